This design comes from an exercise in tuning for small area on the open sky130 flow, not from production work.
Where RTL was checked, it was by simulation tests only, not by an equivalence proof against the original.
Order is by start time. A run may have started before the one above it ended, and the first run may already hold edits.
Some runs may be left out. An edit can pass the tests and still lose a function that they never use.
Function not checked in runs 4 and 6: the RTL went through the layout flow alone.
No driver is modelled on the clock port, so clocking that relies on it looks cheaper here than on a real chip.

==> design/flow/design.v <==
module hrx_capture (
    input  wire        clk,
    input  wire        rst,
    input  wire        line_in,
    input  wire        tick,
    output wire        rec_valid,    
    output wire [31:0] rec_lo,       
    output wire [31:0] rec_hi,       
    output wire [31:0] since_edge,   
    output wire        edge_seen     
);
    reg        line_q;
    reg [31:0] cnt;
    reg        pend_valid;
    reg [31:0] pend_dur;
    wire [31:0] dur = (tick && cnt != 32'hFFFF_FFFF) ? cnt + 32'd1 : cnt;
    assign edge_seen  = (line_in != line_q);
    assign since_edge = dur;
    assign rec_valid  = edge_seen && !line_in && pend_valid;
    assign rec_lo     = pend_dur;
    assign rec_hi     = dur;
    always @(posedge clk) begin
        if (rst) begin
            line_q     <= 1'b1;
            cnt        <= 32'd0;
            pend_valid <= 1'b0;
            pend_dur   <= 32'd0;
        end else begin
            line_q <= line_in;
            if (edge_seen) begin
                cnt <= 32'd0;
                if (line_in) begin
                    pend_dur   <= dur;
                    pend_valid <= 1'b1;
                end else if (pend_valid) begin
                    pend_dur   <= 32'd0;
                    pend_valid <= 1'b0;
                end
            end else begin
                cnt <= dur;
            end
        end
    end
endmodule
module hrx_classify (
    input  wire [31:0] lo,
    input  wire [31:0] hi,
    output reg  [2:0]  sym
);
    localparam [2:0] SYM_INVALID  = 3'd0;
    localparam [2:0] SYM_BIT0     = 3'd1;
    localparam [2:0] SYM_BIT1     = 3'd2;
    localparam [2:0] SYM_PREAMBLE = 3'd3;
    localparam [2:0] SYM_IDLE     = 3'd4;
    wire hi_idle  = (hi >= 32'd50000);
    wire hi_pre   = (hi >= 32'd4400) && (hi <= 32'd5600);
    wire hi_long  = (hi >= 32'd2400) && (hi <= 32'd3600);
    wire hi_short = (hi >= 32'd400)  && (hi <= 32'd1600);
    wire lo_bit   = (lo >= 32'd400)  && (lo <= 32'd1600);
    always @(*) begin
        if (hi_idle)
            sym = SYM_IDLE;
        else if (hi_pre)
            sym = SYM_PREAMBLE;
        else if (lo_bit && hi_long)
            sym = SYM_BIT1;
        else if (lo_bit && hi_short)
            sym = SYM_BIT0;
        else
            sym = SYM_INVALID;
    end
endmodule
module hrx_framer (
    input  wire        clk,
    input  wire        rst,
    input  wire        sym_valid,
    input  wire [2:0]  sym,
    input  wire        idle_timeout,
    output reg         frame_valid,
    output reg  [95:0] frame_data,
    output reg         frame_long,
    output reg         frame_heater,
    output reg         diag_valid,
    output reg  [3:0]  diag_code,
    output reg  [3:0]  diag_trig,
    output reg  [3:0]  diag_len
);
    localparam [2:0] SYM_INVALID  = 3'd0;
    localparam [2:0] SYM_BIT0     = 3'd1;
    localparam [2:0] SYM_BIT1     = 3'd2;
    localparam [2:0] SYM_PREAMBLE = 3'd3;
    localparam [2:0] SYM_IDLE     = 3'd4;
    localparam [3:0] DIAG_BAD_LENGTH    = 4'd1;
    localparam [3:0] DIAG_BAD_CHECKSUM  = 4'd2;
    localparam [3:0] DIAG_OVERLONG      = 4'd3;
    localparam [3:0] DIAG_INVALID_PULSE = 4'd4;
    localparam [3:0] TRIG_PREAMBLE   = 4'd1;
    localparam [3:0] TRIG_IDLE       = 4'd2;
    localparam [3:0] TRIG_SYNTH_IDLE = 4'd3;
    localparam [3:0] TRIG_BIT        = 4'd4;
    localparam [3:0] TRIG_INVALID    = 4'd5;
    localparam [3:0] FR_MAX_LEN            = 4'd12;
    localparam [3:0] MIN_INVALID_RESET_LEN = 4'd9;
    reg        fr_started;
    reg [7:0]  fr_cur;
    reg [2:0]  fr_bidx;
    reg [3:0]  fr_len;
    reg [7:0]  fr_buf [0:11];
    reg [7:0] sum_cap;    
    reg [7:0] sum_inv;    
    reg [7:0] chk_cap;    
    integer   i;
    always @(*) begin
        sum_cap = 8'd0;
        sum_inv = 8'd0;
        if (fr_len == 4'd12) begin
            for (i = 0; i <= 10; i = i + 1) begin
                sum_cap = sum_cap + fr_buf[i];
                sum_inv = sum_inv + ~fr_buf[i];
            end
            chk_cap = fr_buf[11];
        end else begin
            for (i = 1; i <= 7; i = i + 1) begin
                sum_cap = sum_cap + fr_buf[i];
                sum_inv = sum_inv + ~fr_buf[i];
            end
            chk_cap = fr_buf[8];
        end
    end
    wire len_ok     = (fr_len == 4'd9) || (fr_len == 4'd12);
    wire is_ctrl    = (sum_cap == chk_cap);
    wire is_heater  = (sum_inv == ~chk_cap);
    reg [95:0] out_bytes;
    always @(*) begin
        for (i = 0; i < 12; i = i + 1) begin
            if (i < fr_len && !is_ctrl)
                out_bytes[8*i +: 8] = ~fr_buf[i];
            else
                out_bytes[8*i +: 8] = fr_buf[i];
        end
    end
    wire is_bit   = (sym == SYM_BIT0) || (sym == SYM_BIT1);
    wire bit_val  = (sym == SYM_BIT1);
    reg       do_end;
    reg [3:0] end_trig;
    always @(*) begin
        do_end   = 1'b0;
        end_trig = 4'd0;
        if (sym_valid) begin
            if (fr_started && sym == SYM_PREAMBLE) begin
                do_end   = 1'b1;
                end_trig = TRIG_PREAMBLE;
            end else if (fr_started && sym == SYM_IDLE) begin
                do_end   = 1'b1;
                end_trig = TRIG_IDLE;
            end
        end else if (idle_timeout && fr_started) begin
            do_end   = 1'b1;
            end_trig = TRIG_SYNTH_IDLE;
        end
    end
    wire [7:0] cur_next = fr_cur | ({7'd0, bit_val} << fr_bidx);
    always @(posedge clk) begin
        if (rst) begin
            fr_started   <= 1'b0;
            fr_cur       <= 8'd0;
            fr_bidx      <= 3'd0;
            fr_len       <= 4'd0;
            for (i = 0; i < 12; i = i + 1)
                fr_buf[i] <= 8'd0;
            frame_valid  <= 1'b0;
            frame_data   <= 96'd0;
            frame_long   <= 1'b0;
            frame_heater <= 1'b0;
            diag_valid   <= 1'b0;
            diag_code    <= 4'd0;
            diag_trig    <= 4'd0;
            diag_len     <= 4'd0;
        end else begin
            frame_valid <= 1'b0;
            diag_valid  <= 1'b0;
            if (do_end) begin
                if (!len_ok) begin
                    diag_valid <= 1'b1;
                    diag_code  <= DIAG_BAD_LENGTH;
                    diag_trig  <= end_trig;
                    diag_len   <= fr_len;
                end else if (is_ctrl || is_heater) begin
                    frame_valid  <= 1'b1;
                    frame_data   <= out_bytes;
                    frame_long   <= (fr_len == 4'd12);
                    frame_heater <= !is_ctrl;
                end else begin
                    diag_valid <= 1'b1;
                    diag_code  <= DIAG_BAD_CHECKSUM;
                    diag_trig  <= end_trig;
                    diag_len   <= fr_len;
                end
            end
            if (sym_valid && sym == SYM_PREAMBLE) begin
                fr_started <= 1'b1;
                fr_cur     <= 8'd0;
                fr_bidx    <= 3'd0;
                fr_len     <= 4'd0;
                for (i = 0; i < 12; i = i + 1)
                    fr_buf[i] <= 8'd0;
            end else if (do_end) begin
                fr_started <= 1'b0;
                fr_cur     <= 8'd0;
                fr_bidx    <= 3'd0;
                fr_len     <= 4'd0;
                for (i = 0; i < 12; i = i + 1)
                    fr_buf[i] <= 8'd0;
            end else if (sym_valid && fr_started && is_bit) begin
                if (fr_bidx != 3'd7) begin
                    fr_cur  <= cur_next;
                    fr_bidx <= fr_bidx + 3'd1;
                end else if (fr_len == FR_MAX_LEN) begin
                    diag_valid <= 1'b1;
                    diag_code  <= DIAG_OVERLONG;
                    diag_trig  <= TRIG_BIT;
                    diag_len   <= fr_len;
                    fr_started <= 1'b0;
                    fr_cur     <= 8'd0;
                    fr_bidx    <= 3'd0;
                    fr_len     <= 4'd0;
                    for (i = 0; i < 12; i = i + 1)
                        fr_buf[i] <= 8'd0;
                end else begin
                    fr_buf[fr_len] <= cur_next;
                    fr_len         <= fr_len + 4'd1;
                    fr_cur         <= 8'd0;
                    fr_bidx        <= 3'd0;
                end
            end else if (sym_valid && fr_started && sym == SYM_INVALID &&
                         fr_len >= MIN_INVALID_RESET_LEN) begin
                diag_valid <= 1'b1;
                diag_code  <= DIAG_INVALID_PULSE;
                diag_trig  <= TRIG_INVALID;
                diag_len   <= fr_len;
                fr_started <= 1'b0;
                fr_cur     <= 8'd0;
                fr_bidx    <= 3'd0;
                fr_len     <= 4'd0;
                for (i = 0; i < 12; i = i + 1)
                    fr_buf[i] <= 8'd0;
            end
        end
    end
endmodule
module hayward_rx (
    input  wire        clk,
    input  wire        rst,           
    input  wire        line_in,       
    input  wire        tick,          
    output wire        frame_valid,
    output wire [95:0] frame_data,    
    output wire        frame_long,    
    output wire        frame_heater,  
    output wire        diag_valid,
    output wire [3:0]  diag_code,
    output wire [3:0]  diag_trig,
    output wire [3:0]  diag_len
);
    wire        rec_valid;
    wire [31:0] rec_lo;
    wire [31:0] rec_hi;
    wire [31:0] since_edge;
    wire        edge_seen;
    hrx_capture u_capture (
        .clk        (clk),
        .rst        (rst),
        .line_in    (line_in),
        .tick       (tick),
        .rec_valid  (rec_valid),
        .rec_lo     (rec_lo),
        .rec_hi     (rec_hi),
        .since_edge (since_edge),
        .edge_seen  (edge_seen)
    );
    wire [2:0] sym;
    hrx_classify u_classify (
        .lo  (rec_lo),
        .hi  (rec_hi),
        .sym (sym)
    );
    wire idle_timeout = !edge_seen && (since_edge >= 32'd50000);
    hrx_framer u_framer (
        .clk          (clk),
        .rst          (rst),
        .sym_valid    (rec_valid),
        .sym          (sym),
        .idle_timeout (idle_timeout),
        .frame_valid  (frame_valid),
        .frame_data   (frame_data),
        .frame_long   (frame_long),
        .frame_heater (frame_heater),
        .diag_valid   (diag_valid),
        .diag_code    (diag_code),
        .diag_trig    (diag_trig),
        .diag_len     (diag_len)
    );
endmodule
==> design/flow/run.sh <==
#!/bin/bash
# synth_recipe.tcl (not shown) runs the flow's synth.tcl, then flattens the netlist and writes it again
# the make line also repeats each setting of config.mk as NAME=value (left out here)
make -C /OpenROAD-flow-scripts/flow DESIGN_CONFIG=/design/flow/config.mk WORK_HOME=/design/flow/orfs CLKGATE_MAP_FILE= SYNTH_SCRIPT=/design/flow/synth_recipe.tcl finish
==> design/flow/config.mk <==
export PLATFORM = sky130hd
export DESIGN_NAME = hayward_rx
export DESIGN_NICKNAME = hayward_rx
export VERILOG_FILES = /design/flow/design.v
export SDC_FILE = /design/flow/constraint.sdc
export NUM_CORES = 4
export LEC_CHECK = 0
export CAP_MARGIN = 20
export CORE_MARGIN = 2
export CORE_UTILIZATION = 40
export SLEW_MARGIN = 20
==> design/flow/constraint.sdc <==
create_clock -name core_clock -period 10.0 [get_ports {clk}]
set_input_delay 2.0000 -clock core_clock [delete_from_list [all_inputs] [get_ports {clk}]]
set_output_delay 2.0000 -clock core_clock [all_outputs]
set_load 0.01 [all_outputs]
==> summary.txt, run 1 <==
----------------------------------------------------
[Outcome]
  Result of the run ... no timing/DRC/antenna violations

[Critical path]
  Critical path buffer and inverter count ... 4
  Stage delay of the slowest cell on the critical path ... 620 ps
  Sort of element at the end of the critical path ... flip-flop
  Max Fanout on Critical Path ... 68
  Cells along the critical path ... inv_1, fa_1, inv_1, fa_1, fa_1, fa_1, inv_1, fa_1, ha_1, fa_1, xnor2_1, nor4_1, nand4_1, a22oi_1, o21ai_0, a21oi_4, buf_4, nor2_1, a211oi_1
  Kind of start point of the critical path ... flip-flop
  Critical Path Most Common Cell ... sky130_fd_sc_hd__fa_1
  Data required time of the critical path ... 10,440 ps
  Master of the slowest instance on the critical path ... sky130_fd_sc_hd__a22oi_1
  Crit Path Class ... flip-flop to flip-flop
  Family of cells with the greatest summed delay on the critical path ... adder cells
  Worst endpoint data arrival time ... 7460 ps

[Clock network]
  Gates resized, CTS repair ... 0
  Max clock buf depth ... 3
  Post-CTS setup buffers ... 0
  Library cell used as clock root buffer ... sky130_fd_sc_hd__clkbuf_16
  TritonCTS sink count ... 290
  Reg clk slew, reported paths ... 60 ps
  Clock insertion delay at the later pin of the skew report ... 540 ps
  H-tree depth ... 2
  Clock tree from TritonCTS ... built
  Cts-stage hold buffer count ... 0
  TritonCTS buffer count ... 34

[Floorplan]
  Die extent in y ... 217 um
  Row cnt ... 78
  Die footprint ... 47,100 um2
  Total I/O pin count ... 116
  Die Wd ... 217 um
  Core outline area ... 45,100 um2
  Starting Density ... 0.403

[Job]
  Max-cap check violation count ... 0

[Route]
  Vias ... 13,300
  Drt via density ... 5.23
  Number of search-and-repair iterations in the first detailed-routing pass ... 5
  Number of remaining DRC errors ... 0
  Routed len/inst ... 20.0 um
  Antenna violation net count after detailed routing ... 0
  Violation count after the first detailed-route iteration ... 941
  Final Routed Wirelength ... 50,900 um

[Min path]
  Hold/Removal Path Class ... flip-flop to flip-flop

[Timing]
  Achievable Freq ... 0.142 GHz
  RSZ-0062 raised after global routing ... no
  Setup violators final ... 0
  Setup clock skew after layout ... 18.3 ps
  Post-route fraction of the period consumed by the critical path ... 0.702
  Setup TNS ... 0 ps
  Pins Over Slew Limit ... 0
  Post-layout min period ... 7020 ps
  Slew margin rel. ... 0.217
  Transition time at the pin with the least slew margin ... 1170 ps
  Hold violation count in the final report ... 0

[Placement]
  Routability Congestion ... 0.951
  Number of buffers added on ports ... 115
  HPWL after detailed placement ... 39,900 um

[GRT]
  GR Overflow Total ... 0
  Wire length of the first global-routing pass ... 79,200 um
  Initial antenna violation count ... 0
  Largest net degree at the start of global routing ... 128
  GRT Overall Usage ... 0.220
  Vias in the first global route ... 13,300

[Yosys]
  Share of async-settable or async-resettable flops after synthesis ... 0
  Synth Cell Area ... 18,200 um2
  Biggest area consumer among synthesized cells ... sky130_fd_sc_hd__dfxtp_1
  Count of flip-flops with a built-in enable after synthesis ... 96
  Number of distinct library cells after synthesis ... 82
  Dominant register cell in the synthesized netlist ... sky130_fd_sc_hd__dfxtp_1
  Count of mapped cells out of synthesis ... 1,846
  Part of the Yosys area used for sequential elements ... 0.372
  Count of state elements after synthesis ... 290
  Top area cells in the synthesized netlist ... sky130_fd_sc_hd__dfxtp_1, sky130_fd_sc_hd__fa_1, sky130_fd_sc_hd__edfxtp_1
  Dominant cell by count in the synthesized netlist ... sky130_fd_sc_hd__nor2_1
  Proportion of netlist area held by the largest area contributor ... 0.214
  Warnings, synthesis ... 3
  Commonest cells in the netlist ... sky130_fd_sc_hd__nor2_1, sky130_fd_sc_hd__inv_1, sky130_fd_sc_hd__dfxtp_1
  Mapped Avg Cell Area ... 9.84 um2

[Cells and area]
  Relative area change from synthesis to final layout ... 14.8%
  Filler instances ... 4,315
  Sequential Area ... 6770 um2
  Share of post-route cells with drive strength above 1 ... 0.0545
  Layout Nets ... 2,130
  Area occupied by multi-input gates ... 10,100 um2
  Antenna diodes ... 0

----------------------------------------------------
==> stage by stage <==
step	util	cell area [um2]	hold slack, ps	setup WS (ps)	std cells
final	0.463	20900	449	2980	2546
after global routing	0.463	20900	484	2720	2546
after CTS	0.462	20900	453	3100	2546
after detailed placement	0.439	19800	440	2650	2487
after global placement	0.439	19800	430	2680	2487
after floorplan	-	18200	416	4090	1846
==> cells by family after synthesis <==
family | count (synthesis) | share of synthesized area
AO/OA/AOI/OAI | 282 | 0.106
XOR/XNOR | 202 | 0.0996
adder cells (fa/ha/maj) | 203 | 0.205
buffers and inverters | 329 | 0.0718
flip-flops | 290 | 0.372
multiplexers | 5 | 0.00310
AND/OR/NAND/NOR | 535 | 0.143
==> path summary, 6_finish.rpt <==
path / startpoint / end / slack [ps] / cells after the start
worst max-delay path: u_framer.fr_buf[5][2]$_SDFFCE_PN0P_ / u_framer.frame_data[80]$_SDFFE_PP0P_ / 2980 / 19
worst max register to register: u_framer.fr_buf[5][2]$_SDFFCE_PN0P_ / u_framer.frame_data[80]$_SDFFE_PP0P_ / 2980 / 19
worst min-delay path: u_capture.pend_dur[23]$_SDFFE_PP0P_ / u_capture.pend_dur[23]$_SDFFE_PP0P_ / 450 / 2
worst min register to register: u_capture.pend_dur[23]$_SDFFE_PP0P_ / u_capture.pend_dur[23]$_SDFFE_PP0P_ / 450 / 2
==> worst register-to-register path: stages (launching register included) <==
cell                       delay [ps]
sky130_fd_sc_hd__edfxtp_1         450
sky130_fd_sc_hd__inv_1            100
sky130_fd_sc_hd__fa_1             610
sky130_fd_sc_hd__inv_1            120
sky130_fd_sc_hd__fa_1             570
sky130_fd_sc_hd__fa_1             450
sky130_fd_sc_hd__fa_1             540
sky130_fd_sc_hd__inv_1             60
sky130_fd_sc_hd__fa_1             470
sky130_fd_sc_hd__ha_1             250
sky130_fd_sc_hd__fa_1             460
sky130_fd_sc_hd__xnor2_1          140
sky130_fd_sc_hd__nor4_1           290
sky130_fd_sc_hd__nand4_1          150
sky130_fd_sc_hd__a22oi_1          620
sky130_fd_sc_hd__o21ai_0          410
sky130_fd_sc_hd__a21oi_4          270
sky130_fd_sc_hd__buf_4            550
sky130_fd_sc_hd__nor2_1           150
sky130_fd_sc_hd__a211oi_1         240
==> cells in the final DEF (no fill, tap or decap), types with 6 or more instances in the layout <==
cell	synthesis	routed
sky130_fd_sc_hd__nand4_1	21	21
sky130_fd_sc_hd__nand2_1	78	77
sky130_fd_sc_hd__clkdlybuf4s50_1	0	114
sky130_fd_sc_hd__o21ai_0	53	53
sky130_fd_sc_hd__nor4_1	24	24
sky130_fd_sc_hd__or4_1	6	6
sky130_fd_sc_hd__clkbuf_1	47	11
sky130_fd_sc_hd__a21oi_1	48	40
sky130_fd_sc_hd__a31oi_1	7	6
sky130_fd_sc_hd__edfxtp_1	96	96
sky130_fd_sc_hd__o21ai_1	6	6
sky130_fd_sc_hd__and2_1	8	8
sky130_fd_sc_hd__clkbuf_16	0	35
sky130_fd_sc_hd__a211oi_1	104	104
sky130_fd_sc_hd__inv_1	244	244
sky130_fd_sc_hd__nor3_2	7	7
sky130_fd_sc_hd__xnor2_1	163	163
sky130_fd_sc_hd__a21oi_2	0	7
sky130_fd_sc_hd__nand3_2	9	9
sky130_fd_sc_hd__buf_4	5	9
sky130_fd_sc_hd__nand3_1	25	25
sky130_fd_sc_hd__nor2b_1	9	9
sky130_fd_sc_hd__nor2_1	275	274
sky130_fd_sc_hd__nor3_1	18	18
sky130_fd_sc_hd__and3_1	17	17
sky130_fd_sc_hd__ha_1	46	46
sky130_fd_sc_hd__xor2_1	36	36
sky130_fd_sc_hd__fa_1	157	157
sky130_fd_sc_hd__dfxtp_1	194	194
sky130_fd_sc_hd__o211ai_1	7	7
sky130_fd_sc_hd__a21o_1	7	7
==> layer usage <==
layer,GRT usage,share of wire,vias to the layer above
met5,0,0,-
met4,0.0509,0.017,0
met3,0.0351,0.062,63
met2,0.342,0.45,405
met1,0.321,0.47,6573
li1,-,-,6281
==> sequential cells by signal, indices dropped and copies added, names as in the netlist, 3 cells and up <==
name                 count
u_framer.diag_trig       4
u_framer.fr_bidx         3
u_capture.pend_dur      32
u_framer.diag_code       4
u_framer.diag_len        4
u_framer.fr_len          4
u_framer.fr_cur          8
u_framer.frame_data     96
u_framer.fr_buf         96
u_capture.cnt           32
==> cell type report <==
| cell class | count | share of cell area |
|---|---|---|
| clock inverter | 8 | 0.00246 |
| timing repair buffer | 124 | 0.0589 |
| tap | 600 | 0.0360 |
| sequential | 290 | 0.324 |
| clock buffer | 51 | 0.0473 |
| multi-input combinational | 1227 | 0.487 |
| inverter | 246 | 0.0443 |
Power of run 1 is not shown: the default activity estimate is doubtful for this run.
==> run 2, diff against run 1 <==
==> design/flow/design.v (replaced) <==
module hrx_capture (
    input  wire        clk,
    input  wire        rst,
    input  wire        line_in,
    input  wire        tick,
    output wire        rec_valid,    
    output wire        rec_lo_bit,   
    output wire [15:0] dur,          
    output wire        edge_seen     
);
    reg        line_q;
    reg [15:0] cnt;
    reg        pend_valid;
    reg        pend_lo_bit;
    assign dur = cnt + {15'd0, tick & ~(&cnt)};
    wire lo_bit = (dur >= 16'd400) && (dur <= 16'd1600);
    assign edge_seen  = (line_in != line_q);
    assign rec_valid  = edge_seen && !line_in && pend_valid;
    assign rec_lo_bit = pend_lo_bit;
    always @(posedge clk) begin
        if (rst) begin
            line_q     <= 1'b1;
            cnt        <= 16'd0;
            pend_valid <= 1'b0;
        end else begin
            line_q <= line_in;
            cnt    <= edge_seen ? 16'd0 : dur;
            if (edge_seen) begin
                if (line_in)
                    pend_valid <= 1'b1;
                else
                    pend_valid <= 1'b0;
            end
        end
        if (edge_seen && line_in)
            pend_lo_bit <= lo_bit;
    end
endmodule
module hrx_classify (
    input  wire        lo_bit,
    input  wire [15:0] hi,
    output wire        s_idle,
    output wire        s_pre,
    output wire        s_bit1,
    output wire        s_bit0,
    output wire        s_inv
);
    wire hi_long  = (hi >= 16'd2400) && (hi <= 16'd3600);
    wire hi_short = (hi >= 16'd400)  && (hi <= 16'd1600);
    assign s_idle = (hi >= 16'd50000);
    assign s_pre  = (hi >= 16'd4400) && (hi <= 16'd5600);
    assign s_bit1 = lo_bit && hi_long;
    assign s_bit0 = lo_bit && hi_short;
    assign s_inv  = !(s_idle || s_pre || s_bit1 || s_bit0);
endmodule
module hrx_framer (
    input  wire        clk,
    input  wire        rst,
    input  wire        sym_valid,
    input  wire        s_idle,
    input  wire        s_pre,
    input  wire        s_bit1,
    input  wire        s_bit0,
    input  wire        s_inv,
    input  wire        idle_timeout,
    output reg         frame_valid,
    output wire [95:0] frame_data,
    output wire        frame_long,
    output wire        frame_heater,
    output reg         diag_valid,
    output wire [3:0]  diag_code,
    output wire [3:0]  diag_trig,
    output reg  [3:0]  diag_len
);
    localparam [2:0] DIAG_BAD_LENGTH    = 3'd1;
    localparam [2:0] DIAG_BAD_CHECKSUM  = 3'd2;
    localparam [2:0] DIAG_OVERLONG      = 3'd3;
    localparam [2:0] DIAG_INVALID_PULSE = 3'd4;
    localparam [2:0] TRIG_PREAMBLE   = 3'd1;
    localparam [2:0] TRIG_IDLE       = 3'd2;
    localparam [2:0] TRIG_SYNTH_IDLE = 3'd3;
    localparam [2:0] TRIG_BIT        = 3'd4;
    localparam [2:0] TRIG_INVALID    = 3'd5;
    reg        fr_started;
    reg [2:0]  fr_bidx;
    reg [3:0]  fr_len;
    reg [11:0] ch [0:7];      
    reg [4:0]  pc;            
    reg [7:0]  acc;           
    reg [2:0]  dcode;
    reg [2:0]  dtrig;
    assign diag_code = {1'b0, dcode};
    assign diag_trig = {1'b0, dtrig};
    wire pre_ev  = sym_valid && s_pre;
    wire bit_ev  = sym_valid && fr_started && (s_bit0 || s_bit1);
    wire byte_dn = bit_ev && (fr_bidx == 3'd7);
    wire ovl_ev  = byte_dn && (fr_len == 4'd12);
    wire inv_ev  = sym_valid && fr_started && s_inv && (fr_len >= 4'd9);
    reg       do_end;
    reg [2:0] end_trig;
    always @(*) begin
        do_end   = 1'b0;
        end_trig = TRIG_PREAMBLE;
        if (sym_valid) begin
            if (fr_started && s_pre) begin
                do_end   = 1'b1;
                end_trig = TRIG_PREAMBLE;
            end else if (fr_started && s_idle) begin
                do_end   = 1'b1;
                end_trig = TRIG_IDLE;
            end
        end else if (idle_timeout && fr_started) begin
            do_end   = 1'b1;
            end_trig = TRIG_SYNTH_IDLE;
        end
    end
    wire len9   = (fr_len == 4'd9);
    wire len12  = (fr_len == 4'd12);
    wire len_ok = len9 || len12;
    wire       L12   = diag_len[2];            
    wire       busy  = (pc != 5'd0);
    wire       pass1 = (pc >= 5'd3)  && (pc <= 5'd14);
    wire       pass2 = (pc >= 5'd15) && (pc <= 5'd26);
    wire [4:0] pos5  = pass1 ? (pc - 5'd3) : (pc - 5'd15);
    wire [3:0] pos   = pos5[3:0];
    wire       last  = (pc == 5'd26);
    wire data_pos  = L12 || (pos <= 4'd8);
    wire check_pos = L12 ? (pos == 4'd11) : (pos == 4'd8);
    wire add_pos   = L12 ? (pos <= 4'd10) : (pos >= 4'd1 && pos <= 4'd7);
    wire [7:0] h_code = L12 ? 8'hF6 : 8'hFA;    
    wire       is_ctrl   = (acc == 8'd0);
    wire       is_heater = (acc == h_code);
    wire inv = check_pos ^ (pass2 && is_heater);
    wire [7:0] bottom;
    wire [7:0] fb;
    genvar g;
    generate
        for (g = 0; g < 8; g = g + 1) begin : g_fb
            assign bottom[g] = ch[g][0];
            assign fb[g]     = data_pos && (bottom[g] ^ inv);
        end
    endgenerate
    wire post_shift = pass1 || pass2 || ((pc == 5'd1 || pc == 5'd2) && !L12);
    integer j;
    always @(posedge clk) begin
        for (j = 0; j < 8; j = j + 1) begin
            if (busy) begin
                if (post_shift)
                    ch[j] <= {fb[j], ch[j][11:1]};
            end else if (bit_ev && fr_bidx == j && !len12) begin
                ch[j] <= {s_bit1, ch[j][11:1]};
            end else if (do_end && len9 && j >= fr_bidx) begin
                ch[j] <= {1'b0, ch[j][11:1]};
            end
        end
    end
    always @(posedge clk) begin
        if (rst) begin
            fr_started  <= 1'b0;
            pc          <= 5'd0;
            frame_valid <= 1'b0;
            diag_valid  <= 1'b0;
        end else begin
            frame_valid <= 1'b0;
            diag_valid  <= 1'b0;
            if (busy)
                pc <= last ? 5'd0 : pc + 5'd1;
            if (last) begin
                frame_valid <= is_ctrl || is_heater;
                diag_valid  <= !(is_ctrl || is_heater);
            end
            if (do_end) begin
                fr_started <= 1'b0;
                if (len_ok)
                    pc <= 5'd1;
                else
                    diag_valid <= 1'b1;
            end
            if (pre_ev)
                fr_started <= 1'b1;
            if (ovl_ev) begin
                diag_valid <= 1'b1;
                fr_started <= 1'b0;
            end
            if (inv_ev) begin
                diag_valid <= 1'b1;
                fr_started <= 1'b0;
            end
        end
        if (pre_ev) begin
            fr_bidx <= 3'd0;
            fr_len  <= 4'd0;
        end else if (bit_ev) begin
            fr_bidx <= fr_bidx + 3'd1;
            if (byte_dn && !len12)
                fr_len <= fr_len + 4'd1;
        end
        if (do_end) begin
            dcode    <= len_ok ? DIAG_BAD_CHECKSUM : DIAG_BAD_LENGTH;
            dtrig     <= end_trig;
            diag_len  <= fr_len;
            acc       <= 8'd0;
        end else if (ovl_ev) begin
            dcode     <= DIAG_OVERLONG;
            dtrig     <= TRIG_BIT;
            diag_len  <= fr_len;
        end else if (inv_ev) begin
            dcode     <= DIAG_INVALID_PULSE;
            dtrig     <= TRIG_INVALID;
            diag_len  <= fr_len;
        end else if (pass1 && (add_pos || check_pos)) begin
            acc <= acc + fb + {7'd0, check_pos};
        end
    end
    generate
        for (g = 0; g < 96; g = g + 1) begin : g_out
            assign frame_data[g] = ch[g % 8][g / 8];
        end
    endgenerate
    assign frame_long   = L12;
    assign frame_heater = !is_ctrl;
endmodule
module hayward_rx (
    input  wire        clk,
    input  wire        rst,           
    input  wire        line_in,       
    input  wire        tick,          
    output wire        frame_valid,
    output wire [95:0] frame_data,    
    output wire        frame_long,    
    output wire        frame_heater,  
    output wire        diag_valid,
    output wire [3:0]  diag_code,
    output wire [3:0]  diag_trig,
    output wire [3:0]  diag_len
);
    wire        rec_valid;
    wire        rec_lo_bit;
    wire [15:0] dur;
    wire        edge_seen;
    hrx_capture u_capture (
        .clk        (clk),
        .rst        (rst),
        .line_in    (line_in),
        .tick       (tick),
        .rec_valid  (rec_valid),
        .rec_lo_bit (rec_lo_bit),
        .dur        (dur),
        .edge_seen  (edge_seen)
    );
    wire s_idle, s_pre, s_bit1, s_bit0, s_inv;
    hrx_classify u_classify (
        .lo_bit (rec_lo_bit),
        .hi     (dur),
        .s_idle (s_idle),
        .s_pre  (s_pre),
        .s_bit1 (s_bit1),
        .s_bit0 (s_bit0),
        .s_inv  (s_inv)
    );
    wire idle_timeout = !edge_seen && s_idle;
    hrx_framer u_framer (
        .clk          (clk),
        .rst          (rst),
        .sym_valid    (rec_valid),
        .s_idle       (s_idle),
        .s_pre        (s_pre),
        .s_bit1       (s_bit1),
        .s_bit0       (s_bit0),
        .s_inv        (s_inv),
        .idle_timeout (idle_timeout),
        .frame_valid  (frame_valid),
        .frame_data   (frame_data),
        .frame_long   (frame_long),
        .frame_heater (frame_heater),
        .diag_valid   (diag_valid),
        .diag_code    (diag_code),
        .diag_trig    (diag_trig),
        .diag_len     (diag_len)
    );
endmodule
==> run 2 against run 1 <==
  * Highest routed layer unchanged
  * Still clean
  * Via count down 62%
  * Largest cell class is now sequential cells
  * Fmax up 9.4%
  * Utilization up 5.5 points
  * First-iteration DRC count down 62%
  * Sequential cell count down 142
  * Critical endpoint is now u_framer.ch[2][10]$_DFFE_PP_
==> summary.txt, run 2 <==
----------------------------------------------------
[Critical path]
  Data required time of the critical path ... 10,040 ps
  Max Fanout on Critical Path ... 15
  Sort of element at the end of the critical path ... flip-flop
  Internal reg-to-reg setup slack ... 4310 ps
  Kind of start point of the critical path ... input pin
  Crit Path Class ... input pin to flip-flop
  Worst endpoint data arrival time ... 6460 ps
  Reg2reg path depth ... 14

[Timing]
  Setup violators final ... 0
  Pins Over Slew Limit ... 0
  Setup clock skew after layout ... 11.8 ps
  Hold violation count in the final report ... 0
  Achievable Freq ... 0.156 GHz
  Slew margin rel. ... 0.317
  Post-route fraction of the period consumed by the critical path ... 0.642
  Worst Slack Setup Final ... 3580 ps
  Post-layout min period ... 6420 ps
  Setup TNS ... 0 ps
  RSZ-0062 raised after global routing ... no
  Transition time at the pin with the least slew margin ... 1020 ps

[Yosys]
  Count of mapped cells out of synthesis ... 600
  Proportion of netlist area held by the largest area contributor ... 0.462
  Top area cells in the synthesized netlist ... sky130_fd_sc_hd__edfxtp_1, sky130_fd_sc_hd__dfxtp_1, sky130_fd_sc_hd__ha_1
  Number of distinct library cells after synthesis ... 68
  Post-synthesis share of cell area spent on xor and xnor gates ... 0.0481
  Complex-gate fraction of the synthesized area ... 0.117
  Count of flip-flops with a built-in enable after synthesis ... 107
  Count of state elements after synthesis ... 148
  Warnings, synthesis ... 3
  Synth Cell Area ... 6950 um2
  Fraction of the mapped netlist area in adder cells ... 0.0508
  Share of async-settable or async-resettable flops after synthesis ... 0
  Part of the Yosys area used for sequential elements ... 0.580
  Mapped Avg Cell Area ... 11.6 um2
  Commonest cells in the netlist ... sky130_fd_sc_hd__edfxtp_1, sky130_fd_sc_hd__nor2_1, sky130_fd_sc_hd__nand2_1
  Biggest area consumer among synthesized cells ... sky130_fd_sc_hd__edfxtp_1
  Fraction of synthesized area in multiplexers ... 0.0211
  Combinational family with the most area after synthesis ... simple AND/OR/NAND/NOR gates
  Fraction of the mapped netlist area in simple logic gates ... 0.148
  Dominant register cell in the synthesized netlist ... sky130_fd_sc_hd__edfxtp_1
  Dominant cell by count in the synthesized netlist ... sky130_fd_sc_hd__edfxtp_1

[GRT]
  Wire length of the first global-routing pass ... 25,400 um
  GR Overflow Total ... 0
  Met1 track demand over resource ... 0.233
  Grt met3 use ... 0.0447
  Largest net degree at the start of global routing ... 18
  Global route hottest layer ... met2
  GRT Overall Usage ... 0.178
  Met2 track demand over resource ... 0.289
  Initial antenna violation count ... 0
  Vias in the first global route ... 4,924

[Floorplan]
  Total I/O pin count ... 116
  Die extent in y ... 136 um
  Row cnt ... 48
  Die Wd ... 136 um
  Core outline area ... 17,100 um2
  Starting Density ... 0.406
  Die footprint ... 18,400 um2

[Cells and area]
  Layout Cell Area excl Fill ... 8860 um2
  Layout Nets ... 741
  Register name with the most flops ... u_framer.ch
  Commonest non-fill, non-tap cells in the layout ... sky130_fd_sc_hd__clkdlybuf4s50_1, sky130_fd_sc_hd__edfxtp_1, sky130_fd_sc_hd__nor2_1
  Area occupied by multi-input gates ... 2710 um2
  Relative area change from synthesis to final layout ... 27.5%
  Filler instances ... 1,489
  Registers with the highest flip-flop counts ... u_framer.ch: 96 flops, u_capture.cnt: 16 flops, u_framer.acc: 8 flops
  Utilization of the core after routing ... 0.518
  Commonest non-fill, non-tap cell in the layout ... sky130_fd_sc_hd__clkdlybuf4s50_1
  Sequential Area ... 4030 um2
  Max reg flops ... 96
  Antenna diodes ... 0
  Share of post-route cells with drive strength above 1 ... 0.0802

[Route]
  Drt via density ... 5.38
  Number of search-and-repair iterations in the first detailed-routing pass ... 5
  Final Routed Wirelength ... 16,100 um
  Violation count after the first detailed-route iteration ... 355
  Number of remaining DRC errors ... 0
  Vias ... 5,104
  Antenna violation net count after detailed routing ... 0
  Routed len/inst ... 16.9 um

[Placement]
  Pre-CTS worst setup slack ... 3090 ps
  Routability Congestion ... 0.883
  Number of buffers added on ports ... 113
  Post-placement cell area ... 8260 um2
  HPWL after detailed placement ... 11,500 um

[Clock network]
  Post-CTS setup buffers ... 0
  Library cell used as clock root buffer ... sky130_fd_sc_hd__clkbuf_16
  TritonCTS sink count ... 148
  Clock insertion delay at the later pin of the skew report ... 420 ps
  Clock tree from TritonCTS ... built
  TritonCTS buffer count ... 17
  Reg clk slew, reported paths ... 60 ps
  Max clock buf depth ... 2
  H-tree depth ... 4
  Gates resized, CTS repair ... 0
  Cts-stage hold buffer count ... 0

[Min path]
  Hold/Removal Path Class ... flip-flop to flip-flop
  Hold Crit Depth ... 0

[Job]
  Max-cap check violation count ... 0

[Outcome]
  Result of the run ... no timing/DRC/antenna violations

----------------------------------------------------
run 2: cell types whose count changed in the layout (fill, tap and decap cells not counted), sizes merged, moves of 33 or more:
cell / delta
nor2: -224
inv: -217
nand2: -35
fa: -155
a211oi: -98
xnor2: -142
clkbuf: -33
dfxtp: -153
o21ai: -35
run 2: kinds of logic after synthesis:
group,Yosys count
muxes,14
DFF,148
AOI/OAI and AO/OA,122
buffers and inverters,53
adders and majority gates,27
other,1
xor gates and xnor gates,36
and+or+nand+nor,199
run 2: routing by layer:
metal,vias to the layer above,part of all wire,routed length [um]
met2,172,0.48,7680
met3,25,0.051,824
li1,2440,-,-
met4,0,0.018,282
met1,2467,0.45,7270
met5,-,0,0
run 2: metrics by stage:
step / std cells / hold slack [ps]
final: 948 / 449
after global routing: 948 / 460
after CTS: 945 / 453
after detailed placement: 913 / 432
after global placement: 913 / 432
after floorplan: 601 / 476
run 2: worst max-delay path: stages:
cell and delay, ps:
sky130_fd_sc_hd__clkdlybuf4s50_1 450, sky130_fd_sc_hd__o31a_1 120, sky130_fd_sc_hd__ha_1 330, sky130_fd_sc_hd__ha_1 530
sky130_fd_sc_hd__and4_1 440, sky130_fd_sc_hd__and4_1 280, sky130_fd_sc_hd__mux2i_1 250, sky130_fd_sc_hd__nand2_1 100
sky130_fd_sc_hd__nor2_1 100, sky130_fd_sc_hd__o2111ai_1 260, sky130_fd_sc_hd__a211oi_1 390, sky130_fd_sc_hd__buf_4 240
sky130_fd_sc_hd__or2_2 140, sky130_fd_sc_hd__a22oi_1 60, sky130_fd_sc_hd__o21ai_1 740
run 2: final timing paths:
| kind | from | end |
|---|---|---|
| worst max-delay path | tick | u_framer.ch[2][10]$_DFFE_PP_ |
| worst min-delay path | u_framer.ch[1][1]$_DFFE_PP_ | u_framer.ch[1][0]$_DFFE_PP_ |
| worst max register to register | u_capture.cnt[5]$_SDFF_PP0_ | u_framer.ch[5][3]$_DFFE_PP_ |
| worst min register to register | u_framer.ch[1][1]$_DFFE_PP_ | u_framer.ch[1][0]$_DFFE_PP_ |
run 2: final cells by class:
class,count,share of cell area
Multi-Input combinational cell,400,0.305
Clock buffer,18,0.0484
Timing Repair Buffer,120,0.134
Clock inverter,14,0.0160
Inverter,23,0.00974
Sequential cell,148,0.455
Tap cell,225,0.0318
Power of run 2 is not shown: the default activity estimate is doubtful for this run.
==> run 3, diff against run 2 <==
--- a/design/flow/design.v
+++ b/design/flow/design.v
@@ -81,21 +81,34 @@
     localparam [2:0] TRIG_SYNTH_IDLE = 3'd3;
     localparam [2:0] TRIG_BIT        = 3'd4;
     localparam [2:0] TRIG_INVALID    = 3'd5;
+    localparam [1:0] ST_IDLE = 2'd0;    
+    localparam [1:0] ST_P1   = 2'd1;    
+    localparam [1:0] ST_W2   = 2'd2;    
+    localparam [1:0] ST_P2   = 2'd3;    
     reg        fr_started;
-    reg [2:0]  fr_bidx;
+    reg [2:0]  fr_bidx;       
     reg [3:0]  fr_len;
+    reg        pw;            
+    reg        pbit;
     reg [11:0] ch [0:7];      
-    reg [4:0]  pc;            
-    reg [7:0]  acc;           
+    reg [3:0]  q;
+    reg [1:0]  st;
+    reg [7:0]  acc;
     reg [2:0]  dcode;
     reg [2:0]  dtrig;
     assign diag_code = {1'b0, dcode};
     assign diag_trig = {1'b0, dtrig};
+    wire len12   = (fr_len == 4'd12);
+    wire len9    = (fr_len == 4'd9);
+    wire len_ok  = len9 || len12;
     wire pre_ev  = sym_valid && s_pre;
     wire bit_ev  = sym_valid && fr_started && (s_bit0 || s_bit1);
-    wire byte_dn = bit_ev && (fr_bidx == 3'd7);
-    wire ovl_ev  = byte_dn && (fr_len == 4'd12);
-    wire inv_ev  = sym_valid && fr_started && s_inv && (fr_len >= 4'd9);
+    wire ovl_ev  = bit_ev && len12 && (fr_bidx == 3'd7);
+    wire       pend_byte = pw && (fr_bidx == 3'd7);
+    wire [3:0] len_inc   = fr_len + 4'd1;
+    wire [3:0] eff_len   = pend_byte ? len_inc : fr_len;
+    wire inv_ev  = sym_valid && fr_started && s_inv &&
+                   (eff_len >= 4'd9);
     reg       do_end;
     reg [2:0] end_trig;
     always @(*) begin
@@ -114,92 +127,93 @@
             end_trig = TRIG_SYNTH_IDLE;
         end
     end
-    wire len9   = (fr_len == 4'd9);
-    wire len12  = (fr_len == 4'd12);
-    wire len_ok = len9 || len12;
-    wire       L12   = diag_len[2];            
-    wire       busy  = (pc != 5'd0);
-    wire       pass1 = (pc >= 5'd3)  && (pc <= 5'd14);
-    wire       pass2 = (pc >= 5'd15) && (pc <= 5'd26);
-    wire [4:0] pos5  = pass1 ? (pc - 5'd3) : (pc - 5'd15);
-    wire [3:0] pos   = pos5[3:0];
-    wire       last  = (pc == 5'd26);
-    wire data_pos  = L12 || (pos <= 4'd8);
-    wire check_pos = L12 ? (pos == 4'd11) : (pos == 4'd8);
-    wire add_pos   = L12 ? (pos <= 4'd10) : (pos >= 4'd1 && pos <= 4'd7);
-    wire [7:0] h_code = L12 ? 8'hF6 : 8'hFA;    
-    wire       is_ctrl   = (acc == 8'd0);
-    wire       is_heater = (acc == h_code);
-    wire inv = check_pos ^ (pass2 && is_heater);
+    wire commit  = pw && (q == fr_len);
+    wire commit_byte = commit && (fr_bidx == 3'd7);
+    wire p1   = (st == ST_P1);
+    wire p2   = (st == ST_P2);
+    wire q11  = (q == 4'd11);
+    wire L12p = fr_len[2];       
+    wire L12  = diag_len[2];     
+    wire chk_pos = L12p ? (q == 4'd11) : (q == 4'd8);
+    wire add_pos = L12p ? (q <= 4'd10) : (q >= 4'd1 && q <= 4'd7);
+    wire is_ctrl   = (acc == 8'd0);
+    wire is_heater = (acc == (L12 ? 8'hF6 : 8'hFA));
+    wire keep      = L12 || (q <= 4'd8);
     wire [7:0] bottom;
-    wire [7:0] fb;
     genvar g;
     generate
-        for (g = 0; g < 8; g = g + 1) begin : g_fb
+        for (g = 0; g < 8; g = g + 1) begin : g_bot
             assign bottom[g] = ch[g][0];
-            assign fb[g]     = data_pos && (bottom[g] ^ inv);
         end
     endgenerate
-    wire post_shift = pass1 || pass2 || ((pc == 5'd1 || pc == 5'd2) && !L12);
     integer j;
     always @(posedge clk) begin
         for (j = 0; j < 8; j = j + 1) begin
-            if (busy) begin
-                if (post_shift)
-                    ch[j] <= {fb[j], ch[j][11:1]};
-            end else if (bit_ev && fr_bidx == j && !len12) begin
-                ch[j] <= {s_bit1, ch[j][11:1]};
-            end else if (do_end && len9 && j >= fr_bidx) begin
-                ch[j] <= {1'b0, ch[j][11:1]};
-            end
+            if (commit && fr_bidx == j)
+                ch[j] <= {pbit, ch[j][11:1]};
+            else if (p2)
+                ch[j] <= {(bottom[j] ^ is_heater) & keep, ch[j][11:1]};
+            else
+                ch[j] <= {bottom[j], ch[j][11:1]};
         end
     end
     always @(posedge clk) begin
         if (rst) begin
             fr_started  <= 1'b0;
-            pc          <= 5'd0;
+            pw          <= 1'b0;
+            q           <= 4'd0;
+            st          <= ST_IDLE;
             frame_valid <= 1'b0;
             diag_valid  <= 1'b0;
         end else begin
             frame_valid <= 1'b0;
             diag_valid  <= 1'b0;
-            if (busy)
-                pc <= last ? 5'd0 : pc + 5'd1;
-            if (last) begin
-                frame_valid <= is_ctrl || is_heater;
-                diag_valid  <= !(is_ctrl || is_heater);
-            end
+            q <= q11 ? 4'd0 : q + 4'd1;
+            if (p1 && chk_pos)
+                st <= ST_IDLE;
+            if (q11) begin
+                if (st == ST_W2)
+                    st <= ST_P2;
+                if (p2) begin
+                    st          <= ST_IDLE;
+                    frame_valid <= is_ctrl || is_heater;
+                    diag_valid  <= !(is_ctrl || is_heater);
+                end
+            end
+            if (commit_byte && (fr_len == 4'd8 || fr_len == 4'd11))
+                st <= ST_P1;
+            if (commit)
+                pw <= 1'b0;
             if (do_end) begin
                 fr_started <= 1'b0;
                 if (len_ok)
-                    pc <= 5'd1;
+                    st <= ST_W2;
                 else
                     diag_valid <= 1'b1;
             end
             if (pre_ev)
                 fr_started <= 1'b1;
-            if (ovl_ev) begin
+            if (bit_ev && !len12)
+                pw <= 1'b1;
+            if (ovl_ev || inv_ev) begin
                 diag_valid <= 1'b1;
                 fr_started <= 1'b0;
             end
-            if (inv_ev) begin
-                diag_valid <= 1'b1;
-                fr_started <= 1'b0;
-            end
-        end
+        end
+        if (bit_ev && !len12)
+            pbit <= s_bit1;
         if (pre_ev) begin
             fr_bidx <= 3'd0;
             fr_len  <= 4'd0;
-        end else if (bit_ev) begin
+        end else if (commit || (bit_ev && len12)) begin
             fr_bidx <= fr_bidx + 3'd1;
-            if (byte_dn && !len12)
-                fr_len <= fr_len + 4'd1;
+            if (commit_byte)
+                fr_len <= len_inc;
         end
         if (do_end) begin
-            dcode    <= len_ok ? DIAG_BAD_CHECKSUM : DIAG_BAD_LENGTH;
+            dcode     <= len_ok ? DIAG_BAD_CHECKSUM : DIAG_BAD_LENGTH;
             dtrig     <= end_trig;
             diag_len  <= fr_len;
-            acc       <= 8'd0;
         end else if (ovl_ev) begin
             dcode     <= DIAG_OVERLONG;
             dtrig     <= TRIG_BIT;
@@ -207,10 +221,12 @@
         end else if (inv_ev) begin
             dcode     <= DIAG_INVALID_PULSE;
             dtrig     <= TRIG_INVALID;
-            diag_len  <= fr_len;
-        end else if (pass1 && (add_pos || check_pos)) begin
-            acc <= acc + fb + {7'd0, check_pos};
-        end
+            diag_len  <= eff_len;
+        end
+        if (commit_byte)
+            acc <= 8'd0;
+        else if (p1 && (add_pos || chk_pos))
+            acc <= acc + (bottom ^ {8{chk_pos}}) + {7'd0, chk_pos};
     end
     generate
         for (g = 0; g < 96; g = g + 1) begin : g_out
==> run 3 against run 2 <==
  * Critical path type unchanged
  * Non-clock buffer count down 6
  * Critical path depth down 2
  * Area after synthesis down 13%
  * Worst setup slack better by 530 ps
  * Register-to-register slack better by 300 ps
  * Still clean on timing, DRC and antenna
  * Synthesized cell count down 3.2%
  * Worst hold slack worse by 100 ps
  * Via count down 11%
==> summary.txt, run 3 <==
----------------------------------------------------
[Critical path]
  Stage delay of the slowest cell on the critical path ... 570 ps
  Worst endpoint data arrival time ... 5950 ps
  Kind of start point of the critical path ... input pin
  Critical Path Most Common Cell ... sky130_fd_sc_hd__ha_1
  Master of the slowest instance on the critical path ... sky130_fd_sc_hd__and3_1
  Max Fanout on Critical Path ... 12
  Sort of element at the end of the critical path ... flip-flop
  Critical path buffer and inverter count ... 1
  Internal reg-to-reg setup slack ... 4610 ps
  Cells along the critical path ... clkdlybuf4s50_1, o31a_1, ha_1, ha_1, and3_1, nand4b_1, a311o_1, and2_1, a221oi_2, a31oi_1, or3b_4, o21ai_2, nand2b_1
  Crit Path Class ... input pin to flip-flop
  Family of cells with the greatest summed delay on the critical path ... simple AND/OR/NAND/NOR gates
  Data required time of the critical path ... 10,060 ps

[Yosys]
  Dominant cell by count in the synthesized netlist ... sky130_fd_sc_hd__dfxtp_1
  Synth Cell Area ... 6080 um2
  Biggest area consumer among synthesized cells ... sky130_fd_sc_hd__dfxtp_1
  Top area cells in the synthesized netlist ... sky130_fd_sc_hd__dfxtp_1, sky130_fd_sc_hd__edfxtp_1, sky130_fd_sc_hd__ha_1
  Mapped Avg Cell Area ... 10.5 um2
  Part of the Yosys area used for sequential elements ... 0.517
  Commonest cells in the netlist ... sky130_fd_sc_hd__dfxtp_1, sky130_fd_sc_hd__nor2_1, sky130_fd_sc_hd__nand2_1
  Share of async-settable or async-resettable flops after synthesis ... 0
  Dominant register cell in the synthesized netlist ... sky130_fd_sc_hd__dfxtp_1
  Count of mapped cells out of synthesis ... 581
  Warnings, synthesis ... 3
  Count of state elements after synthesis ... 151
  Count of flip-flops with a built-in enable after synthesis ... 12
  Number of distinct library cells after synthesis ... 78
  Proportion of netlist area held by the largest area contributor ... 0.458

[Cells and area]
  Max reg flops ... 96
  Antenna diodes ... 0
  Registers with the highest flip-flop counts ... u_framer.ch: 96 flops, u_capture.cnt: 16 flops, u_framer.acc: 8 flops
  Commonest non-fill, non-tap cell in the layout ... sky130_fd_sc_hd__dfxtp_1
  Relative area change from synthesis to final layout ... 29.6%
  Layout Nets ... 711
  Commonest non-fill, non-tap cells in the layout ... sky130_fd_sc_hd__dfxtp_1, sky130_fd_sc_hd__clkdlybuf4s50_1, sky130_fd_sc_hd__nor2_1
  Share of post-route cells with drive strength above 1 ... 0.0891
  Register name with the most flops ... u_framer.ch

[Clock network]
  Cts-stage hold buffer count ... 0
  Clock insertion delay at the later pin of the skew report ... 420 ps
  Post-CTS setup buffers ... 0
  H-tree depth ... 4
  Reg clk slew, reported paths ... 60 ps
  Library cell used as clock root buffer ... sky130_fd_sc_hd__clkbuf_16
  TritonCTS sink count ... 151
  Clock tree from TritonCTS ... built
  TritonCTS buffer count ... 17
  Max clock buf depth ... 2
  Gates resized, CTS repair ... 0

[Placement]
  Routability Congestion ... 0.876
  HPWL after detailed placement ... 9820 um
  Number of buffers added on ports ... 113

[Timing]
  Final hold slack ... 348 ps
  Slew margin rel. ... 0.552
  Transition time at the pin with the least slew margin ... 665 ps
  Post-route fraction of the period consumed by the critical path ... 0.589
  Pins Over Slew Limit ... 0
  Post-layout min period ... 5890 ps
  Hold violation count in the final report ... 0
  Setup clock skew after layout ... 6.21 ps
  Setup violators final ... 0
  Achievable Freq ... 0.170 GHz
  RSZ-0062 raised after global routing ... no
  Setup TNS ... 0 ps

[Route]
  Vias ... 4,531
  Number of remaining DRC errors ... 0
  Number of search-and-repair iterations in the first detailed-routing pass ... 5
  Violation count after the first detailed-route iteration ... 291
  Drt via density ... 5.13
  Routed len/inst ... 15.7 um
  Final Routed Wirelength ... 13,900 um
  Antenna violation net count after detailed routing ... 0

[GRT]
  GRT Overall Usage ... 0.173
  GR Overflow Total ... 0
  Initial antenna violation count ... 0
  Wire length of the first global-routing pass ... 22,300 um
  Vias in the first global route ... 4,390
  Largest net degree at the start of global routing ... 19

[Floorplan]
  Starting Density ... 0.404
  Total I/O pin count ... 116
  Row cnt ... 45
  Die extent in y ... 127 um
  Die footprint ... 16,200 um2
  Die Wd ... 127 um
  Core outline area ... 15,000 um2

[Outcome]
  Result of the run ... no timing/DRC/antenna violations

[Min path]
  Hold/Removal Path Class ... flip-flop to flip-flop

[Job]
  Max-cap check violation count ... 0

----------------------------------------------------
==> run 3: cell types whose count changed after synthesis, sizes merged, moves of 9 or more <==
cell / delta
buf: +9
o21ai: -10
a21oi: -13
edfxtp: -95
xor2: +11
dfxtp: +98
==> run 3: area by class of cell <==
class	count	area, um2
Clock buffer	21	492
Timing Repair Buffer	114	1140
Tap cell	188	235
Multi-Input combinational cell	383	2700
Fill cell	1328	7150
Inverter	16	60.1
Sequential cell	151	3140
Clock inverter	11	109
==> run 3: per-stage QoR <==
stage,setup WS (ps),area (um2),util,std cells
finish,4110,7880,0.524,884
global route,3850,7880,0.524,884
CTS,4150,7880,0.524,884
detailed placement,3710,7280,0.484,852
global placement,3870,7280,0.484,852
floorplan,4850,6080,-,582
==> run 3: worst paths after layout <==
check                              start                               to  cells after the start
max                                 tick  u_framer.dcode[2]$_SDFFCE_PP0P_                     13
min            u_framer.ch[6][8]$_DFF_P_        u_framer.ch[6][7]$_DFF_P_                      0
max reg2reg  u_capture.cnt[5]$_SDFF_PP0_  u_framer.dcode[2]$_SDFFCE_PP0P_                     15
min reg2reg    u_framer.ch[6][8]$_DFF_P_        u_framer.ch[6][7]$_DFF_P_                      0
==> run 3: routing by layer <==
| layer | GRT usage | share of wire |
|---|---|---|
| met5 | 0 | 0 |
| met4 | 0.0627 | 0.018 |
| met3 | 0.0536 | 0.052 |
| met2 | 0.272 | 0.48 |
| met1 | 0.226 | 0.45 |
==> run 3: cells by family after synthesis <==
logic type | synth area share
other | 0.000617
and+or+nand+nor | 0.170
AOI/OAI and AO/OA | 0.125
xor gates and xnor gates | 0.0778
DFF | 0.517
muxes | 0.0210
adders and majority gates | 0.0506
buffers and inverters | 0.0389
==> run 3: worst reg2reg max path, delay by kind of cell, from the launching register on <==
kind	cells	cell delay [ps]
simple gates	7	2480
compound gates	5	1070
flops	1	730
fa+ha+maj	2	610
xor+xnor	1	160
Power of run 3 is not shown: the default activity estimate is doubtful for this run.
==> run 4, diff against run 3 <==
--- a/design/flow/design.v
+++ b/design/flow/design.v
@@ -5,32 +5,37 @@
     input  wire        tick,
     output wire        rec_valid,    
     output wire        rec_lo_bit,   
-    output wire [15:0] dur,          
+    output wire [6:0]  dq,           
+    output wire        dr_zero,      
+    output wire        lo_bit,       
     output wire        edge_seen     
 );
     reg        line_q;
-    reg [15:0] cnt;
+    reg [8:0]  r;
+    reg [6:0]  q;
     reg        pend_valid;
     reg        pend_lo_bit;
-    assign dur = cnt + {15'd0, tick & ~(&cnt)};
-    wire lo_bit = (dur >= 16'd400) && (dur <= 16'd1600);
+    wire       inc  = tick && !(&q);
+    wire       wrap = inc && (r == 9'd399);
+    wire [8:0] dr   = wrap ? 9'd0 : r + {8'd0, inc};
+    assign     dq   = q + {6'd0, wrap};
+    assign dr_zero  = (dr == 9'd0);
+    assign lo_bit = (dq >= 7'd1) && ((dq <= 7'd3) || (dq == 7'd4 && dr_zero));
     assign edge_seen  = (line_in != line_q);
     assign rec_valid  = edge_seen && !line_in && pend_valid;
     assign rec_lo_bit = pend_lo_bit;
     always @(posedge clk) begin
         if (rst) begin
             line_q     <= 1'b1;
-            cnt        <= 16'd0;
+            r          <= 9'd0;
+            q          <= 7'd0;
             pend_valid <= 1'b0;
         end else begin
             line_q <= line_in;
-            cnt    <= edge_seen ? 16'd0 : dur;
-            if (edge_seen) begin
-                if (line_in)
-                    pend_valid <= 1'b1;
-                else
-                    pend_valid <= 1'b0;
-            end
+            r      <= edge_seen ? 9'd0 : dr;
+            q      <= edge_seen ? 7'd0 : dq;
+            if (edge_seen)
+                pend_valid <= line_in;
         end
         if (edge_seen && line_in)
             pend_lo_bit <= lo_bit;
@@ -38,17 +43,18 @@
 endmodule
 module hrx_classify (
     input  wire        lo_bit,
-    input  wire [15:0] hi,
+    input  wire [6:0]  dq,
+    input  wire        dr_zero,
+    input  wire        hi_short,
     output wire        s_idle,
     output wire        s_pre,
     output wire        s_bit1,
     output wire        s_bit0,
     output wire        s_inv
 );
-    wire hi_long  = (hi >= 16'd2400) && (hi <= 16'd3600);
-    wire hi_short = (hi >= 16'd400)  && (hi <= 16'd1600);
-    assign s_idle = (hi >= 16'd50000);
-    assign s_pre  = (hi >= 16'd4400) && (hi <= 16'd5600);
+    wire hi_long = (dq >= 7'd6) && ((dq <= 7'd8) || (dq == 7'd9 && dr_zero));
+    assign s_idle = (dq >= 7'd125);
+    assign s_pre  = (dq >= 7'd11) && ((dq <= 7'd13) || (dq == 7'd14 && dr_zero));
     assign s_bit1 = lo_bit && hi_long;
     assign s_bit0 = lo_bit && hi_short;
     assign s_inv  = !(s_idle || s_pre || s_bit1 || s_bit0);
@@ -72,15 +78,9 @@
     output wire [3:0]  diag_trig,
     output reg  [3:0]  diag_len
 );
-    localparam [2:0] DIAG_BAD_LENGTH    = 3'd1;
-    localparam [2:0] DIAG_BAD_CHECKSUM  = 3'd2;
-    localparam [2:0] DIAG_OVERLONG      = 3'd3;
-    localparam [2:0] DIAG_INVALID_PULSE = 3'd4;
     localparam [2:0] TRIG_PREAMBLE   = 3'd1;
     localparam [2:0] TRIG_IDLE       = 3'd2;
     localparam [2:0] TRIG_SYNTH_IDLE = 3'd3;
-    localparam [2:0] TRIG_BIT        = 3'd4;
-    localparam [2:0] TRIG_INVALID    = 3'd5;
     localparam [1:0] ST_IDLE = 2'd0;    
     localparam [1:0] ST_P1   = 2'd1;    
     localparam [1:0] ST_W2   = 2'd2;    
@@ -94,10 +94,10 @@
     reg [3:0]  q;
     reg [1:0]  st;
     reg [7:0]  acc;
-    reg [2:0]  dcode;
-    reg [2:0]  dtrig;
-    assign diag_code = {1'b0, dcode};
-    assign diag_trig = {1'b0, dtrig};
+    reg [2:0]  dkind;
+    wire dk_z = !(dkind[1] || dkind[0]);
+    assign diag_code = {1'b0, dk_z && dkind[2], dkind[2] ^ dk_z, !dkind[2]};
+    assign diag_trig = {1'b0, dk_z, dkind[1], dkind[0] || (dk_z && dkind[2])};
     wire len12   = (fr_len == 4'd12);
     wire len9    = (fr_len == 4'd9);
     wire len_ok  = len9 || len12;
@@ -211,16 +211,13 @@
                 fr_len <= len_inc;
         end
         if (do_end) begin
-            dcode     <= len_ok ? DIAG_BAD_CHECKSUM : DIAG_BAD_LENGTH;
-            dtrig     <= end_trig;
+            dkind     <= {len_ok, end_trig[1:0]};
             diag_len  <= fr_len;
         end else if (ovl_ev) begin
-            dcode     <= DIAG_OVERLONG;
-            dtrig     <= TRIG_BIT;
+            dkind     <= 3'b000;
             diag_len  <= fr_len;
         end else if (inv_ev) begin
-            dcode     <= DIAG_INVALID_PULSE;
-            dtrig     <= TRIG_INVALID;
+            dkind     <= 3'b100;
             diag_len  <= eff_len;
         end
         if (commit_byte)
@@ -252,7 +249,9 @@
 );
     wire        rec_valid;
     wire        rec_lo_bit;
-    wire [15:0] dur;
+    wire [6:0]  dq;
+    wire        dr_zero;
+    wire        short_win;
     wire        edge_seen;
     hrx_capture u_capture (
         .clk        (clk),
@@ -261,18 +260,22 @@
         .tick       (tick),
         .rec_valid  (rec_valid),
         .rec_lo_bit (rec_lo_bit),
-        .dur        (dur),
+        .dq         (dq),
+        .dr_zero    (dr_zero),
+        .lo_bit     (short_win),
         .edge_seen  (edge_seen)
     );
     wire s_idle, s_pre, s_bit1, s_bit0, s_inv;
     hrx_classify u_classify (
-        .lo_bit (rec_lo_bit),
-        .hi     (dur),
-        .s_idle (s_idle),
-        .s_pre  (s_pre),
-        .s_bit1 (s_bit1),
-        .s_bit0 (s_bit0),
-        .s_inv  (s_inv)
+        .lo_bit   (rec_lo_bit),
+        .dq       (dq),
+        .dr_zero  (dr_zero),
+        .hi_short (short_win),
+        .s_idle   (s_idle),
+        .s_pre    (s_pre),
+        .s_bit1   (s_bit1),
+        .s_bit0   (s_bit0),
+        .s_inv    (s_inv)
     );
     wire idle_timeout = !edge_seen && s_idle;
     hrx_framer u_framer (
==> design/flow/flow/run.sh (new file) <==
#!/bin/bash
# The standard ORFS layout (standard.sh), with three changes that
# only affect how much buffering the layout adds:
#  - ports are buffered with the smallest buffer, sky130_fd_sc_hd__buf_1;
#  - the clock tree is built from small clock buffers and without dummy
#    loads;
#  - power recovery downsizes cells on paths with positive slack.
# Each tool's full output is in orfs/logs/ (one log per step); make's own
# output is in standard.log.
set -euo pipefail
bash standard.sh \
  "BUFFER_PORTS_ARGS=-buffer_cell sky130_fd_sc_hd__buf_1" \
  "CTS_ARGS=-sink_clustering_enable -repair_clock_nets -dont_use_dummy_load -buf_list {sky130_fd_sc_hd__clkbuf_4 sky130_fd_sc_hd__clkbuf_8}" \
  "RECOVER_POWER=100" \
  finish > standard.log 2>&1
==> design/flow/standard.sh (new file) <==
#!/bin/bash
# synth_recipe.tcl (not shown) runs the flow's synth.tcl, then flattens the netlist and writes it again
# the make line also repeats each setting of config.mk as NAME=value (left out here)
make -C /OpenROAD-flow-scripts/flow DESIGN_CONFIG=/design/flow/config.mk WORK_HOME=/design/flow/orfs CLKGATE_MAP_FILE= SYNTH_SCRIPT=/design/flow/synth_recipe.tcl "${@:-finish}"
removed: design/flow/run.sh
==> run 4 against run 3 <==
  * Cell area fell by 20%
  * Worst hold slack worse by 21 ps
  * Register-to-register slack improved by 1000 ps
  * Sequential share of layout area grew 8.8 points
  * Utilization fell by 5.4 points
  * Wire length is 19% lower
  * Clock skew rose by 27 ps
  * Highest routed layer unchanged
==> summary.txt, run 4 <==
----------------------------------------------------
[Outcome]
  Result of the run ... no timing/DRC/antenna violations

[Timing]
  Setup TNS ... 0 ps
  Post-layout min period ... 5220 ps
  Achievable Freq ... 0.192 GHz
  Pins Over Slew Limit ... 0
  Post-route fraction of the period consumed by the critical path ... 0.522
  Setup violators final ... 0
  Slew margin rel. ... 0.437
  Hold violation count in the final report ... 0
  Setup clock skew after layout ... 33.3 ps
  Transition time at the pin with the least slew margin ... 842 ps
  RSZ-0062 raised after global routing ... no

[Critical path]
  Cells along the critical path ... buf_1, o21ai_0, inv_1, ha_1, nand3_1, or3_1, a311oi_1, a31oi_1, nor4bb_1, clkbuf_1, o21ai_0, nand3_1, mux2_2
  Stage delay of the slowest cell on the critical path ... 520 ps
  Worst endpoint data arrival time ... 5400 ps
  Master of the slowest instance on the critical path ... sky130_fd_sc_hd__a311oi_1
  Reg2reg path depth ... 12
  Critical path destination ... u_framer.diag_len[1]$_DFFE_PP_
  Launch point of the critical path ... tick
  Max Fanout on Critical Path ... 10
  Sort of element at the end of the critical path ... flip-flop
  Kind of start point of the critical path ... input pin
  Critical register-to-register path endpoint ... u_framer.diag_len[1]$_DFFE_PP_
  Internal reg-to-reg setup slack ... 5620 ps
  Crit Path Class ... input pin to flip-flop
  FF-to-FF Start ... u_capture.q[2]$_SDFF_PP0_
  Data required time of the critical path ... 10,180 ps

[Yosys]
  Count of mapped cells out of synthesis ... 517
  Count of state elements after synthesis ... 148
  Mapped Avg Cell Area ... 10.6 um2
  Count of flip-flops with a built-in enable after synthesis ... 9
  Share of async-settable or async-resettable flops after synthesis ... 0
  Biggest area consumer among synthesized cells ... sky130_fd_sc_hd__dfxtp_1
  Part of the Yosys area used for sequential elements ... 0.555
  Commonest cells in the netlist ... sky130_fd_sc_hd__dfxtp_1, sky130_fd_sc_hd__nor2_1, sky130_fd_sc_hd__ha_1, sky130_fd_sc_hd__xor2_1, sky130_fd_sc_hd__xnor2_1
  Proportion of netlist area held by the largest area contributor ... 0.506
  Top area cells in the synthesized netlist ... sky130_fd_sc_hd__dfxtp_1, sky130_fd_sc_hd__ha_1, sky130_fd_sc_hd__edfxtp_1
  Dominant cell by count in the synthesized netlist ... sky130_fd_sc_hd__dfxtp_1
  Warnings, synthesis ... 3
  Dominant register cell in the synthesized netlist ... sky130_fd_sc_hd__dfxtp_1
  Number of distinct library cells after synthesis ... 62
  Synth Cell Area ... 5500 um2

[Floorplan]
  Row cnt ... 42
  Core outline area ... 13,300 um2
  Total I/O pin count ... 116
  Die Wd ... 121 um
  Die footprint ... 14,700 um2
  Die extent in y ... 121 um
  Starting Density ... 0.412

[Cells and area]
  Share of post-route cells with drive strength above 1 ... 0.0510
  Antenna diodes ... 0
  Registers with the highest flip-flop counts ... u_framer.ch: 96 flops, u_capture.r: 9 flops, u_framer.acc: 8 flops
  Max reg flops ... 96
  Register name with the most flops ... u_framer.ch
  Commonest non-fill, non-tap cells in the layout ... sky130_fd_sc_hd__dfxtp_1, sky130_fd_sc_hd__buf_1, sky130_fd_sc_hd__nor2_1
  Utilization of the core after routing ... 0.470
  Relative area change from synthesis to final layout ... 14.0%
  Filler instances ... 1,295
  Layout Nets ... 660
  Commonest non-fill, non-tap cell in the layout ... sky130_fd_sc_hd__dfxtp_1

[Min path]
  Hold wc startpoint ... u_framer.ch[2][4]$_DFF_P_
  Hold/Removal Path Class ... flip-flop to flip-flop

[GRT]
  Wire length of the first global-routing pass ... 17,900 um
  Vias in the first global route ... 3,755
  Initial antenna violation count ... 0
  Largest net degree at the start of global routing ... 17
  GRT Overall Usage ... 0.156
  Global route hottest layer ... met2
  Met2 track demand over resource ... 0.246
  Met1 track demand over resource ... 0.194
  GR Overflow Total ... 0
  Grt met3 use ... 0.0564

[Route]
  Drt via density ... 4.89
  Final Routed Wirelength ... 11,300 um
  Antenna violation net count after detailed routing ... 0
  Routed len/inst ... 14.0 um
  Violation count after the first detailed-route iteration ... 293
  Number of search-and-repair iterations in the first detailed-routing pass ... 4
  Number of remaining DRC errors ... 0
  Vias ... 3,930

[Clock network]
  TritonCTS sink count ... 148
  H-tree depth ... 4
  Reg clk slew, reported paths ... 100 ps
  Max clock buf depth ... 2
  Clock insertion delay at the later pin of the skew report ... 440 ps
  Cts-stage hold buffer count ... 0
  Gates resized, CTS repair ... 0
  TritonCTS buffer count ... 17
  Clock tree from TritonCTS ... built
  Post-CTS setup buffers ... 0
  Library cell used as clock root buffer ... sky130_fd_sc_hd__clkbuf_8

[Placement]
  Routability Congestion ... 0.850
  Number of buffers added on ports ... 113
  HPWL after detailed placement ... 8370 um

[Job]
  Max-cap check violation count ... 0

----------------------------------------------------
-- run 4: how the worst min path moves through the flow --
stage          cells past startpoint                        end  slack (ps)
2_1_floorplan                      0  u_framer.ch[0][0]$_DFF_P_         380
3_3_place_gp                       0  u_framer.ch[4][3]$_DFF_P_         330
3_5_place_dp                       0  u_framer.ch[3][4]$_DFF_P_         330
4_1_cts                            0  u_framer.ch[0][2]$_DFF_P_         330
5_1_grt                            0  u_framer.ch[6][8]$_DFF_P_         350
6_report                           0  u_framer.ch[2][3]$_DFF_P_         330
-- run 4: through the flow --
stage / hold slack (ps) / area (um2) / std cells / setup WS, ps
detailed placement: 334 / 6050 / 786 / 4850
CTS: 334 / 6290 / 803 / 5310
global placement: 331 / 6050 / 786 / 5010
floorplan: 382 / 5510 / 518 / 5270
global route: 346 / 6270 / 803 / 4450
finish: 326 / 6270 / 803 / 4780
-- run 4: per-layer routing --
metal	up-vias	wire [um]
li1	1971	-
met1	1852	5130
met2	91	5390
met3	16	544
met4	0	199
met5	-	0
-- run 4: logic make-up (layout without fill, tap and decap cells) --
logic type | count (synthesis) | in the layout | share of synthesized area
flops | 148 | 148 | 0.555
fa+ha+maj | 27 | 27 | 0.0627
simple gates | 158 | 158 | 0.147
compound gates | 71 | 71 | 0.0918
other cells | 1 | 2 | 0.000681
buf+inv | 49 | 158 | 0.0396
xor+xnor | 51 | 51 | 0.0812
mux | 12 | 12 | 0.0225
-- run 4: critical path: cells and delay by family --
family	cells	cell delay [ps]
buf+inv	3	610
fa+ha+maj	1	310
simple gates	4	940
compound gates	4	1200
mux	1	340
-- run 4: final cells by class --
class                   count  area, um2  area share
repair buffers            117        447      0.0712
well taps                 176        220      0.0351
multi-input cells         321       2230       0.355
flip-flops and latches    148       3050       0.487
inverters                  24       90.1      0.0144
clock buffers              17        234      0.0373
Power of run 4 is not shown: the default activity estimate is doubtful for this run.
==> run 5, diff against run 4 <==
--- a/design/flow/design.v
+++ b/design/flow/design.v
@@ -76,7 +76,7 @@
     output reg         diag_valid,
     output wire [3:0]  diag_code,
     output wire [3:0]  diag_trig,
-    output reg  [3:0]  diag_len
+    output wire [3:0]  diag_len
 );
     localparam [2:0] TRIG_PREAMBLE   = 3'd1;
     localparam [2:0] TRIG_IDLE       = 3'd2;
@@ -86,6 +86,7 @@
     localparam [1:0] ST_W2   = 2'd2;    
     localparam [1:0] ST_P2   = 2'd3;    
     reg        fr_started;
+    reg        fr_fresh;      
     reg [2:0]  fr_bidx;       
     reg [3:0]  fr_len;
     reg        pw;            
@@ -98,8 +99,8 @@
     wire dk_z = !(dkind[1] || dkind[0]);
     assign diag_code = {1'b0, dk_z && dkind[2], dkind[2] ^ dk_z, !dkind[2]};
     assign diag_trig = {1'b0, dk_z, dkind[1], dkind[0] || (dk_z && dkind[2])};
-    wire len12   = (fr_len == 4'd12);
-    wire len9    = (fr_len == 4'd9);
+    wire len12   = !fr_fresh && (fr_len == 4'd12);
+    wire len9    = !fr_fresh && (fr_len == 4'd9);
     wire len_ok  = len9 || len12;
     wire pre_ev  = sym_valid && s_pre;
     wire bit_ev  = sym_valid && fr_started && (s_bit0 || s_bit1);
@@ -107,8 +108,9 @@
     wire       pend_byte = pw && (fr_bidx == 3'd7);
     wire [3:0] len_inc   = fr_len + 4'd1;
     wire [3:0] eff_len   = pend_byte ? len_inc : fr_len;
-    wire inv_ev  = sym_valid && fr_started && s_inv &&
+    wire inv_ev  = sym_valid && fr_started && s_inv && !fr_fresh &&
                    (eff_len >= 4'd9);
+    assign diag_len = eff_len;
     reg       do_end;
     reg [2:0] end_trig;
     always @(*) begin
@@ -133,7 +135,7 @@
     wire p2   = (st == ST_P2);
     wire q11  = (q == 4'd11);
     wire L12p = fr_len[2];       
-    wire L12  = diag_len[2];     
+    wire L12  = fr_len[2];       
     wire chk_pos = L12p ? (q == 4'd11) : (q == 4'd8);
     wire add_pos = L12p ? (q <= 4'd10) : (q >= 4'd1 && q <= 4'd7);
     wire is_ctrl   = (acc == 8'd0);
@@ -202,7 +204,11 @@
         end
         if (bit_ev && !len12)
             pbit <= s_bit1;
-        if (pre_ev) begin
+        if (pre_ev)
+            fr_fresh <= 1'b1;
+        if (bit_ev)
+            fr_fresh <= 1'b0;
+        if ((bit_ev || do_end) && fr_fresh) begin
             fr_bidx <= 3'd0;
             fr_len  <= 4'd0;
         end else if (commit || (bit_ev && len12)) begin
@@ -210,16 +216,12 @@
             if (commit_byte)
                 fr_len <= len_inc;
         end
-        if (do_end) begin
-            dkind     <= {len_ok, end_trig[1:0]};
-            diag_len  <= fr_len;
-        end else if (ovl_ev) begin
-            dkind     <= 3'b000;
-            diag_len  <= fr_len;
-        end else if (inv_ev) begin
-            dkind     <= 3'b100;
-            diag_len  <= eff_len;
-        end
+        if (do_end)
+            dkind <= {len_ok, end_trig[1:0]};
+        else if (ovl_ev)
+            dkind <= 3'b000;
+        else if (inv_ev)
+            dkind <= 3'b100;
         if (commit_byte)
             acc <= 8'd0;
         else if (p1 && (add_pos || chk_pos))
==> design/flow/flow/run.sh (replaced) <==
#!/bin/bash
# The standard ORFS layout (standard.sh) with these changes:
#  - synthesis maps the logic with an area-oriented ABC script (synth.tcl,
#    area.script) and leaves adders to ABC instead of the adder map; the
#    registers are the standard synthesis's;
#  - ports are buffered with the smallest buffer, sky130_fd_sc_hd__buf_1;
#  - the clock tree is built without dummy loads, and clock buffers are
#    downsized where the clock slew allows (post_cts.tcl);
#  - power recovery downsizes cells on paths with positive slack.
# Each tool's full output is in orfs/logs/ (one log per step); make's own
# output is in standard.log.
set -euo pipefail
F=$PWD/flow
export FLOW_ABC_SCRIPT=$F/area.script
bash standard.sh \
  "SYNTH_SCRIPT=$F/synth.tcl" \
  "ADDER_MAP_FILE=" \
  "BUFFER_PORTS_ARGS=-buffer_cell sky130_fd_sc_hd__buf_1" \
  "CTS_ARGS=-sink_clustering_enable -repair_clock_nets -dont_use_dummy_load -buf_list {sky130_fd_sc_hd__clkbuf_4 sky130_fd_sc_hd__clkbuf_8}" \
  "POST_CTS_TCL=$F/post_cts.tcl" \
  "RECOVER_POWER=100" \
  finish > standard.log 2>&1
==> design/flow/flow/area.script (new file) <==
strash
&get -n
&fraig -x
&put
scorr
dc2
strash
&get -n
&deepsyn -T 30
&dch -f
&nf -R 1000 -p -E 100
&put
==> design/flow/flow/post_cts.tcl (new file) <==
proc max_ff_clk_slew {} {
  set m 0
  foreach pin [get_pins -hierarchical */CLK] {
    set s [get_property $pin slew_max]
    if {$s > $m} { set m $s }
  }
  return $m
}
set_propagated_clock [all_clocks]
estimate_parasitics -placement
puts "post_cts: max flip-flop clock slew [max_ff_clk_slew]"
foreach {from to} {sky130_fd_sc_hd__clkbuf_8 sky130_fd_sc_hd__clkbuf_4} {
  foreach inst [get_cells -filter "ref_name == $from" *] {
    replace_cell $inst $to
    estimate_parasitics -placement
    set m [max_ff_clk_slew]
    if {$m > 0.105} {
      replace_cell $inst $from
      estimate_parasitics -placement
    } else {
      puts "post_cts: [get_full_name $inst] -> $to (max slew $m)"
    }
  }
}
puts "post_cts: max flip-flop clock slew [max_ff_clk_slew]"
detailed_placement
==> design/flow/flow/synth.tcl (new file) <==
# The standard flow's synthesis script (synth_recipe.tcl) with one change: ABC maps the
# logic with the area-oriented script in area.script instead of ORFS's
# speed script. Everything before ABC, flip-flop mapping included, is the
# standard synthesis, so the registers keep their names and cell types.
proc synth {args} { yosys synth -nofsm -noshare {*}$args }
proc abc {args} {
  set i [lsearch -exact $args -script]
  if {$i >= 0} { set args [lreplace $args $i [expr {$i + 1}] -script $::env(FLOW_ABC_SCRIPT)] }
  yosys abc {*}$args
}
source $::env(SCRIPTS_DIR)/synth.tcl
# left out here: clear keep_hierarchy, flatten, clean up, hide names made inside functions, write 1_2_yosys.v
==> run 5 against run 4 <==
  * Non-clock buffer count fell by 3
  * Cell count fell by 12%
  * Count of clock-buffer cells in the layout did not move
  * Via count fell by 12%
  * Fmax rose by 6.4%
  * Synthesized cell count fell by 16%
  * Sequential share of layout area rose by 6.9 points
  * Worst hold slack got worse by 1.5 ps
  * Cell area fell by 15%
  * Global-route usage rose by 0.54 points
  * Critical endpoint is now u_framer.dkind[0]$_SDFFCE_PN0P_
==> summary.txt, run 5 <==
----------------------------------------------------
[Outcome]
  Result of the run ... no timing/DRC/antenna violations

[Yosys]
  Count of mapped cells out of synthesis ... 435
  Top area cells in the synthesized netlist ... sky130_fd_sc_hd__dfxtp_1, sky130_fd_sc_hd__nor2_1, sky130_fd_sc_hd__a21oi_1
  Warnings, synthesis ... 3
  Fraction of the mapped netlist area in adder cells ... 0.00875
  Commonest cells in the netlist ... sky130_fd_sc_hd__dfxtp_1, sky130_fd_sc_hd__nor2_1, sky130_fd_sc_hd__a21oi_1
  Part of the Yosys area used for sequential elements ... 0.646
  Complex-gate fraction of the synthesized area ... 0.106
  Post-synthesis share of cell area spent on xor and xnor gates ... 0.0325
  Combinational family with the most area after synthesis ... simple AND/OR/NAND/NOR gates
  Number of distinct library cells after synthesis ... 41
  Share of async-settable or async-resettable flops after synthesis ... 0
  Fraction of the mapped netlist area in simple logic gates ... 0.188
  Mapped Avg Cell Area ... 10.5 um2
  Fraction of synthesized area in multiplexers ... 0.00219
  Biggest area consumer among synthesized cells ... sky130_fd_sc_hd__dfxtp_1
  Dominant register cell in the synthesized netlist ... sky130_fd_sc_hd__dfxtp_1
  Synth Cell Area ... 4570 um2
  Count of flip-flops with a built-in enable after synthesis ... 5
  Proportion of netlist area held by the largest area contributor ... 0.613
  Dominant cell by count in the synthesized netlist ... sky130_fd_sc_hd__dfxtp_1
  Count of state elements after synthesis ... 145

[Cells and area]
  Share of post-route cells with drive strength above 1 ... 0.0302
  Relative area change from synthesis to final layout ... 16.2%
  Register name with the most flops ... u_framer.ch
  Registers with the highest flip-flop counts ... u_framer.ch: 96 flops, u_capture.r: 9 flops, u_framer.acc: 8 flops
  Commonest non-fill, non-tap cell in the layout ... sky130_fd_sc_hd__dfxtp_1
  Sequential Area ... 2950 um2
  Filler instances ... 1,096
  Max reg flops ... 96
  Layout Nets ... 569
  Area occupied by multi-input gates ... 1550 um2
  Antenna diodes ... 0
  Commonest non-fill, non-tap cells in the layout ... sky130_fd_sc_hd__dfxtp_1, sky130_fd_sc_hd__buf_1, sky130_fd_sc_hd__nor2_1

[Critical path]
  Internal reg-to-reg setup slack ... 5460 ps
  Worst endpoint data arrival time ... 5140 ps
  Stage delay of the slowest cell on the critical path ... 290 ps
  Kind of start point of the critical path ... input pin
  FF-to-FF Start ... u_framer.fr_len[2]$_SDFFE_PP0P_
  Critical Path Most Common Cell ... sky130_fd_sc_hd__and3_1
  Max Fanout on Critical Path ... 5
  Cells along the critical path ... buf_1, o21a_1, and2_0, and3_1, and3_1, and2_0, and3_1, nand2_1, o41ai_1, nor2b_1, o32ai_1, nand4_1, a21oi_1, nand3_1, nor2b_1, o21bai_1, nand2b_1
  Sort of element at the end of the critical path ... flip-flop
  Reg2reg path depth ... 18
  Critical register-to-register path endpoint ... u_framer.acc[7]$_SDFFE_PP0P_
  Crit Path Class ... input pin to flip-flop
  Master of the slowest instance on the critical path ... sky130_fd_sc_hd__a21oi_1
  Data required time of the critical path ... 10,240 ps

[Timing]
  Hold violation count in the final report ... 0
  RSZ-0062 raised after global routing ... no
  Setup clock skew after layout ... 29.0 ps
  Achievable Freq ... 0.204 GHz
  Post-layout min period ... 4910 ps
  Setup violators final ... 0
  Slew margin rel. ... 0.245
  Setup TNS ... 0 ps
  Transition time at the pin with the least slew margin ... 1120 ps
  Pins Over Slew Limit ... 0
  Post-route fraction of the period consumed by the critical path ... 0.491

[Job]
  Max-cap check violation count ... 0

[Floorplan]
  Die Wd ... 111 um
  Die extent in y ... 111 um
  Starting Density ... 0.406
  Row cnt ... 39
  Die footprint ... 12,300 um2
  Core outline area ... 11,300 um2
  Total I/O pin count ... 116

[Route]
  Antenna violation net count after detailed routing ... 0
  Vias ... 3,478
  Drt via density ... 4.93
  Number of remaining DRC errors ... 0
  Routed len/inst ... 13.2 um
  Final Routed Wirelength ... 9330 um
  Violation count after the first detailed-route iteration ... 156
  Number of search-and-repair iterations in the first detailed-routing pass ... 4

[Placement]
  HPWL after detailed placement ... 6800 um
  Number of buffers added on ports ... 113
  Routability Congestion ... 0.815

[GRT]
  Grt met3 use ... 0.0503
  Largest net degree at the start of global routing ... 17
  GR Overflow Total ... 0
  Vias in the first global route ... 3,409
  Wire length of the first global-routing pass ... 15,800 um
  GRT Overall Usage ... 0.162
  Met1 track demand over resource ... 0.192
  Initial antenna violation count ... 0
  Met2 track demand over resource ... 0.259
  Global route hottest layer ... met2

[Clock network]
  Clock insertion delay at the later pin of the skew report ... 540 ps
  Reg clk slew, reported paths ... 90 ps
  TritonCTS sink count ... 145
  Clock tree from TritonCTS ... built

[Min path]
  Hold Crit Depth ... 0
  Hold/Removal Path Class ... flip-flop to flip-flop
  Hold wc startpoint ... u_framer.ch[1][8]$_DFF_P_
  End point of the most critical hold path ... u_framer.ch[1][7]$_DFF_P_

----------------------------------------------------
==> run 5: cell types whose count changed in the layout (fill, tap and decap cells not counted), moves of 8 or more <==
cell,before,now
sky130_fd_sc_hd__ha_1,26,0
sky130_fd_sc_hd__inv_1,24,0
sky130_fd_sc_hd__xor2_1,26,4
sky130_fd_sc_hd__nor3_1,6,25
sky130_fd_sc_hd__a21oi_1,21,34
sky130_fd_sc_hd__clkbuf_4,0,12
sky130_fd_sc_hd__clkbuf_8,17,5
sky130_fd_sc_hd__xnor2_1,25,13
sky130_fd_sc_hd__clkinv_1,0,11
sky130_fd_sc_hd__mux2i_1,9,1
sky130_fd_sc_hd__nand3_1,17,9
==> run 5: layout make-up <==
cell class / instances / area share
inverter: 11 / 0.00777
timing repair buffer: 114 / 0.0805
sequential: 145 / 0.556
tap: 143 / 0.0337
clock buffer: 17 / 0.0299
multi-input combinational: 276 / 0.292
==> run 5: metrics by stage <==
step / utilization / cell area (um2) / instances / hold slack, ps / worst slack, ps
3_5_place_dp: 0.458 / 5160 / 689 / 333 / 4560
2_1_floorplan: - / 4580 / 436 / 382 / 5110
5_1_grt: 0.471 / 5310 / 706 / 324 / 4660
6_report: 0.471 / 5310 / 706 / 325 / 5090
3_3_place_gp: 0.458 / 5160 / 689 / 332 / 4720
==> run 5: how the worst max path moves through the flow <==
stage / start / endpoint / slack, ps / cells past startpoint
after floorplan: tick / u_framer.dkind[0]$_SDFFCE_PN0P_ / 5110 / 16
after global placement: tick / u_framer.dkind[0]$_SDFFCE_PN0P_ / 4720 / 17
after detailed placement: tick / u_framer.dkind[1]$_SDFFCE_PN0P_ / 4560 / 17
after global routing: tick / u_framer.dkind[0]$_SDFFCE_PN0P_ / 4660 / 17
final: tick / u_framer.dkind[0]$_SDFFCE_PN0P_ / 5090 / 17
==> run 5: kinds of logic after synthesis <==
group	count (synthesis)
AO/OA/AOI/OAI	80
AND/OR/NAND/NOR	172
multiplexers	1
flip-flops	145
XOR/XNOR	17
other	1
buffers and inverters	15
adder cells (fa/ha/maj)	4
==> run 5: per-layer routing <==
| layer | up-vias | share of wire |
|---|---|---|
| met1 | 1601 | 0.46 |
| li1 | 1782 | - |
| met2 | 82 | 0.47 |
| met4 | 0 | 0.018 |
| met5 | - | 0 |
| met3 | 13 | 0.052 |
==> run 5: critical path: cells and delay by family <==
kind	cells	cell delay (ps)
buffers and inverters	1	110
AO/OA/AOI/OAI	5	1000
AND/OR/NAND/NOR	11	2050
Power of run 5 is not shown: the default activity estimate is doubtful for this run.
==> run 6, diff against run 5 <==
--- a/design/flow/design.v
+++ b/design/flow/design.v
@@ -69,11 +69,11 @@
     input  wire        s_bit0,
     input  wire        s_inv,
     input  wire        idle_timeout,
-    output reg         frame_valid,
+    output wire        frame_valid,
     output wire [95:0] frame_data,
     output wire        frame_long,
     output wire        frame_heater,
-    output reg         diag_valid,
+    output wire        diag_valid,
     output wire [3:0]  diag_code,
     output wire [3:0]  diag_trig,
     output wire [3:0]  diag_len
@@ -95,6 +95,7 @@
     reg [3:0]  q;
     reg [1:0]  st;
     reg [7:0]  acc;
+    reg        ev;            
     reg [2:0]  dkind;
     wire dk_z = !(dkind[1] || dkind[0]);
     assign diag_code = {1'b0, dk_z && dkind[2], dkind[2] ^ dk_z, !dkind[2]};
@@ -134,18 +135,22 @@
     wire p1   = (st == ST_P1);
     wire p2   = (st == ST_P2);
     wire q11  = (q == 4'd11);
-    wire L12p = fr_len[2];       
     wire L12  = fr_len[2];       
-    wire chk_pos = L12p ? (q == 4'd11) : (q == 4'd8);
-    wire add_pos = L12p ? (q <= 4'd10) : (q >= 4'd1 && q <= 4'd7);
+    wire chk_pos = L12 ? (q == 4'd11) : (q == 4'd8);
+    wire add_pos = L12 ? (q <= 4'd10) : (q >= 4'd1 && q <= 4'd7);
     wire is_ctrl   = (acc == 8'd0);
     wire is_heater = (acc == (L12 ? 8'hF6 : 8'hFA));
     wire keep      = L12 || (q <= 4'd8);
+    wire hx = p1 ? (chk_pos || (L12 && q == 4'd8))
+                 : (p2 && (is_heater ^ chk_pos));
+    wire kx = !(p2 && !keep);
     wire [7:0] bottom;
+    wire [7:0] fb;
     genvar g;
     generate
         for (g = 0; g < 8; g = g + 1) begin : g_bot
             assign bottom[g] = ch[g][0];
+            assign fb[g]     = (bottom[g] ^ hx) && kx;
         end
     endgenerate
     integer j;
@@ -153,10 +158,8 @@
         for (j = 0; j < 8; j = j + 1) begin
             if (commit && fr_bidx == j)
                 ch[j] <= {pbit, ch[j][11:1]};
-            else if (p2)
-                ch[j] <= {(bottom[j] ^ is_heater) & keep, ch[j][11:1]};
             else
-                ch[j] <= {bottom[j], ch[j][11:1]};
+                ch[j] <= {fb[j], ch[j][11:1]};
         end
     end
     always @(posedge clk) begin
@@ -165,21 +168,18 @@
             pw          <= 1'b0;
             q           <= 4'd0;
             st          <= ST_IDLE;
-            frame_valid <= 1'b0;
-            diag_valid  <= 1'b0;
+            ev          <= 1'b0;
         end else begin
-            frame_valid <= 1'b0;
-            diag_valid  <= 1'b0;
-            q <= q11 ? 4'd0 : q + 4'd1;
+            ev <= 1'b0;
+            q  <= q11 ? 4'd0 : q + 4'd1;
             if (p1 && chk_pos)
                 st <= ST_IDLE;
             if (q11) begin
                 if (st == ST_W2)
                     st <= ST_P2;
                 if (p2) begin
-                    st          <= ST_IDLE;
-                    frame_valid <= is_ctrl || is_heater;
-                    diag_valid  <= !(is_ctrl || is_heater);
+                    st <= ST_IDLE;
+                    ev <= 1'b1;
                 end
             end
             if (commit_byte && (fr_len == 4'd8 || fr_len == 4'd11))
@@ -191,14 +191,14 @@
                 if (len_ok)
                     st <= ST_W2;
                 else
-                    diag_valid <= 1'b1;
+                    ev <= 1'b1;
             end
             if (pre_ev)
                 fr_started <= 1'b1;
             if (bit_ev && !len12)
                 pw <= 1'b1;
             if (ovl_ev || inv_ev) begin
-                diag_valid <= 1'b1;
+                ev         <= 1'b1;
                 fr_started <= 1'b0;
             end
         end
@@ -225,13 +225,16 @@
         if (commit_byte)
             acc <= 8'd0;
         else if (p1 && (add_pos || chk_pos))
-            acc <= acc + (bottom ^ {8{chk_pos}}) + {7'd0, chk_pos};
+            acc <= acc + fb + {7'd0, chk_pos};
     end
     generate
         for (g = 0; g < 96; g = g + 1) begin : g_out
             assign frame_data[g] = ch[g % 8][g / 8];
         end
     endgenerate
+    wire frame_ev = dkind[2] && !dk_z && (is_ctrl || is_heater);
+    assign frame_valid  = ev && frame_ev;
+    assign diag_valid   = ev && !frame_ev;
     assign frame_long   = L12;
     assign frame_heater = !is_ctrl;
 endmodule
==> run 6 against run 5 <==
  * Critical path depth rose by 7
  * Cell area rose by 0.87%
  * Area after synthesis rose by 0.85%
  * Clock skew rose by 6.9 ps
  * Critical endpoint is now u_framer.acc[7]$_SDFFE_PP0P_
  * Cell count rose by 1.3%
  * First-iteration DRC count rose by 25%
  * Highest routed layer unchanged
  * Largest cell class unchanged
==> summary.txt, run 6 <==
----------------------------------------------------
[Outcome]
  Result of the run ... no timing/DRC/antenna violations

[Timing]
  Setup clock skew after layout ... 36.0 ps
  Setup TNS ... 0 ps
  Slew margin rel. ... 0.303
  Post-route fraction of the period consumed by the critical path ... 0.542
  Pins Over Slew Limit ... 0
  RSZ-0062 raised after global routing ... no
  Hold violation count in the final report ... 0
  Post-layout min period ... 5420 ps
  Transition time at the pin with the least slew margin ... 1040 ps
  Achievable Freq ... 0.184 GHz
  Setup violators final ... 0

[Yosys]
  Biggest area consumer among synthesized cells ... sky130_fd_sc_hd__dfxtp_1
  Commonest cells in the netlist ... sky130_fd_sc_hd__dfxtp_1, sky130_fd_sc_hd__nor2_1, sky130_fd_sc_hd__a21oi_1
  Count of state elements after synthesis ... 144
  Mapped Avg Cell Area ... 10.4 um2
  Count of flip-flops with a built-in enable after synthesis ... 5
  Share of async-settable or async-resettable flops after synthesis ... 0
  Count of mapped cells out of synthesis ... 445
  Dominant cell by count in the synthesized netlist ... sky130_fd_sc_hd__dfxtp_1
  Part of the Yosys area used for sequential elements ... 0.636
  Warnings, synthesis ... 3
  Proportion of netlist area held by the largest area contributor ... 0.603
  Synth Cell Area ... 4610 um2
  Dominant register cell in the synthesized netlist ... sky130_fd_sc_hd__dfxtp_1
  Top area cells in the synthesized netlist ... sky130_fd_sc_hd__dfxtp_1, sky130_fd_sc_hd__nor2_1, sky130_fd_sc_hd__a21oi_1
  Number of distinct library cells after synthesis ... 40

[Critical path]
  Critical Path Most Common Cell ... sky130_fd_sc_hd__a21oi_1
  Cells along the critical path ... and3_1, and2_0, clkinv_1, a21oi_1, a21oi_1, a211o_1, a21oi_1, nor2_1, a21oi_1, nor2_1, o21ai_0, o21ai_0, and2_0, a21oi_1, nor2_1, a21oi_1, nor2b_1, o21ai_0, o21ai_0, maj3_1, o21ai_0, a21o_1, nor2b_1, nor3_1
  Worst endpoint data arrival time ... 5780 ps
  Master of the slowest instance on the critical path ... sky130_fd_sc_hd__a21oi_1
  Internal reg-to-reg setup slack ... 4580 ps
  Kind of start point of the critical path ... flip-flop
  Data required time of the critical path ... 10,360 ps
  Stage delay of the slowest cell on the critical path ... 490 ps
  Critical path buffer and inverter count ... 1
  Critical register-to-register path endpoint ... u_framer.acc[7]$_SDFFE_PP0P_
  Reg2reg path depth ... 24
  Max Fanout on Critical Path ... 8
  Crit Path Class ... flip-flop to flip-flop
  Family of cells with the greatest summed delay on the critical path ... compound AO/OA/AOI/OAI gates
  Sort of element at the end of the critical path ... flip-flop
  FF-to-FF Start ... u_framer.q[3]$_SDFF_PP0_

[GRT]
  GRT Overall Usage ... 0.158
  Vias in the first global route ... 3,235
  GR Overflow Total ... 0
  Wire length of the first global-routing pass ... 15,500 um
  Initial antenna violation count ... 0
  Largest net degree at the start of global routing ... 17

[Floorplan]
  Core outline area ... 11,300 um2
  Row cnt ... 39
  Die Wd ... 111 um
  Die extent in y ... 111 um
  Die footprint ... 12,400 um2
  Total I/O pin count ... 116
  Starting Density ... 0.407

[Cells and area]
  Fin cells ... 715
  Antenna diodes ... 0
  Register name with the most flops ... u_framer.ch
  Layout Nets ... 578
  Registers with the highest flip-flop counts ... u_framer.ch: 96 flops, u_capture.r: 9 flops, u_framer.acc: 8 flops
  Share of post-route cells with drive strength above 1 ... 0.0315
  Commonest non-fill, non-tap cell in the layout ... sky130_fd_sc_hd__dfxtp_1
  Utilization of the core after routing ... 0.473
  Sequential Area ... 2930 um2
  Area occupied by multi-input gates ... 1610 um2
  Relative area change from synthesis to final layout ... 16.2%
  Max reg flops ... 96
  Filler instances ... 1,102
  Commonest non-fill, non-tap cells in the layout ... sky130_fd_sc_hd__dfxtp_1, sky130_fd_sc_hd__buf_1, sky130_fd_sc_hd__nor2_1

[Clock network]
  Clock tree from TritonCTS ... built
  TritonCTS sink count ... 144
  Clock insertion delay at the later pin of the skew report ... 550 ps
  Reg clk slew, reported paths ... 100 ps

[Placement]
  Placed Cells ... 698
  Number of buffers added on ports ... 113
  HPWL after detailed placement ... 7050 um
  Routability Congestion ... 0.836

[Route]
  Antenna violation net count after detailed routing ... 0
  Violation count after the first detailed-route iteration ... 195
  Vias ... 3,495
  Routed len/inst ... 13.3 um
  Final Routed Wirelength ... 9490 um
  Number of remaining DRC errors ... 0
  Number of search-and-repair iterations in the first detailed-routing pass ... 4
  Drt via density ... 4.89

[Min path]
  Hold wc startpoint ... u_framer.ch[1][6]$_DFF_P_
  Hold Crit Depth ... 0
  Hold/Removal Path Class ... flip-flop to flip-flop
  End point of the most critical hold path ... u_framer.ch[1][5]$_DFF_P_

[Job]
  Max-cap check violation count ... 0

----------------------------------------------------
-- run 6: cell count changes in the layout (fill, tap and decap cells not counted), sizes merged, moves of 4 or more --
cell / previous run / this run
nor2b: 10 / 16
a211oi: 2 / 6
nand2b: 9 / 5
nor3: 25 / 19
o22ai: 8 / 1
xor2: 4 / 10
nand2: 31 / 24
a21oi: 34 / 30
nor2: 46 / 58
o21ai: 13 / 21
-- run 6: routing by layer --
| layer | wire (um) | track usage | up-vias |
|---|---|---|---|
| li1 | - | - | 1785 |
| met1 | 4370 | 0.198 | 1599 |
| met2 | 4390 | 0.241 | 97 |
| met3 | 571 | 0.0670 | 14 |
| met4 | 157 | 0.0667 | 0 |
| met5 | 0 | 0 | - |
-- run 6: logic make-up (layout without fill, tap and decap cells) --
| kind of cell | after synthesis | after routing | share of synthesized area |
|---|---|---|---|
| other | 1 | 2 | 0.000813 |
| flip-flops | 144 | 144 | 0.636 |
| multiplexers | 2 | 2 | 0.00434 |
| AND/OR/NAND/NOR | 176 | 176 | 0.190 |
| adder cells (fa/ha/maj) | 1 | 1 | 0.00217 |
| XOR/XNOR | 26 | 26 | 0.0494 |
| buffers and inverters | 17 | 143 | 0.0171 |
| AO/OA/AOI/OAI | 78 | 78 | 0.101 |
-- run 6: final cells by class --
type / count / area share
clock buffer: 17 / 0.0308
inverter: 13 / 0.00910
multi-input combinational: 285 / 0.300
sequential: 144 / 0.547
tap: 143 / 0.0334
timing repair buffer: 113 / 0.0791
-- run 6: worst register-to-register path, cell delays in order (launching register included) --
cell and delay [ps]:
sky130_fd_sc_hd__dfxtp_1 470, sky130_fd_sc_hd__and3_1 240, sky130_fd_sc_hd__and2_0 250, sky130_fd_sc_hd__clkinv_1 90
sky130_fd_sc_hd__a21oi_1 370, sky130_fd_sc_hd__a21oi_1 120, sky130_fd_sc_hd__a211o_1 300, sky130_fd_sc_hd__a21oi_1 490
sky130_fd_sc_hd__nor2_1 90, sky130_fd_sc_hd__a21oi_1 320, sky130_fd_sc_hd__nor2_1 110, sky130_fd_sc_hd__o21ai_0 230
sky130_fd_sc_hd__o21ai_0 170, sky130_fd_sc_hd__and2_0 190, sky130_fd_sc_hd__a21oi_1 200, sky130_fd_sc_hd__nor2_1 60
sky130_fd_sc_hd__a21oi_1 210, sky130_fd_sc_hd__nor2b_1 90, sky130_fd_sc_hd__o21ai_0 210, sky130_fd_sc_hd__o21ai_0 200
sky130_fd_sc_hd__maj3_1 400, sky130_fd_sc_hd__o21ai_0 160, sky130_fd_sc_hd__a21o_1 120, sky130_fd_sc_hd__nor2b_1 130
sky130_fd_sc_hd__nor3_1 50
-- run 6: worst max-delay path by stage --
stage | from | endpoint | slack (ps) | cells after the start
6_report | u_framer.q[3]$_SDFF_PP0_ | u_framer.acc[7]$_SDFFE_PP0P_ | 4580 | 24
5_1_grt | u_framer.acc[5]$_SDFFE_PP0P_ | u_framer.acc[7]$_SDFFE_PP0P_ | 3940 | 24
3_5_place_dp | tick | u_framer.fr_len[0]$_SDFFE_PP0P_ | 4420 | 18
3_3_place_gp | tick | u_framer.dkind[0]$_SDFFCE_PN0P_ | 4590 | 21
2_1_floorplan | tick | u_framer.dkind[0]$_SDFFCE_PN0P_ | 4920 | 20
-- run 6: metrics by stage --
stage	hold WS [ps]	instance area, um2	setup WS (ps)
3_3_place_gp	331	5190	4590
5_1_grt	315	5360	3940
2_1_floorplan	382	4620	4920
3_5_place_dp	334	5190	4420
6_report	314	5360	4580
Power of run 6 is not shown: the default activity estimate is doubtful for this run.
==> run 7, diff against run 6 <==
--- a/design/flow/design.v
+++ b/design/flow/design.v
@@ -13,7 +13,6 @@
     reg        line_q;
     reg [8:0]  r;
     reg [6:0]  q;
-    reg        pend_valid;
     reg        pend_lo_bit;
     wire       inc  = tick && !(&q);
     wire       wrap = inc && (r == 9'd399);
@@ -22,20 +21,17 @@
     assign dr_zero  = (dr == 9'd0);
     assign lo_bit = (dq >= 7'd1) && ((dq <= 7'd3) || (dq == 7'd4 && dr_zero));
     assign edge_seen  = (line_in != line_q);
-    assign rec_valid  = edge_seen && !line_in && pend_valid;
+    assign rec_valid  = edge_seen && !line_in;
     assign rec_lo_bit = pend_lo_bit;
     always @(posedge clk) begin
         if (rst) begin
             line_q     <= 1'b1;
             r          <= 9'd0;
-            q          <= 7'd0;
-            pend_valid <= 1'b0;
+            q          <= 7'd64;
         end else begin
             line_q <= line_in;
             r      <= edge_seen ? 9'd0 : dr;
             q      <= edge_seen ? 7'd0 : dq;
-            if (edge_seen)
-                pend_valid <= line_in;
         end
         if (edge_seen && line_in)
             pend_lo_bit <= lo_bit;
@@ -144,6 +140,7 @@
     wire hx = p1 ? (chk_pos || (L12 && q == 4'd8))
                  : (p2 && (is_heater ^ chk_pos));
     wire kx = !(p2 && !keep);
+    wire acc_en = p1 && (add_pos || chk_pos);
     wire [7:0] bottom;
     wire [7:0] fb;
     genvar g;
@@ -224,8 +221,8 @@
             dkind <= 3'b100;
         if (commit_byte)
             acc <= 8'd0;
-        else if (p1 && (add_pos || chk_pos))
-            acc <= acc + fb + {7'd0, chk_pos};
+        else
+            acc <= acc + (fb & {8{acc_en}}) + {7'd0, acc_en && chk_pos};
     end
     generate
         for (g = 0; g < 96; g = g + 1) begin : g_out
--- a/design/flow/flow/post_cts.tcl
+++ b/design/flow/flow/post_cts.tcl
@@ -6,15 +6,18 @@
   }
   return $m
 }
+set limit 0.118
 set_propagated_clock [all_clocks]
 estimate_parasitics -placement
 puts "post_cts: max flip-flop clock slew [max_ff_clk_slew]"
-foreach {from to} {sky130_fd_sc_hd__clkbuf_8 sky130_fd_sc_hd__clkbuf_4} {
+foreach {from to} {sky130_fd_sc_hd__clkbuf_8 sky130_fd_sc_hd__clkbuf_4
+                   sky130_fd_sc_hd__clkbuf_4 sky130_fd_sc_hd__clkbuf_2
+                   sky130_fd_sc_hd__clkbuf_2 sky130_fd_sc_hd__clkbuf_1} {
   foreach inst [get_cells -filter "ref_name == $from" *] {
     replace_cell $inst $to
     estimate_parasitics -placement
     set m [max_ff_clk_slew]
-    if {$m > 0.105} {
+    if {$m > $limit} {
       replace_cell $inst $from
       estimate_parasitics -placement
     } else {
==> run 7 against run 6 <==
  * Still clean on timing, DRC and antenna
  * Critical endpoint is now diag_valid
  * Via count fell by 2.7%
  * Highest routed layer unchanged
  * First-iteration DRC count is 21% lower
  * Die area is 1.0% lower
  * Count of clock-buffer cells in the layout is the same
==> summary.txt, run 7 <==
----------------------------------------------------
[Outcome]
  Result of the run ... no timing/DRC/antenna violations

[Critical path]
  Sort of element at the end of the critical path ... output pin
  Critical register-to-register path endpoint ... u_framer.acc[7]$_SDFF_PP0_
  Max Fanout on Critical Path ... 14
  Cells along the critical path ... nor2b_1, a2111oi_0, a21oi_1, or3_1, and2_0, buf_1
  Kind of start point of the critical path ... flip-flop
  FF-to-FF Start ... u_framer.fr_len[2]$_SDFFE_PP0P_
  Data required time of the critical path ... 8000 ps
  Internal reg-to-reg setup slack ... 5230 ps
  Family of cells with the greatest summed delay on the critical path ... compound AO/OA/AOI/OAI gates
  Critical path buffer and inverter count ... 1
  Worst endpoint data arrival time ... 2920 ps
  Crit Path Class ... flip-flop to output pin
  Reg2reg path depth ... 20
  Stage delay of the slowest cell on the critical path ... 720 ps
  Master of the slowest instance on the critical path ... sky130_fd_sc_hd__dfxtp_1

[Clock network]
  Clock tree from TritonCTS ... built
  Reg clk slew, reported paths ... 110 ps
  Clock insertion delay at the later pin of the skew report ... 620 ps
  TritonCTS sink count ... 143

[Cells and area]
  Max reg flops ... 96
  Antenna diodes ... 0
  Area occupied by multi-input gates ... 1610 um2
  Layout Nets ... 564
  Relative area change from synthesis to final layout ... 15.7%
  Commonest non-fill, non-tap cell in the layout ... sky130_fd_sc_hd__dfxtp_1
  Share of post-route cells with drive strength above 1 ... 0.0341
  Filler instances ... 1,110
  Registers with the highest flip-flop counts ... u_framer.ch: 96 flops, u_capture.r: 9 flops, u_framer.acc: 8 flops
  Commonest non-fill, non-tap cells in the layout ... sky130_fd_sc_hd__dfxtp_1, sky130_fd_sc_hd__buf_1, sky130_fd_sc_hd__nor2_1
  Sequential Area ... 2910 um2
  Register name with the most flops ... u_framer.ch

[Route]
  Vias ... 3,399
  Antenna violation net count after detailed routing ... 0
  Number of search-and-repair iterations in the first detailed-routing pass ... 4
  Number of remaining DRC errors ... 0
  Violation count after the first detailed-route iteration ... 155
  Drt via density ... 4.85
  Final Routed Wirelength ... 9180 um
  Routed len/inst ... 13.1 um

[Timing]
  Setup violators final ... 0
  Slew margin rel. ... 0.371
  Achievable Freq ... 0.203 GHz
  Post-route fraction of the period consumed by the critical path ... 0.492
  Pins Over Slew Limit ... 0
  Transition time at the pin with the least slew margin ... 919 ps
  Setup clock skew after layout ... 50.2 ps
  Setup TNS ... 0 ps
  Post-layout min period ... 4920 ps
  Hold violation count in the final report ... 0
  RSZ-0062 raised after global routing ... no

[Min path]
  Hold/Removal Path Class ... flip-flop to flip-flop
  End point of the most critical hold path ... u_framer.ch[1][8]$_DFF_P_
  Hold Crit Depth ... 0
  Hold wc startpoint ... u_framer.ch[1][9]$_DFF_P_

[GRT]
  Wire length of the first global-routing pass ... 15,400 um
  Initial antenna violation count ... 0
  Vias in the first global route ... 3,179
  GRT Overall Usage ... 0.158
  GR Overflow Total ... 0
  Largest net degree at the start of global routing ... 17

[Yosys]
  Dominant register cell in the synthesized netlist ... sky130_fd_sc_hd__dfxtp_1
  Count of flip-flops with a built-in enable after synthesis ... 5
  Proportion of netlist area held by the largest area contributor ... 0.605
  Part of the Yosys area used for sequential elements ... 0.638
  Number of distinct library cells after synthesis ... 41
  Count of state elements after synthesis ... 143
  Share of async-settable or async-resettable flops after synthesis ... 0
  Biggest area consumer among synthesized cells ... sky130_fd_sc_hd__dfxtp_1
  Count of mapped cells out of synthesis ... 430
  Warnings, synthesis ... 3
  Mapped Avg Cell Area ... 10.6 um2
  Top area cells in the synthesized netlist ... sky130_fd_sc_hd__dfxtp_1, sky130_fd_sc_hd__edfxtp_1, sky130_fd_sc_hd__nor2_1
  Synth Cell Area ... 4560 um2
  Dominant cell by count in the synthesized netlist ... sky130_fd_sc_hd__dfxtp_1
  Commonest cells in the netlist ... sky130_fd_sc_hd__dfxtp_1, sky130_fd_sc_hd__nor2_1, sky130_fd_sc_hd__nand2_1

[Floorplan]
  Starting Density ... 0.405
  Core outline area ... 11,300 um2
  Die footprint ... 12,300 um2
  Die Wd ... 111 um
  Total I/O pin count ... 116
  Die extent in y ... 111 um
  Row cnt ... 39

[Placement]
  HPWL after detailed placement ... 6840 um
  Number of buffers added on ports ... 113
  Routability Congestion ... 0.801

[Job]
  Max-cap check violation count ... 0

----------------------------------------------------
==> run 7: layer usage <==
layer,share of wire,global-route usage,wire length [um]
met3,0.069,0.0552,638
met5,0,0,0
met2,0.45,0.240,4160
met4,0.015,0.0667,138
met1,0.46,0.204,4240
==> run 7: worst max path at each step <==
stage,from,endpoint,depth (start not counted)
floorplan,tick,u_framer.dkind[0]$_SDFFCE_PN0P_,16
global placement,tick,u_framer.dkind[0]$_SDFFCE_PN0P_,17
detailed placement,tick,u_framer.fr_bidx[1]$_SDFFE_PP0P_,14
global route,u_framer.fr_len[2]$_SDFFE_PP0P_,u_framer.acc[7]$_SDFF_PP0_,20
finish,u_framer.fr_len[2]$_SDFFE_PP0P_,diag_valid,6
==> run 7: final cells by class <==
type                    count  area share
clock buffers              17      0.0239
well taps                 143      0.0339
inverters                   7     0.00498
multi-input cells         277       0.304
repair buffers            114      0.0817
flip-flops and latches    143       0.552
==> run 7: stage by stage <==
stage | utilization | area, um2 | worst slack (ps) | hold WS [ps] | cells
after detailed placement | 0.457 | 5150 | 4580 | 334 | 684
after floorplan | - | 4570 | 5090 | 382 | 431
final | 0.469 | 5280 | 5080 | 322 | 701
after global routing | 0.469 | 5280 | 4520 | 318 | 701
after global placement | 0.457 | 5150 | 4760 | 331 | 684
==> run 7: cell families (layout without fill, tap and decap cells) <==
kind of cell	Yosys count	in the layout	synth area share
AND/OR/NAND/NOR	182	182	0.204
buffers and inverters	11	138	0.0123
multiplexers	10	10	0.0244
AO/OA/AOI/OAI	67	67	0.0896
other	1	2	0.000822
flip-flops	143	143	0.638
XOR/XNOR	16	16	0.0307
Power of run 7 is not shown: the default activity estimate is doubtful for this run.
==> run 8, diff against run 7 <==
==> design/flow/flow/post_cts.tcl (replaced) <==
proc max_ff_clk_slew {} {
  set m 0
  foreach pin [get_pins -hierarchical */CLK] {
    set s [get_property $pin slew_max]
    if {$s > $m} { set m $s }
  }
  return $m
}
set_propagated_clock [all_clocks]
estimate_parasitics -placement
puts "post_cts: max flip-flop clock slew [max_ff_clk_slew]"
foreach {from to} {sky130_fd_sc_hd__clkbuf_8 sky130_fd_sc_hd__clkbuf_4} {
  foreach inst [get_cells -filter "ref_name == $from" *] {
    replace_cell $inst $to
    estimate_parasitics -placement
    set m [max_ff_clk_slew]
    if {$m > 0.105} {
      replace_cell $inst $from
      estimate_parasitics -placement
    } else {
      puts "post_cts: [get_full_name $inst] -> $to (max slew $m)"
    }
  }
}
puts "post_cts: max flip-flop clock slew [max_ff_clk_slew]"
detailed_placement
==> run 8 against run 7 <==
  * Non-clock buffer count is the same
  * Via count is essentially flat
  * Utilization grew 0.067 points
  * Wire length shrank 0.15%
  * Worst hold slack gained 3.0 ps
  * Critical path type is now input pin to flip-flop
  * Register-to-register slack is essentially flat
  * Die area is the same
  * Clock skew shrank 24 ps
==> summary.txt, run 8 <==
----------------------------------------------------
[Outcome]
  Result of the run ... no timing/DRC/antenna violations

[Cells and area]
  Filler instances ... 1,107
  Layout Nets ... 564
  Relative area change from synthesis to final layout ... 15.9%
  Share of post-route cells with drive strength above 1 ... 0.0341
  Register name with the most flops ... u_framer.ch
  Layout Cell Area excl Fill ... 5290 um2
  Commonest non-fill, non-tap cells in the layout ... sky130_fd_sc_hd__dfxtp_1, sky130_fd_sc_hd__buf_1, sky130_fd_sc_hd__nor2_1
  Max reg flops ... 96
  Registers with the highest flip-flop counts ... u_framer.ch: 96 flops, u_capture.r: 9 flops, u_framer.acc: 8 flops
  Antenna diodes ... 0
  Area occupied by multi-input gates ... 1610 um2
  Sequential Area ... 2910 um2
  Commonest non-fill, non-tap cell in the layout ... sky130_fd_sc_hd__dfxtp_1

[Critical path]
  Launch point of the critical path ... tick
  Kind of start point of the critical path ... input pin
  Critical Path Most Common Cell ... sky130_fd_sc_hd__and3_1
  Family of cells with the greatest summed delay on the critical path ... compound AO/OA/AOI/OAI gates
  Cells along the critical path ... buf_1, o21a_1, and3_1, and3_1, nor2b_1, and2_0, and3_1, or2_0, a211o_1, a211oi_1, a21o_1, nand3_1, a21boi_0, nor3_1
  Crit Path Class ... input pin to flip-flop
  Critical path buffer and inverter count ... 1
  Reg2reg path depth ... 20
  Stage delay of the slowest cell on the critical path ... 720 ps
  Data required time of the critical path ... 10,320 ps
  Master of the slowest instance on the critical path ... sky130_fd_sc_hd__a21boi_0
  Critical path destination ... u_framer.fr_bidx[0]$_SDFFE_PP0P_
  Worst endpoint data arrival time ... 5240 ps
  Max Fanout on Critical Path ... 7
  Critical register-to-register path endpoint ... u_framer.acc[7]$_SDFF_PP0_
  Internal reg-to-reg setup slack ... 5220 ps
  FF-to-FF Start ... u_framer.fr_len[2]$_SDFFE_PP0P_
  Crit path depth ... 14
  Sort of element at the end of the critical path ... flip-flop

[Timing]
  Pins Over Slew Limit ... 0
  Post-layout min period ... 4920 ps
  RSZ-0062 raised after global routing ... no
  Setup clock skew after layout ... 26.0 ps
  Hold violation count in the final report ... 0
  Post-route fraction of the period consumed by the critical path ... 0.492
  Setup TNS ... 0 ps
  Achievable Freq ... 0.203 GHz
  Worst Slack Setup Final ... 5080 ps
  Slew margin rel. ... 0.371
  Setup violators final ... 0
  Transition time at the pin with the least slew margin ... 919 ps

[Clock network]
  Clock insertion delay at the later pin of the skew report ... 490 ps
  Reg clk slew, reported paths ... 90 ps
  Clock tree from TritonCTS ... built
  TritonCTS sink count ... 143

[GRT]
  Largest net degree at the start of global routing ... 17
  Vias in the first global route ... 3,179
  GRT Overall Usage ... 0.158
  Wire length of the first global-routing pass ... 15,400 um
  Initial antenna violation count ... 0
  GR Overflow Total ... 0

[Floorplan]
  Row cnt ... 39
  Core outline area ... 11,300 um2
  Die footprint ... 12,300 um2
  Die extent in y ... 111 um
  Die Wd ... 111 um
  Starting Density ... 0.405
  Total I/O pin count ... 116

[Yosys]
  Count of flip-flops with a built-in enable after synthesis ... 5
  Warnings, synthesis ... 3
  Dominant register cell in the synthesized netlist ... sky130_fd_sc_hd__dfxtp_1
  Count of state elements after synthesis ... 143
  Fraction of synthesized area in multiplexers ... 0.0244
  Proportion of netlist area held by the largest area contributor ... 0.605
  Commonest cells in the netlist ... sky130_fd_sc_hd__dfxtp_1, sky130_fd_sc_hd__nor2_1, sky130_fd_sc_hd__nand2_1
  Count of mapped cells out of synthesis ... 430
  Top area cells in the synthesized netlist ... sky130_fd_sc_hd__dfxtp_1, sky130_fd_sc_hd__edfxtp_1, sky130_fd_sc_hd__nor2_1
  Biggest area consumer among synthesized cells ... sky130_fd_sc_hd__dfxtp_1
  Share of async-settable or async-resettable flops after synthesis ... 0
  Mapped Avg Cell Area ... 10.6 um2
  Complex-gate fraction of the synthesized area ... 0.0896
  Fraction of the mapped netlist area in adder cells ... 0
  Number of distinct library cells after synthesis ... 41
  Dominant cell by count in the synthesized netlist ... sky130_fd_sc_hd__dfxtp_1
  Post-synthesis share of cell area spent on xor and xnor gates ... 0.0307
  Combinational family with the most area after synthesis ... simple AND/OR/NAND/NOR gates
  Fraction of the mapped netlist area in simple logic gates ... 0.204
  Part of the Yosys area used for sequential elements ... 0.638
  Synth Cell Area ... 4560 um2

[Route]
  Number of search-and-repair iterations in the first detailed-routing pass ... 4
  Antenna violation net count after detailed routing ... 0
  Vias ... 3,401
  Routed len/inst ... 13.1 um
  Drt via density ... 4.85
  Violation count after the first detailed-route iteration ... 160
  Number of remaining DRC errors ... 0
  Final Routed Wirelength ... 9170 um

[Job]
  Max-cap check violation count ... 0

[Placement]
  HPWL after detailed placement ... 6840 um
  Post-placement cell area ... 5150 um2
  Routability Congestion ... 0.801
  Pre-CTS worst setup slack ... 4580 ps
  Number of buffers added on ports ... 113

[Min path]
  Hold/Removal Path Class ... flip-flop to flip-flop

----------------------------------------------------
[run 8: cell counts after synthesis]
Identical to the previous run, type by type.
[run 8: metal layers]
metal  vias to the layer above  share of wire  GRT usage
met1                      1538           0.47      0.204
met3                         9          0.067     0.0552
met5                         -              0          0
met4                         0          0.015     0.0667
li1                       1749              -          -
met2                       105           0.45      0.240
[run 8: layout make-up]
cell class | count | area share
Clock buffer | 17 | 0.0253
Inverter | 7 | 0.00497
Multi-Input combinational cell | 277 | 0.304
Sequential cell | 143 | 0.551
Tap cell | 143 | 0.0338
Timing Repair Buffer | 114 | 0.0816
[run 8: stage by stage]
step | hold WS, ps | std cells | utilization
2_1_floorplan | 382 | 431 | -
3_3_place_gp | 331 | 684 | 0.457
3_5_place_dp | 334 | 684 | 0.457
5_1_grt | 322 | 701 | 0.469
6_report | 325 | 701 | 0.469
[run 8: logic make-up (layout without fill, tap and decap cells)]
logic type	count (synthesis)	count (layout)
simple gates	182	182
other cells	1	2
mux	10	10
buf+inv	11	138
xor+xnor	16	16
flops	143	143
compound gates	67	67
[run 8: how the worst min path moves through the flow]
stage | end | startpoint | cells past startpoint | slack [ps]
global route | u_framer.ch[1][8]$_DFF_P_ | u_framer.ch[1][9]$_DFF_P_ | 0 | 320
floorplan | u_framer.ch[0][0]$_DFF_P_ | u_framer.ch[0][1]$_DFF_P_ | 0 | 380
finish | u_framer.ch[1][8]$_DFF_P_ | u_framer.ch[1][9]$_DFF_P_ | 0 | 320
global placement | u_framer.ch[3][5]$_DFF_P_ | u_framer.ch[3][6]$_DFF_P_ | 0 | 330
detailed placement | u_framer.ch[4][6]$_DFF_P_ | u_framer.ch[4][7]$_DFF_P_ | 0 | 330
[run 8: worst reg2reg max path, cell delays in order, from the launching register on]
cell and delay, ps:
sky130_fd_sc_hd__dfxtp_1 700, sky130_fd_sc_hd__nor2b_1 90, sky130_fd_sc_hd__a2111oi_0 730, sky130_fd_sc_hd__o211ai_1 220
sky130_fd_sc_hd__nand2_1 110, sky130_fd_sc_hd__nand2_1 210, sky130_fd_sc_hd__a21o_1 320, sky130_fd_sc_hd__o21ai_0 220
sky130_fd_sc_hd__nand2_1 90, sky130_fd_sc_hd__nor2_1 140, sky130_fd_sc_hd__a21oi_1 90, sky130_fd_sc_hd__a21oi_1 220
sky130_fd_sc_hd__nor3_1 100, sky130_fd_sc_hd__nor3_1 250, sky130_fd_sc_hd__a31oi_1 80, sky130_fd_sc_hd__nor2_1 180
sky130_fd_sc_hd__a31oi_1 90, sky130_fd_sc_hd__nor2b_1 190, sky130_fd_sc_hd__o21ai_0 300, sky130_fd_sc_hd__a21oi_1 140
sky130_fd_sc_hd__a311oi_1 240
Power of run 8 is not shown: the default activity estimate is doubtful for this run.
==> run 9, diff against run 8 <==
==> design/flow/flow/area.script (replaced) <==
strash
&get -n
&fraig -x
&put
scorr
dc2
strash
&get -n
&deepsyn -T 30
&put
dch -f
amap -m
==> run 9 against run 8 <==
  * Fmax increased by 0.44%
  * Wire length increased by 1.9%
  * Worst setup slack gained 22 ps
  * Sequential cell count unchanged
  * Worst hold slack worse by 1.1 ps
  * Largest cell class unchanged
  * Sequential share of layout area rose by 0.78 points
==> summary.txt, run 9 <==
----------------------------------------------------
[Outcome]
  Result of the run ... no timing/DRC/antenna violations

[Route]
  Vias ... 3,577
  Number of search-and-repair iterations in the first detailed-routing pass ... 6
  Antenna violation net count after detailed routing ... 0
  Final Routed Wirelength ... 9340 um
  Routed len/inst ... 12.7 um
  Drt via density ... 4.87
  Number of remaining DRC errors ... 0
  Violation count after the first detailed-route iteration ... 154

[Yosys]
  Count of mapped cells out of synthesis ... 465
  Commonest cells in the netlist ... sky130_fd_sc_hd__dfxtp_1, sky130_fd_sc_hd__nor2_1, sky130_fd_sc_hd__clkinv_1, sky130_fd_sc_hd__nand2_1
  Biggest area consumer among synthesized cells ... sky130_fd_sc_hd__dfxtp_1
  Number of distinct library cells after synthesis ... 38
  Dominant register cell in the synthesized netlist ... sky130_fd_sc_hd__dfxtp_1
  Dominant cell by count in the synthesized netlist ... sky130_fd_sc_hd__dfxtp_1
  Count of state elements after synthesis ... 143
  Part of the Yosys area used for sequential elements ... 0.650
  Count of flip-flops with a built-in enable after synthesis ... 5
  Proportion of netlist area held by the largest area contributor ... 0.616
  Synth Cell Area ... 4480 um2
  Warnings, synthesis ... 3
  Top area cells in the synthesized netlist ... sky130_fd_sc_hd__dfxtp_1, sky130_fd_sc_hd__nor2_1, sky130_fd_sc_hd__a21oi_1
  Share of async-settable or async-resettable flops after synthesis ... 0
  Mapped Avg Cell Area ... 9.64 um2

[Cells and area]
  Share of post-route cells with drive strength above 1 ... 0.0286
  Commonest non-fill, non-tap cell in the layout ... sky130_fd_sc_hd__dfxtp_1
  Commonest non-fill, non-tap cells in the layout ... sky130_fd_sc_hd__dfxtp_1, sky130_fd_sc_hd__buf_1, sky130_fd_sc_hd__nor2_1
  Area occupied by multi-input gates ... 1400 um2
  Registers with the highest flip-flop counts ... u_framer.ch: 96 flops, u_capture.r: 9 flops, u_framer.acc: 8 flops
  Register name with the most flops ... u_framer.ch
  Antenna diodes ... 0
  Max reg flops ... 96
  Layout Nets ... 600
  Filler instances ... 1,057
  Relative area change from synthesis to final layout ... 16.4%
  Sequential Area ... 2910 um2

[Critical path]
  Data required time of the critical path ... 10,460 ps
  Worst endpoint data arrival time ... 5360 ps
  Reg2reg path depth ... 25
  FF-to-FF Start ... u_framer.fr_len[2]$_SDFFE_PP0P_
  Sort of element at the end of the critical path ... flip-flop
  Critical register-to-register path endpoint ... u_framer.acc[7]$_SDFF_PP0_
  Crit Path Class ... flip-flop to flip-flop
  Critical Path Most Common Cell ... sky130_fd_sc_hd__o21ai_0
  Master of the slowest instance on the critical path ... sky130_fd_sc_hd__dfxtp_1
  Kind of start point of the critical path ... flip-flop
  Internal reg-to-reg setup slack ... 5100 ps
  Stage delay of the slowest cell on the critical path ... 450 ps
  Max Fanout on Critical Path ... 9

[GRT]
  Wire length of the first global-routing pass ... 14,800 um
  GRT Overall Usage ... 0.163
  Initial antenna violation count ... 0
  GR Overflow Total ... 0
  Largest net degree at the start of global routing ... 17
  Vias in the first global route ... 3,221

[Timing]
  Hold violation count in the final report ... 0
  Post-layout min period ... 4900 ps
  Achievable Freq ... 0.204 GHz
  Transition time at the pin with the least slew margin ... 853 ps
  Setup clock skew after layout ... 29.8 ps
  Setup TNS ... 0 ps
  RSZ-0062 raised after global routing ... no
  Slew margin rel. ... 0.423
  Post-route fraction of the period consumed by the critical path ... 0.490
  Pins Over Slew Limit ... 0
  Setup violators final ... 0

[Clock network]
  TritonCTS sink count ... 143
  Reg clk slew, reported paths ... 100 ps
  Clock tree from TritonCTS ... built
  Clock insertion delay at the later pin of the skew report ... 520 ps

[Placement]
  Routability Congestion ... 0.853
  HPWL after detailed placement ... 7070 um
  Number of buffers added on ports ... 113

[Floorplan]
  Core outline area ... 10,900 um2
  Die Wd ... 110 um
  Row cnt ... 38
  Starting Density ... 0.412
  Die extent in y ... 110 um
  Total I/O pin count ... 116
  Die footprint ... 12,100 um2

[Min path]
  Hold/Removal Path Class ... flip-flop to flip-flop
  Hold wc startpoint ... u_framer.ch[7][1]$_DFF_P_
  End point of the most critical hold path ... u_framer.ch[7][0]$_DFF_P_
  Hold Crit Depth ... 0

[Job]
  Max-cap check violation count ... 0

----------------------------------------------------
run 9: worst max path at each step:
stage                                          startpoint                              end  slack, ps  depth (start not counted)
after global routing      u_framer.fr_len[2]$_SDFFE_PP0P_       u_framer.acc[7]$_SDFF_PP0_       4250                         25
final                     u_framer.fr_len[2]$_SDFFE_PP0P_       u_framer.acc[7]$_SDFF_PP0_       5100                         25
after detailed placement                             tick  u_framer.dkind[1]$_SDFFCE_PN0P_       4810                         19
after global placement                               tick      u_framer.dkind[2]$_DFFE_PP_       5020                         19
after floorplan                                      tick  u_framer.dkind[0]$_SDFFCE_PN0P_       5380                         18
run 9: critical path: cells and delay by family, from the launching register on:
kind | cells | cell delay (ps)
compound gates | 14 | 2630
flops | 1 | 450
buf+inv | 3 | 970
simple gates | 8 | 780
run 9: layer usage:
metal,wire length [um],track usage
met1,4520,0.201
met5,0,0
met4,136,0.0669
met3,671,0.0670
met2,4010,0.252
run 9: through the flow:
stage	cells	cell area, um2	setup slack, ps	util	hold slack (ps)
after floorplan	466	4490	5380	-	382
after global placement	717	5070	5020	0.466	331
after detailed placement	717	5070	4810	0.466	334
after global routing	734	5220	4250	0.479	327
final	734	5220	5100	0.479	324
run 9: cell families (layout without fill, tap and decap cells):
family / Yosys count / after routing / share of synthesized area
and+or+nand+nor: 183 / 183 / 0.179
DFF: 143 / 143 / 0.650
AOI/OAI and AO/OA: 97 / 97 / 0.133
buffers and inverters: 41 / 169 / 0.0377
other: 1 / 2 / 0.000837
run 9: layout make-up:
| type | instances | area share |
|---|---|---|
| Sequential cell | 143 | 0.559 |
| Multi-Input combinational cell | 282 | 0.269 |
| Timing Repair Buffer | 115 | 0.0828 |
| Tap cell | 140 | 0.0336 |
| Clock buffer | 17 | 0.0293 |
| Inverter | 37 | 0.0266 |
Power of run 9 is not shown: the default activity estimate is doubtful for this run.
==> run 10, diff against run 9 <==
--- a/design/flow/config.mk
+++ b/design/flow/config.mk
@@ -7,5 +7,6 @@
 export LEC_CHECK = 0
 export CAP_MARGIN = 20
 export CORE_MARGIN = 2
-export CORE_UTILIZATION = 40
+export CORE_UTILIZATION = 55
+export PLACE_DENSITY = 0.8
 export SLEW_MARGIN = 20
==> run 10 against run 9 <==
  * Global-route usage is 6.0 points higher
  * Synthesized cell count stayed put
  * Area after synthesis stayed put
  * First-iteration DRC count is 16% lower
==> summary.txt, run 10 <==
----------------------------------------------------
[Critical path]
  Critical path destination ... u_framer.acc[7]$_SDFF_PP0_
  Crit Path Class ... flip-flop to flip-flop
  Kind of start point of the critical path ... flip-flop
  Worst endpoint data arrival time ... 5710 ps
  Max Fanout on Critical Path ... 9
  Stage delay of the slowest cell on the critical path ... 780 ps
  Reg2reg path depth ... 25
  Sort of element at the end of the critical path ... flip-flop
  Master of the slowest instance on the critical path ... sky130_fd_sc_hd__a2111oi_0
  Critical Path Most Common Cell ... sky130_fd_sc_hd__o21ai_0
  Launch point of the critical path ... u_framer.acc[2]$_SDFF_PP0_
  Data required time of the critical path ... 10,430 ps
  Internal reg-to-reg setup slack ... 4720 ps
  FF-to-FF Start ... u_framer.acc[2]$_SDFF_PP0_
  Critical register-to-register path endpoint ... u_framer.acc[7]$_SDFF_PP0_

[Cells and area]
  Register name with the most flops ... u_framer.ch
  Layout Cell Area excl Fill ... 5170 um2
  Share of post-route cells with drive strength above 1 ... 0.0287
  Commonest non-fill, non-tap cell in the layout ... sky130_fd_sc_hd__dfxtp_1
  Layout Nets ... 599
  Max reg flops ... 96
  Relative area change from synthesis to final layout ... 15.4%
  Filler instances ... 648
  Commonest non-fill, non-tap cells in the layout ... sky130_fd_sc_hd__dfxtp_1, sky130_fd_sc_hd__buf_1, sky130_fd_sc_hd__nor2_1
  Antenna diodes ... 0
  Registers with the highest flip-flop counts ... u_framer.ch: 96 flops, u_capture.r: 9 flops, u_framer.acc: 8 flops

[Route]
  Final Routed Wirelength ... 9510 um
  Vias ... 3,613
  Antenna violation net count after detailed routing ... 0
  Violation count after the first detailed-route iteration ... 129
  Number of search-and-repair iterations in the first detailed-routing pass ... 4
  Drt via density ... 5.20
  Number of remaining DRC errors ... 0
  Routed len/inst ... 13.7 um

[GRT]
  GR Overflow Total ... 0
  Initial antenna violation count ... 0
  GRT Overall Usage ... 0.222
  Largest net degree at the start of global routing ... 17
  Wire length of the first global-routing pass ... 15,100 um
  Vias in the first global route ... 3,281

[Timing]
  Hold violation count in the final report ... 0
  Post-layout min period ... 5280 ps
  RSZ-0062 raised after global routing ... no
  Slew margin rel. ... 0.379
  Achievable Freq ... 0.189 GHz
  Setup clock skew after layout ... 33.8 ps
  Setup TNS ... 0 ps
  Final hold slack ... 315 ps
  Setup violators final ... 0
  Post-route fraction of the period consumed by the critical path ... 0.528
  Pins Over Slew Limit ... 0
  Transition time at the pin with the least slew margin ... 907 ps

[Floorplan]
  Total I/O pin count ... 116
  Die Wd ... 94.3 um
  Core outline area ... 7810 um2
  Starting Density ... 0.574
  Die footprint ... 8890 um2
  Die extent in y ... 94.3 um
  Row cnt ... 32

[Yosys]
  Dominant register cell in the synthesized netlist ... sky130_fd_sc_hd__dfxtp_1
  Share of async-settable or async-resettable flops after synthesis ... 0
  Count of mapped cells out of synthesis ... 465
  Number of distinct library cells after synthesis ... 38
  Proportion of netlist area held by the largest area contributor ... 0.616
  Count of flip-flops with a built-in enable after synthesis ... 5
  Top area cells in the synthesized netlist ... sky130_fd_sc_hd__dfxtp_1, sky130_fd_sc_hd__nor2_1, sky130_fd_sc_hd__a21oi_1
  Synth Cell Area ... 4480 um2
  Warnings, synthesis ... 3
  Biggest area consumer among synthesized cells ... sky130_fd_sc_hd__dfxtp_1
  Commonest cells in the netlist ... sky130_fd_sc_hd__dfxtp_1, sky130_fd_sc_hd__nor2_1, sky130_fd_sc_hd__clkinv_1, sky130_fd_sc_hd__nand2_1
  Count of state elements after synthesis ... 143
  Part of the Yosys area used for sequential elements ... 0.650
  Dominant cell by count in the synthesized netlist ... sky130_fd_sc_hd__dfxtp_1
  Mapped Avg Cell Area ... 9.64 um2

[Placement]
  HPWL after detailed placement ... 7210 um
  Post-placement cell area ... 5010 um2
  Routability Congestion ... 0.916
  Number of buffers added on ports ... 113

[Clock network]
  Reg clk slew, reported paths ... 100 ps
  Clock insertion delay at the later pin of the skew report ... 520 ps
  TritonCTS sink count ... 143
  Clock tree from TritonCTS ... built

[Outcome]
  Result of the run ... no timing/DRC/antenna violations

[Min path]
  Hold/Removal Path Class ... flip-flop to flip-flop

[Job]
  Max-cap check violation count ... 0

----------------------------------------------------
-- run 10: cell count changes in the layout (fill, tap and decap cells not counted) --
| cell | delta |
|---|---|
| sky130_fd_sc_hd__clkbuf_8 | +1 |
| sky130_fd_sc_hd__clkbuf_1 | -1 |
| sky130_fd_sc_hd__clkbuf_4 | -1 |
-- run 10: per-stage QoR --
| step | setup WS, ps | std cells | util |
|---|---|---|---|
| finish | 4720 | 695 | 0.662 |
| global route | 3990 | 695 | 0.662 |
| detailed placement | 4840 | 678 | 0.642 |
| global placement | 5050 | 678 | 0.642 |
| floorplan | 5380 | 466 | - |
-- run 10: layout make-up --
class	instances	area, um2	area share
inverters	37	139	0.0269
repair buffers	114	428	0.0828
multi-input cells	282	1400	0.272
clock buffers	17	159	0.0307
well taps	102	128	0.0247
flip-flops and latches	143	2910	0.563
-- run 10: worst min-delay path by stage --
stage	from	to	slack, ps	cells after the start
3_3_place_gp	u_framer.ch[5][9]$_DFF_P_	u_framer.ch[5][8]$_DFF_P_	330	0
3_5_place_dp	u_framer.ch[4][8]$_DFF_P_	u_framer.ch[4][7]$_DFF_P_	330	0
6_report	u_framer.ch[2][8]$_DFF_P_	u_framer.ch[2][7]$_DFF_P_	320	0
2_1_floorplan	u_framer.ch[0][1]$_DFF_P_	u_framer.ch[0][0]$_DFF_P_	380	0
5_1_grt	u_framer.ch[2][8]$_DFF_P_	u_framer.ch[2][7]$_DFF_P_	320	0
-- run 10: kinds of logic after synthesis --
kind of cell | count (synthesis) | share of synthesized area
buf+inv | 41 | 0.0377
simple gates | 183 | 0.179
compound gates | 97 | 0.133
flops | 143 | 0.650
other cells | 1 | 0.000837
-- run 10: worst max-delay path, delay by kind of cell (launching register included) --
kind	cells	cell delay [ps]
DFF	1	410
buffers and inverters	1	380
and+or+nand+nor	10	1240
AOI/OAI and AO/OA	14	3160
-- run 10: routing by layer --
layer  track usage  part of all wire  up-vias
li1              -                 -     1840
met1         0.277              0.45     1621
met2         0.358              0.46      136
met3        0.0738             0.075       16
met4        0.0857             0.017        0
met5             0                 0        -
Power of run 10 is not shown: the default activity estimate is doubtful for this run.
==> run 11, diff against run 10 <==
--- a/design/flow/config.mk
+++ b/design/flow/config.mk
@@ -7,6 +7,5 @@
 export LEC_CHECK = 0
 export CAP_MARGIN = 20
 export CORE_MARGIN = 2
-export CORE_UTILIZATION = 55
-export PLACE_DENSITY = 0.8
+export CORE_UTILIZATION = 65
 export SLEW_MARGIN = 20
==> run 11 against run 10 <==
  * Cell area decreased by 0.61%
  * Still clean
  * Highest routed layer unchanged
  * Sequential share of layout area increased by 0.34 points
  * Via count decreased by 0.11%
  * First-iteration DRC count increased by 15%
  * Register-to-register slack improved by 170 ps
  * Worst hold slack improved by 2.0 ps
  * Non-clock buffer count decreased by 1
==> summary.txt, run 11 <==
----------------------------------------------------
[Critical path]
  Family of cells with the greatest summed delay on the critical path ... compound AO/OA/AOI/OAI gates
  Internal reg-to-reg setup slack ... 4900 ps
  Crit Path Class ... flip-flop to flip-flop
  Critical Path Most Common Cell ... sky130_fd_sc_hd__o21ai_0
  Sort of element at the end of the critical path ... flip-flop
  Max Fanout on Critical Path ... 9
  Kind of start point of the critical path ... flip-flop
  Data required time of the critical path ... 10,450 ps
  Worst endpoint data arrival time ... 5550 ps
  Stage delay of the slowest cell on the critical path ... 770 ps
  Cells along the critical path ... nor2_1, or3b_1, a2111oi_0, a21boi_0, o21ai_0, o21bai_1, nor2_1, a21oi_1, nor2_1, a22oi_1, nand2_1, o21ai_0, nand2_1, o21ai_0, nor2_1, a21oi_1, nor2_1, a21oi_1, nand2_1, o21ai_0, nand2_1, o21ai_0, o21ai_0, a21oi_1
  Master of the slowest instance on the critical path ... sky130_fd_sc_hd__o21ai_0
  Critical path buffer and inverter count ... 0

[Yosys]
  Part of the Yosys area used for sequential elements ... 0.650
  Proportion of netlist area held by the largest area contributor ... 0.616
  Count of flip-flops with a built-in enable after synthesis ... 5
  Top area cells in the synthesized netlist ... sky130_fd_sc_hd__dfxtp_1, sky130_fd_sc_hd__nor2_1, sky130_fd_sc_hd__a21oi_1
  Commonest cells in the netlist ... sky130_fd_sc_hd__dfxtp_1, sky130_fd_sc_hd__nor2_1, sky130_fd_sc_hd__clkinv_1, sky130_fd_sc_hd__nand2_1
  Biggest area consumer among synthesized cells ... sky130_fd_sc_hd__dfxtp_1
  Mapped Avg Cell Area ... 9.64 um2
  Dominant cell by count in the synthesized netlist ... sky130_fd_sc_hd__dfxtp_1
  Dominant register cell in the synthesized netlist ... sky130_fd_sc_hd__dfxtp_1
  Count of state elements after synthesis ... 143
  Share of async-settable or async-resettable flops after synthesis ... 0
  Warnings, synthesis ... 3
  Count of mapped cells out of synthesis ... 465
  Synth Cell Area ... 4480 um2
  Number of distinct library cells after synthesis ... 38

[Route]
  Antenna violation net count after detailed routing ... 0
  Routed len/inst ... 14.0 um
  Final Routed Wirelength ... 9440 um
  Violation count after the first detailed-route iteration ... 148
  Drt via density ... 5.37
  Number of remaining DRC errors ... 0
  Number of search-and-repair iterations in the first detailed-routing pass ... 5
  Vias ... 3,609

[Clock network]
  Clock tree from TritonCTS ... built
  TritonCTS sink count ... 143
  Clock insertion delay at the later pin of the skew report ... 510 ps
  Reg clk slew, reported paths ... 100 ps

[Cells and area]
  Layout Nets ... 598
  Max reg flops ... 96
  Commonest non-fill, non-tap cells in the layout ... sky130_fd_sc_hd__dfxtp_1, sky130_fd_sc_hd__buf_1, sky130_fd_sc_hd__nor2_1
  Share of post-route cells with drive strength above 1 ... 0.0287
  Registers with the highest flip-flop counts ... u_framer.ch: 96 flops, u_capture.r: 9 flops, u_framer.acc: 8 flops
  Utilization of the core after routing ... 0.765
  Relative area change from synthesis to final layout ... 14.7%
  Antenna diodes ... 0
  Commonest non-fill, non-tap cell in the layout ... sky130_fd_sc_hd__dfxtp_1
  Layout Cell Area excl Fill ... 5140 um2
  Register name with the most flops ... u_framer.ch

[Timing]
  Transition time at the pin with the least slew margin ... 926 ps
  Setup TNS ... 0 ps
  Final hold slack ... 317 ps
  Setup clock skew after layout ... 35.0 ps
  Achievable Freq ... 0.196 GHz
  Slew margin rel. ... 0.376
  RSZ-0062 raised after global routing ... no
  Hold violation count in the final report ... 0
  Setup violators final ... 0
  Pins Over Slew Limit ... 0
  Post-route fraction of the period consumed by the critical path ... 0.510
  Post-layout min period ... 5100 ps

[Floorplan]
  Row cnt ... 30
  Core outline area ... 6720 um2
  Die Wd ... 87.0 um
  Starting Density ... 0.667
  Die extent in y ... 87.0 um
  Die footprint ... 7580 um2
  Total I/O pin count ... 116

[Placement]
  HPWL after detailed placement ... 7060 um
  Routability Congestion ... 0.896
  Post-placement cell area ... 4980 um2
  Number of buffers added on ports ... 113

[GRT]
  Vias in the first global route ... 3,263
  GRT Overall Usage ... 0.261
  GR Overflow Total ... 0
  Initial antenna violation count ... 0
  Largest net degree at the start of global routing ... 17
  Wire length of the first global-routing pass ... 15,100 um

[Outcome]
  Result of the run ... no timing/DRC/antenna violations

[Job]
  Max-cap check violation count ... 0

[Min path]
  Hold/Removal Path Class ... flip-flop to flip-flop

----------------------------------------------------
## run 11: per-layer routing
layer  share of wire  vias up  GRT usage
met5               0        -          0
met2            0.50      114      0.452
met4           0.012        0     0.0980
met3           0.056       11     0.0787
li1                -     1831          -
met1            0.43     1653      0.302
## run 11: cell families (layout without fill, tap and decap cells)
kind of cell / after synthesis / count (layout) / share of synthesized area
AO/OA/AOI/OAI: 97 / 97 / 0.133
AND/OR/NAND/NOR: 183 / 183 / 0.179
flip-flops: 143 / 143 / 0.650
buffers and inverters: 41 / 167 / 0.0377
other: 1 / 2 / 0.000837
## run 11: final timing paths
kind	startpoint	endpoint	cells past startpoint
setup / recovery	u_framer.acc[3]$_SDFF_PP0_	u_framer.acc[7]$_SDFF_PP0_	24
hold / removal	u_framer.ch[5][11]$_DFF_P_	u_framer.ch[5][10]$_DFF_P_	0
hold reg to reg	u_framer.ch[5][11]$_DFF_P_	u_framer.ch[5][10]$_DFF_P_	0
setup reg to reg	u_framer.acc[3]$_SDFF_PP0_	u_framer.acc[7]$_SDFF_PP0_	24
## run 11: cell type report
type,count,area (um2)
flip-flops and latches,143,2910
fillers,486,1580
multi-input cells,282,1400
repair buffers,113,424
clock buffers,17,159
inverters,37,139
well taps,80,100
## run 11: per-stage QoR
step           cells  setup slack [ps]
3_3_place_gp     655              4810
6_report         672              4900
2_1_floorplan    466              5380
3_5_place_dp     655              4710
5_1_grt          672              4030
Power of run 11 is not shown: the default activity estimate is doubtful for this run.

## separate check: timing with driven ports
How much do the figures lean on ideal ports? The routed layouts below were timed once more, with nothing changed but the port constraints. Step 1, drivers: a clkbuf_16 drives clk and a buf_2 each remaining input, both assumed. Step 2 adds t to the input delays and takes it off the output delays; t is the mean of the earliest and latest rising clock arrival at the registers after step 1. Input paths then give back, and output paths get back, about the clock's delay inside the block. Three values: ideal, step 1, step 2; two values: the first two.
| run | t, ns | setup slack, ns | worst data-port slew with drivers (ns) |
|---|---|---|---|
| run 1 | 0.588 | 2.980 / 2.980 / 2.545 | 0.06 |
| run 2 | 0.456 | 3.582 / 3.597 / 3.141 | 0.03 |
| run 3 | 0.454 | 4.113 / 4.130 / 3.676 | 0.03 |
| run 4 | 0.467 | 4.778 / 4.791 / 4.324 | 0.04 |
| run 5 | 0.556 | 5.094 / 5.105 / 4.549 | 0.03 |
| run 6 | 0.568 | 4.577 / 4.577 / 4.422 | 0.03 |
| run 7 | 0.623 | 5.083 / 5.053 / 4.595 | 0.03 |
| run 8 | 0.502 | 5.075 / 5.085 / 4.583 | 0.03 |
| run 9 | 0.540 | 5.097 / 5.097 / 4.770 | 0.03 |
| run 10 | 0.531 | 4.723 / 4.723 / 4.723 | 0.03 |
| run 11 | 0.528 | 4.897 / 4.897 / 4.617 | 0.03 |
After both steps every run listed still meets setup and hold. For run 5, which loses most, drivers alone change the setup slack by +0.011 ns; drivers and shift together by -0.545 ns.
